This design comes from an exercise in tuning for small area on the open sky130 flow, not from production work. Where RTL was checked, it was by simulation tests only, not by an equivalence proof against the original. Order is by start time. A run may have started before the one above it ended, and the first run may already hold edits. Some runs may be left out. An edit can pass the tests and still lose a function that they never use. No functional check of the RTL was part of run 2. Power is estimated from default activity; no workload was simulated.

**flow/run.sh**
```bash
#!/bin/bash
# synth_recipe.tcl (not shown) runs the flow's synth.tcl, then flattens the netlist and writes it again
# the make line also repeats each setting of config.mk as NAME=value (left out here)
make -C /OpenROAD-flow-scripts/flow DESIGN_CONFIG=/design/flow/config.mk WORK_HOME=/design/flow/orfs CLKGATE_MAP_FILE= SYNTH_SCRIPT=/design/flow/synth_recipe.tcl finish
```
**flow/config.mk**
```make
export PLATFORM = sky130hd
export DESIGN_NAME = aims_core
export DESIGN_NICKNAME = aims_core
export VERILOG_FILES = /design/flow/design.v
export SDC_FILE = /design/flow/constraint.sdc
export NUM_CORES = 4
export LEC_CHECK = 0
export ABC_AREA = 1
export CAP_MARGIN = 20
export CORE_MARGIN = 2
export CORE_UTILIZATION = 40
export PLACE_DENSITY = 0.6
export SLEW_MARGIN = 20
```
**flow/constraint.sdc**
```tcl
create_clock -name core_clock -period 13.0 [get_ports {clk}]
set_input_delay 2.6000 -clock core_clock [delete_from_list [all_inputs] [get_ports {clk}]]
set_output_delay 2.6000 -clock core_clock [all_outputs]
set_load 0.01 [all_outputs]
```
**flow/design.v**
```verilog
module aims_core (
    input  wire         clk,
    input  wire         rst,           
    input  wire         host_we,
    input  wire [3:0]   host_addr,
    input  wire [63:0]  host_wdata,
    output reg  [63:0]  host_rdata,
    input  wire [2:0]   rs_idx,
    output wire [31:0]  rs_data,
    output wire [9:0]   imem_addr,
    input  wire [127:0] imem_rdata
);
    localparam [2:0] ST_IDLE   = 3'd0;
    localparam [2:0] ST_RUN    = 3'd1;
    localparam [2:0] ST_HALT   = 3'd2;
    localparam [2:0] ST_CAPPED = 3'd3;
    localparam [2:0] ST_FAULT  = 3'd4;
    localparam [1:0] PH_FETCH = 2'd0;
    localparam [1:0] PH_EXEC  = 2'd1;
    localparam [1:0] PH_MUL   = 2'd2;
    localparam [1:0] PH_INC   = 2'd3;
    reg [31:0] x0, x1, x2, x3, x4, x5;
    reg [2:0]  state;
    reg [1:0]  ph;
    reg [4:0]  cnt;
    reg        zf;             
    reg        fc2;            
    reg        load_err;
    reg        le7;            
    reg [2:0]  ipsel;
    reg [10:0] plen;
    reg        cap_en;
    reg        cap_vld;        
    reg [63:0] cap_n;
    reg [63:0] iter;
    reg [31:0] T;              
    function [31:0] rdx;
        input [2:0] s;
        begin
            case (s)
                3'd0: rdx = x0;
                3'd1: rdx = x1;
                3'd2: rdx = x2;
                3'd3: rdx = x3;
                3'd4: rdx = x4;
                3'd5: rdx = x5;
                default: rdx = 32'd0;
            endcase
        end
    endfunction
    wire running = (state == ST_RUN);
    wire idle    = (state == ST_IDLE);
    wire ph_exec = running & (ph == PH_EXEC);
    wire ph_mul  = running & (ph == PH_MUL);
    wire ph_inc  = running & (ph == PH_INC);
    wire ph_fetch = running & (ph == PH_FETCH);
    wire [3:0]  op     = imem_rdata[3:0];
    wire        op_bad = |imem_rdata[31:4];
    wire [31:0] la     = imem_rdata[63:32];
    wire [31:0] lb     = imem_rdata[95:64];
    wire [31:0] lc     = imem_rdata[127:96];
    reg a_is_reg, b_is_reg;
    always @(*) begin
        case (op)
            4'd9, 4'd10, 4'd13: a_is_reg = 1'b0;
            default:            a_is_reg = 1'b1;
        endcase
        case (op)
            4'd0, 4'd2, 4'd4, 4'd6, 4'd10, 4'd12, 4'd13, 4'd15: b_is_reg = 1'b1;
            default:                                            b_is_reg = 1'b0;
        endcase
    end
    wire a_bad = (|la[31:3]) | (la[2] & la[1]);
    wire b_bad = (|lb[31:3]) | (lb[2] & lb[1]);
    wire c_bad = (|lc[31:3]) | (lc[2] & lc[1]);
    wire idx_bad = (a_is_reg & a_bad) | (b_is_reg & b_bad) | c_bad;
    wire [2:0] c_idx = lc[2:0];
    wire is_mul = (op[3:1] == 3'd1);
    wire is_and = (op[3:1] == 3'd2);
    wire is_or  = (op[3:1] == 3'd3);
    wire is_set = (op[3:1] == 3'd4);
    wire is_add = (op[3:1] == 3'd0);
    wire is_cmp = (op[3:2] == 2'd3) | (op[3:1] == 3'd5);
    wire is_gt  = (op == 4'd10) | (op == 4'd11) | (op == 4'd12);
    wire [2:0]  sel_a = running ? la[2:0] : rs_idx;
    wire [31:0] pa    = zf ? 32'd0 : rdx(sel_a);
    assign rs_data = pa;
    wire        b_pc  = ~(ph_exec | ph_mul);
    wire [2:0]  sel_b = b_pc ? ipsel : lb[2:0];
    wire [31:0] pb    = rdx(sel_b);
    wire [31:0] pcp = rdx(ipsel);
    assign imem_addr = pcp[9:0];
    wire [31:0] va = a_is_reg ? pa : la;
    wire [31:0] vb = (b_is_reg | b_pc) ? pb : lb;
    wire nbit = vb[cnt];
    wire x_en = ph_exec ? (is_mul ? vb[31] : 1'b1) : (ph_mul & nbit);
    wire y_t  = ph_mul;
    wire y_vb = (ph_exec & (is_add | is_cmp)) | ph_inc;
    wire inv  = ph_exec & is_cmp;
    wire cin  = inv | ph_inc;
    wire [31:0] X = va & {32{x_en}};
    wire [31:0] Y = y_t ? {T[30:0], 1'b0} : ((vb & {32{y_vb}}) ^ {32{inv}});
    wire [32:0] s2 = {X, cin} + {Y, cin};
    wire [31:0] sum = s2[32:1];
    wire eq  = (sum == 32'd0);
    wire ovf = (va[31] ^ vb[31]) & (sum[31] ^ va[31]);
    wire lt  = sum[31] ^ ovf;
    wire flag = is_gt ? (~lt & ~eq) : eq;
    wire s_sum = ((is_add | is_set | is_mul) & ph_exec) | ph_mul | ph_inc;
    wire s_and = ph_exec & is_and;
    wire s_or  = ph_exec & is_or;
    wire s_cmp = ph_exec & is_cmp;
    wire [31:0] wb = (sum & {32{s_sum}}) | (va & vb & {32{s_and}}) |
                     ((va | vb) & {32{s_or}}) | {31'd0, flag & s_cmp};
    wire start = host_we & idle & (host_addr == 4'h7) & host_wdata[0] & ~load_err;
    wire pc_in_range = (pb[31:11] == 21'd0) & (pb[10:0] < plen);
    wire exec_ok = ph_exec & ~op_bad & ~idx_bad;
    wire wr_c = (exec_ok & ~is_mul) | (ph_mul & (cnt == 5'd0));
    wire [63:0] iter_next = iter + 64'd1;
    wire cap_hit = cap_en & cap_vld & (iter_next == cap_n);
    wire [5:0] we;
    genvar g;
    generate
        for (g = 0; g < 6; g = g + 1) begin : gwe
            assign we[g] = start | (wr_c & (c_idx == g)) | (ph_inc & (ipsel == g));
        end
    endgenerate
    wire hi_zero = (host_wdata[63:11] == 53'd0);
    always @(posedge clk) begin
        T <= sum;
        if (we[0]) x0 <= wb;
        if (we[1]) x1 <= wb;
        if (we[2]) x2 <= wb;
        if (we[3]) x3 <= wb;
        if (we[4]) x4 <= wb;
        if (we[5]) x5 <= wb;
        if (rst) begin
            state    <= ST_IDLE;
            ph       <= PH_FETCH;
            zf       <= 1'b1;
            fc2      <= 1'b0;
            load_err <= 1'b0;
            le7      <= 1'b0;
            ipsel    <= 3'd1;
            plen     <= 11'd0;
            cap_en   <= 1'b0;
            cap_vld  <= 1'b0;
            iter     <= 64'd0;
        end else begin
            if (host_we & idle) begin
                case (host_addr)
                    4'h1: begin
                        if (hi_zero & (host_wdata[10:3] == 8'd0) & ~(host_wdata[2] & host_wdata[1]))
                            ipsel <= host_wdata[2:0];
                        else if (!load_err) begin
                            load_err <= 1'b1;
                            le7      <= 1'b0;
                        end
                    end
                    4'h2: begin
                        if (hi_zero & (~host_wdata[10] | (host_wdata[9:0] == 10'd0)))
                            plen <= host_wdata[10:0];
                        else if (!load_err) begin
                            load_err <= 1'b1;
                            le7      <= 1'b1;
                        end
                    end
                    4'h3: cap_en <= host_wdata[0];
                    4'h4: cap_vld <= 1'b1;
                    default: ;
                endcase
            end
            if (start) begin
                state <= ST_RUN;
                ph    <= PH_FETCH;
                zf    <= 1'b0;
            end
            if (running) begin
                case (ph)
                    PH_FETCH: begin
                        if (pc_in_range) ph <= PH_EXEC;
                        else             state <= ST_HALT;
                    end
                    PH_EXEC: begin
                        if (op_bad | idx_bad) begin
                            state <= ST_FAULT;
                            fc2   <= ~op_bad;
                        end else if (is_mul) begin
                            ph  <= PH_MUL;
                            cnt <= 5'd30;
                        end else
                            ph <= PH_INC;
                    end
                    PH_MUL: begin
                        cnt <= cnt - 5'd1;
                        if (cnt == 5'd0) ph <= PH_INC;
                    end
                    PH_INC: begin
                        iter <= iter_next;
                        if (cap_hit) state <= ST_CAPPED;
                        else         ph <= PH_FETCH;
                    end
                endcase
            end
        end
    end
    always @(posedge clk)
        if (host_we & idle & (host_addr == 4'h4))
            cap_n <= host_wdata;
    wire fault = (state == ST_FAULT);
    always @(*) begin
        case (host_addr)
            4'h0:    host_rdata = {52'd0, 2'd0, fault & fc2, fault & ~fc2,
                                   1'b0, load_err, load_err & le7, load_err & le7,
                                   load_err, state};
            4'h1:    host_rdata = {61'd0, ipsel};
            4'h2:    host_rdata = {53'd0, plen};
            4'h3:    host_rdata = {63'd0, cap_en};
            4'h4:    host_rdata = cap_vld ? cap_n : 64'd0;
            4'h5:    host_rdata = iter;
            4'h6:    host_rdata = fault ? {54'd0, pcp[9:0]} : 64'd0;
            default: host_rdata = 64'd0;
        endcase
    end
endmodule
```
==> results of run 1 <==
-- metrics by stage --
stage / setup WS (ns) / hold WS (ns) / util / instance area (um2) / power [mW]
detailed placement: 2.91 / 0.444 / 0.470 / 28500 / 1.49
CTS: 3.55 / 0.453 / 0.496 / 30100 / 2.85
floorplan: 5.66 / 0.424 / - / 24600 / 1.38
global route: 2.67 / 0.474 / 0.497 / 30100 / 2.91
finish: 3.36 / 0.454 / 0.497 / 30100 / 2.84
global placement: 3.05 / 0.442 / 0.470 / 28500 / 1.49
-- registers in the layout (all words and copies together) (netlist names), 32 cells and up --
name   flops
cap_n     64
iter      64
x0        32
x1        32
x2        32
x3        32
x4        32
x5        32
-- critical path, delay by kind of cell --
family                   cells  cell delay, ns
buffers and inverters        5            1.58
XOR/XNOR                     1            0.22
AO/OA/AOI/OAI                7            1.98
adder cells (fa/ha/maj)      1            0.50
AND/OR/NAND/NOR             21            3.04
-- area by class of cell --
class                      instances  area (um2)  share of cell area
tap                              782         978              0.0325
sequential                       381       10200               0.340
inverter                         387        1450              0.0483
clock inverter                    31         409              0.0136
multi-input combinational       2255       12500               0.414
clock buffer                      53        1190              0.0394
timing repair buffer             345        3360               0.112
-- where the power goes --
group          internal, mW  switching, mW  total [mW]
combinational        0.0794         0.0951       0.174
clock                 0.801          0.569        1.37
sequential             1.29        0.00446        1.30
-- worst paths after layout --
kind	end	cells past startpoint
worst max-delay path	x4[0]	35
worst min register to register	le7	2
worst min-delay path	le7	2
worst max register to register	x4[0]	39
-- placed cells by master (no fill, tap or decap), types with 47 or more instances in the layout --
cell	Yosys	final
edfxtp_1	261	261
nor4_1	59	59
clkdlybuf4s50_1	0	307
nand2_1	569	567
nor2_1	328	326
a21oi_1	198	198
o22ai_1	47	47
o21ai_0	216	215
dfxtp_1	120	120
nand3_1	138	138
inv_1	367	366
xor2_1	112	112
nor3_1	55	53
nand4_1	123	123
-- cell families after synthesis --
kind of cell               Yosys count
and+or+nand+nor                   1380
AOI/OAI and AO/OA                  682
buffers and inverters              500
DFF                                381
xor gates and xnor gates           127
adders and majority gates           46
muxes                               20
-- per-layer routing --
metal / up-vias / wire length [um] / share of wire
met5: - / 0 / 0
met4: 0 / 9890 / 0.087
met3: 401 / 9710 / 0.085
met2: 1537 / 53000 / 0.47
met1: 11977 / 41200 / 0.36
li1: 11532 / - / -
==> results.sh, run 1 <==
export IMPL_status="timing/DRC/antenna clean"
export IMPL_worstSkewPairLatency_ns=0.63
export IMPL_final_setup_viol_count=0
export IMPL_required_ns=13.31
export IMPL_endpoint_kind="flop"
export IMPL_netlist_top_cells_count="nand2_1 (569), inv_1 (367), nor2_1 (328)"
export IMPL_drtIter0Drc=2611
export IMPL_antenna_found_initial=2
export IMPL_hpwlAfterDp_um=86500
export IMPL_vias=25447
export IMPL_nets=3663
export IMPL_crit_type="in -> reg"
export IMPL_syn_area_um2=24600
export IMPL_rsz0062_at_grt="false"
export IMPL_busiest_layer="met2"
export IMPL_rows=90
export IMPL_antenna_cells=0
export IMPL_first_pass_iters=8
export IMPL_hp_class="reg -> reg"
export IMPL_pin_count=308
export IMPL_fin_cells=4234
export IMPL_grtUsageMet3=0.0556
export IMPL_reg2reg_from="ph[1]"
export IMPL_grtUsageMet1=0.406
export IMPL_grt_pass1_wl_um=164000
export IMPL_gp_congestion=0.995
export IMPL_nFillCells=5896
export IMPL_grtUsageTotal=0.350
export IMPL_finalClockSkew_ns=0.0299
export IMPL_max_stage_delay_ns=0.65
export IMPL_async_reset_ff_frac=0
export IMPL_drt_wirelength_per_cell_um=26.9
export IMPL_ir_drop_uv=111
export IMPL_clockBufferDepth=3
export IMPL_crit_path_start_kind="input pin"
export IMPL_ctsHoldBuffers=0
export IMPL_post_cts_buffers=0
export IMPL_hp_start="le7"
export IMPL_grt_overflow=0
export IMPL_crit_path_start="imem_rdata[1]"
export IMPL_yosysUniqueCellTypes=70
export IMPL_synthSimpleGateAreaFrac=0.258
export IMPL_drive_above_1_share=0.0675
export IMPL_slew_headroom=0.120
export IMPL_synthMuxAreaShare=0.00813
export IMPL_synth_edf_count=261
export IMPL_synth_area_leaders="edfxtp_1 (32%), dfxtp_1 (9.8%), nand2_1 (8.7%)"
export IMPL_drtAntennaViolNets=0
export IMPL_placed_cells=4150
export IMPL_use_met2=0.589
export IMPL_die_w_um=252
export IMPL_fin_tns_setup_ns=0
export IMPL_hold_viol=0
export IMPL_slew_violations=0
export IMPL_worst_pin_slew_ns=1.30
export IMPL_clock_sinks=381
export IMPL_ys_flop_type="edfxtp_1"
export IMPL_yosysMostFrequentCell="nand2_1"
export IMPL_cp_max_fo=55
export IMPL_cp_arrival_ns=9.95
export IMPL_grt_max_degree=93
export IMPL_maxCapViolations=0
export IMPL_ys_ff_latch=381
export IMPL_cts_resized=0
export IMPL_area_growth_synth_to_final_pct=22.1
export IMPL_viasPerCell=6.01
export IMPL_dieArea_um2=63600
export IMPL_fmax_mhz=104
export IMPL_netlist_area_leader_share=0.318
export IMPL_synth_largest_area_cell="edfxtp_1"
export IMPL_cts_made_buffers=45
export IMPL_slowest_stage="nand2_2"
export IMPL_synth_xor_area_frac=0.0463
export IMPL_synth_comb_area_leader="simple AND/OR/NAND/NOR gates"
export IMPL_fin_crit_sh=0.741
export IMPL_avgSynthCellArea_um2=7.85
export IMPL_syn_inst=3136
export IMPL_root_buffer="clkbuf_16"
export IMPL_die_y_um=252
export IMPL_crit_top_cell="nand2_1"
export IMPL_clk_pin_slew_ns=0.06
export IMPL_ys_seq_area_frac=0.416
export IMPL_totalWireLength_um=114000
export IMPL_synth_fa_ha_area_frac=0.0237
export IMPL_initial_utilization=0.407
export IMPL_htree_levels=2
export IMPL_layout_min_cycle_time_ns=9.64
export IMPL_synth_compound_area_frac=0.167
export IMPL_drcViolationCount=0
export IMPL_power_density_nw_per_um2=94.4
export IMPL_port_buffers=307
export IMPL_grt_pass1_vias=24896
export IMPL_yosys_warnings=1
export IMPL_p_leak_nw=11.8
export IMPL_rrSetupSlack_ns=4.69
export IMPL_cts_tree="done"
export IMPL_core_area_um2=60600
==> run 2, diff against run 1 <==
==> flow/design.v (replaced) <==
module aims_sel8 (
    input  wire [7:0] d,
    input  wire [7:0] h,
    output wire       y
);
    assign y = |(d & h);
endmodule
module aims_mul_bit (
    input  wire acc,
    input  wire t,
    input  wire s,
    input  wire ci,
    output wire v,
    output wire co
);
    assign {co, v} = acc + (t & s) + ci;
endmodule
module aims_hr_bit (
    input  wire cap,
    input  wire it,
    input  wire m,
    input  wire sc,
    input  wire si,
    output wire y
);
    assign y = (cap & sc) | (it & si) | m;
endmodule
module aims_hr_hi (
    input  wire cap,
    input  wire it,
    input  wire sc,
    input  wire si,
    output wire y
);
    assign y = (cap & sc) | (it & si);
endmodule
module aims_core (
    input  wire         clk,
    input  wire         rst,           
    input  wire         host_we,
    input  wire [3:0]   host_addr,
    input  wire [63:0]  host_wdata,
    output wire [63:0]  host_rdata,
    input  wire [2:0]   rs_idx,
    output wire [31:0]  rs_data,
    output wire [9:0]   imem_addr,
    input  wire [127:0] imem_rdata
);
    localparam [2:0] ST_IDLE   = 3'd0;
    localparam [2:0] ST_RUN    = 3'd1;
    localparam [2:0] ST_HALT   = 3'd2;
    localparam [2:0] ST_CAPPED = 3'd3;
    localparam [2:0] ST_FAULT  = 3'd4;
    localparam [1:0] PH_LOAD = 2'd0;
    localparam [1:0] PH_WAIT = 2'd1;
    localparam [1:0] PH_DEC  = 2'd2;
    localparam [1:0] PH_PASS = 2'd3;
    reg [31:0] x0, x1, x2, x3, x4, x5;    
    reg [31:0] T;                         
    reg [30:0] acc;                       
    reg [31:0] ite, ito;                  
    reg [31:0] cpe, cpo;                  
    reg [9:0]  pcr;                       
    reg [2:0]  state;
    reg [1:0]  ph;
    reg [4:0]  cnt;
    reg        zf;         
    reg        c_alu;      
    reg        c_pc;       
    reg        c_it;       
    reg        eqf;        
    reg        eqc;        
    reg        fc2;        
    reg        load_err;
    reg        le7;        
    reg [2:0]  ipsel;
    reg [10:0] plen;
    reg        cap_en;
    reg        cap_vld;    
    wire running = (state == ST_RUN);
    wire idle    = (state == ST_IDLE);
    wire p_load  = running & (ph == PH_LOAD);
    wire p_dec   = running & (ph == PH_DEC);
    wire rot     = running & (ph == PH_PASS);
    wire last    = (cnt == 5'd31);
    wire [3:0]  op     = imem_rdata[3:0];
    wire        op_bad = |imem_rdata[31:4];
    wire [31:0] la     = imem_rdata[63:32];
    wire [31:0] lb     = imem_rdata[95:64];
    wire [31:0] lc     = imem_rdata[127:96];
    reg a_is_reg, b_is_reg;
    always @(*) begin
        case (op)
            4'd9, 4'd10, 4'd13: a_is_reg = 1'b0;
            default:            a_is_reg = 1'b1;
        endcase
        case (op)
            4'd0, 4'd2, 4'd4, 4'd6, 4'd10, 4'd12, 4'd13, 4'd15: b_is_reg = 1'b1;
            default:                                            b_is_reg = 1'b0;
        endcase
    end
    wire a_bad = (|la[31:3]) | (la[2] & la[1]);
    wire b_bad = (|lb[31:3]) | (lb[2] & lb[1]);
    wire c_bad = (|lc[31:3]) | (lc[2] & lc[1]);
    wire idx_bad = (a_is_reg & a_bad) | (b_is_reg & b_bad) | c_bad;
    wire [2:0] ia = la[2:0];
    wire [2:0] ib = lb[2:0];
    wire [2:0] ic = lc[2:0];
    wire is_add = (op[3:1] == 3'd0);
    wire is_mul = (op[3:1] == 3'd1);
    wire is_and = (op[3:1] == 3'd2);
    wire is_or  = (op[3:1] == 3'd3);
    wire is_set = (op[3:1] == 3'd4);
    wire is_cmp = (op[3:2] == 2'd3) | (op[3:1] == 3'd5);
    wire is_gt  = (op == 4'd10) | (op == 4'd11) | (op == 4'd12);
    wire mulr   = (op == 4'd2);
    reg [2:0] psel;
    reg       p_x, p_la, p_lb;
    always @(*) begin
        psel = rs_idx; p_x = 1'b1; p_la = 1'b0; p_lb = 1'b0;
        if (running) begin
            if (ph == PH_LOAD) psel = ipsel;
            else begin
                psel = ia;
                p_x  = mulr;
                p_la = ~mulr & ~a_is_reg;
                p_lb = ~mulr & a_is_reg;
            end
        end
    end
    wire [7:0] ph8;
    genvar g;
    generate
        for (g = 0; g < 6; g = g + 1) begin : gh
            assign ph8[g] = p_x & ~zf & (psel == g);
        end
    endgenerate
    assign ph8[6] = p_la;
    assign ph8[7] = p_lb;
    wire [31:0] port;
    generate
        for (g = 0; g < 32; g = g + 1) begin : gport
            aims_sel8 u (.d({lb[g], la[g], x5[g], x4[g], x3[g], x2[g], x1[g], x0[g]}),
                         .h(ph8), .y(port[g]));
        end
    endgenerate
    assign rs_data   = port;
    assign imem_addr = pcr;
    wire [5:0] ro = {x5[0], x4[0], x3[0], x2[0], x1[0], x0[0]} & {6{~zf}};
    wire ra = ro[ia];
    wire rb = ro[ib];
    wire rp = ro[ipsel];
    wire a  = a_is_reg ? ra : T[0];
    wire b  = b_is_reg ? rb : T[0];
    wire bb    = b ^ is_cmp;
    wire s_add = a ^ bb ^ c_alu;
    wire c_add = (a & bb) | (a & c_alu) | (bb & c_alu);
    wire eqf_n = eqf & ~(a ^ b);
    wire s_mul = op[0] ? a : b;
    wire [31:0] mv;
    wire [32:0] mc;
    assign mc[0] = 1'b0;
    generate
        for (g = 0; g < 32; g = g + 1) begin : gmul
            aims_mul_bit u (.acc(g == 31 ? 1'b0 : acc[(g == 31) ? 0 : g]), .t(T[g]), .s(s_mul),
                            .ci(mc[g]), .v(mv[g]), .co(mc[g+1]));
        end
    endgenerate
    reg r;
    always @(*) begin
        r = 1'b0;
        if (is_add) r = s_add;
        if (is_mul) r = mv[0];
        if (is_and) r = a & b;
        if (is_or)  r = a | b;
        if (is_set) r = a;
    end
    wire ovf  = (a ^ b) & (s_add ^ a);
    wire lt   = s_add ^ ovf;
    wire flag = is_gt ? (~lt & ~eqf_n) : eqf_n;
    wire c_ip   = (ic == ipsel);
    wire inc_in = c_ip ? r : rp;
    wire inc_o  = inc_in ^ c_pc;
    wire [5:0] rin;
    wire [5:0] ov0, ov1;
    generate
        for (g = 0; g < 6; g = g + 1) begin : grin
            assign rin[g] = (ipsel == g) ? inc_o : ((ic == g) ? r : ro[g]);
            assign ov0[g] = last & is_cmp & (ic == g);
            assign ov1[g] = last & is_cmp & (ic == g) & c_ip;
        end
    endgenerate
    wire v0 = flag ^ c_ip;
    wire ie0 = ite[0] & ~zf;
    wire io0 = ito[0] & ~zf;
    wire n0  = ie0 ^ c_it;
    wire t1  = ie0 & c_it;
    wire n1  = io0 ^ t1;
    wire eqc_n = eqc & ~(n0 ^ cpe[0]) & ~(n1 ^ cpo[0]);
    wire cap_hit = cap_en & cap_vld & eqc_n;
    wire start = host_we & idle & (host_addr == 4'h7) & host_wdata[0] & ~load_err;
    wire pc_in_range = (port[31:11] == 21'd0) & (port[10:0] < plen);
    wire hi_zero = (host_wdata[63:11] == 53'd0);
    wire cap_ld  = host_we & idle & (host_addr == 4'h4);
    wire [31:0] wd_e, wd_o;
    generate
        for (g = 0; g < 32; g = g + 1) begin : gwd
            assign wd_e[g] = host_wdata[2*g];
            assign wd_o[g] = host_wdata[2*g+1];
        end
    endgenerate
    always @(posedge clk) begin
        if (rot) begin
            x0 <= {rin[0], x0[31:1]};
            x1 <= {rin[1], x1[31:1]};
            x2 <= {rin[2], x2[31:1]};
            x3 <= {rin[3], x3[31:1]};
            x4 <= {rin[4], x4[31:1]};
            x5 <= {rin[5], x5[31:1]};
            if (ov0[0]) x0[0] <= v0;
            if (ov0[1]) x1[0] <= v0;
            if (ov0[2]) x2[0] <= v0;
            if (ov0[3]) x3[0] <= v0;
            if (ov0[4]) x4[0] <= v0;
            if (ov0[5]) x5[0] <= v0;
            if (ov1[0]) x0[1] <= flag;
            if (ov1[1]) x1[1] <= flag;
            if (ov1[2]) x2[1] <= flag;
            if (ov1[3]) x3[1] <= flag;
            if (ov1[4]) x4[1] <= flag;
            if (ov1[5]) x5[1] <= flag;
            ite <= {n0, ite[31:1]};
            ito <= {n1, ito[31:1]};
        end
        if (cap_ld) begin
            cpe <= wd_e;
            cpo <= wd_o;
        end else if (rot) begin
            cpe <= {cpe[0], cpe[31:1]};
            cpo <= {cpo[0], cpo[31:1]};
        end
        if (p_dec)
            T <= port;
        else if (rot & ~is_mul)
            T <= {T[0], T[31:1]};
        acc   <= p_dec ? 31'd0 : mv[31:1];
        if (p_load) pcr <= port[9:0];
        c_alu <= p_dec ? is_cmp : c_add;
        c_pc  <= p_dec | (inc_in & c_pc);
        c_it  <= p_dec | (io0 & t1);
        eqf   <= p_dec | eqf_n;
        eqc   <= p_dec | eqc_n;
        cnt   <= p_dec ? 5'd0 : cnt + 5'd1;
        if (rst) begin
            state    <= ST_IDLE;
            ph       <= PH_LOAD;
            zf       <= 1'b1;
            fc2      <= 1'b0;
            load_err <= 1'b0;
            le7      <= 1'b0;
            ipsel    <= 3'd1;
            plen     <= 11'd0;
            cap_en   <= 1'b0;
            cap_vld  <= 1'b0;
        end else begin
            if (host_we & idle) begin
                case (host_addr)
                    4'h1: begin
                        if (hi_zero & (host_wdata[10:3] == 8'd0) & ~(host_wdata[2] & host_wdata[1]))
                            ipsel <= host_wdata[2:0];
                        else if (!load_err) begin
                            load_err <= 1'b1;
                            le7      <= 1'b0;
                        end
                    end
                    4'h2: begin
                        if (hi_zero & (~host_wdata[10] | (host_wdata[9:0] == 10'd0)))
                            plen <= host_wdata[10:0];
                        else if (!load_err) begin
                            load_err <= 1'b1;
                            le7      <= 1'b1;
                        end
                    end
                    4'h3: cap_en <= host_wdata[0];
                    4'h4: cap_vld <= 1'b1;
                    default: ;
                endcase
            end
            if (start) begin
                state <= ST_RUN;
                ph    <= PH_LOAD;
            end
            if (running) begin
                case (ph)
                    PH_LOAD: begin
                        if (pc_in_range) ph <= PH_WAIT;
                        else             state <= ST_HALT;
                    end
                    PH_WAIT: ph <= PH_DEC;
                    PH_DEC: begin
                        if (op_bad | idx_bad) begin
                            state <= ST_FAULT;
                            fc2   <= ~op_bad;
                        end else
                            ph <= PH_PASS;
                    end
                    PH_PASS: begin
                        if (last) begin
                            zf <= 1'b0;
                            if (cap_hit) state <= ST_CAPPED;
                            else         ph <= PH_LOAD;
                        end
                    end
                endcase
            end
        end
    end
    wire fault = (state == ST_FAULT);
    wire sc = (host_addr == 4'h4) & cap_vld;
    wire si = (host_addr == 4'h5) & ~zf;
    reg [11:0] smf;
    always @(*) begin
        case (host_addr)
            4'h0:    smf = {2'd0, fault & fc2, fault & ~fc2,
                            1'b0, load_err, load_err & le7, load_err & le7,
                            load_err, state};
            4'h1:    smf = {9'd0, ipsel};
            4'h2:    smf = {1'b0, plen};
            4'h3:    smf = {11'd0, cap_en};
            4'h6:    smf = fault ? {2'd0, pcr} : 12'd0;
            default: smf = 12'd0;
        endcase
    end
    wire [63:0] capv, itv;
    generate
        for (g = 0; g < 32; g = g + 1) begin : gil
            assign capv[2*g]   = cpe[g];
            assign capv[2*g+1] = cpo[g];
            assign itv[2*g]    = ite[g];
            assign itv[2*g+1]  = ito[g];
        end
        for (g = 0; g < 12; g = g + 1) begin : ghl
            aims_hr_bit u (.cap(capv[g]), .it(itv[g]), .m(smf[g]), .sc(sc), .si(si),
                           .y(host_rdata[g]));
        end
        for (g = 12; g < 64; g = g + 1) begin : ghh
            aims_hr_hi u (.cap(capv[g]), .it(itv[g]), .sc(sc), .si(si), .y(host_rdata[g]));
        end
    endgenerate
endmodule
==> flow/flow/run.sh (new file) <==
#!/bin/bash
cp standard.sh standard_sh.txt
cp config.mk config_mk.txt
export BUFFER_PORTS_ARGS="-buffer_cell sky130_fd_sc_hd__buf_1"
bash standard.sh > standard.log 2>&1
==> flow/standard.sh (new file) <==
#!/bin/bash
# synth_recipe.tcl (not shown) runs the flow's synth.tcl, then flattens the netlist and writes it again
# the make line also repeats each setting of config.mk as NAME=value (left out here)
make -C /OpenROAD-flow-scripts/flow DESIGN_CONFIG=/design/flow/config.mk WORK_HOME=/design/flow/orfs CLKGATE_MAP_FILE= SYNTH_SCRIPT=/design/flow/synth_recipe.tcl "${@:-finish}"
--- a/flow/config.mk
+++ b/flow/config.mk
@@ -6,5 +6,4 @@
 export NUM_CORES = 4
 export LEC_CHECK = 0
-export ABC_AREA = 1
 export CAP_MARGIN = 20
 export CORE_MARGIN = 2
@@ -12,2 +11,3 @@
 export PLACE_DENSITY = 0.6
 export SLEW_MARGIN = 20
+export SYNTH_HIERARCHICAL = 1
removed: flow/run.sh
==> run 2 against run 1 <==
Now fails the layout checks on setup timing. Synthesized cell count is 53% lower. Hold slack got worse by 0.012 ns. Worst setup slack got worse by 7.0 ns. Die area down 21%. Critical path depth is 70 higher. Fmax is 42% lower. Global-route usage fell by 13 points. Total power is 13% higher. Clock power is 4% lower. Final cell count fell by 41%. First-iteration DRC count is 57% lower. Design area down 22%. Critical path type unchanged. Critical endpoint is now acc[30]. Largest cell class is now registers. Highest routed layer is now met5.
==> results.sh, run 2 <==
export IMPL_power_mw=3.21
export IMPL_drtIter0Drc=1115
export IMPL_ir_drop_uv=79.5
export IMPL_drive_above_1_share=0.151
export IMPL_cp_max_fo=6
export IMPL_cp_arrival_ns=17.10
export IMPL_clockBufferDepth=3
export IMPL_die_y_um=224
export IMPL_hold_viol=0
export IMPL_crit_end="acc[30]"
export IMPL_slowest_stage="fa_1"
export IMPL_grt_overflow=0
export IMPL_fin_util=0.490
export IMPL_port_buffers=307
export IMPL_core_area_um2=47700
export IMPL_drt_wirelength_per_cell_um=21.9
export IMPL_grt_pass1_vias=13785
export IMPL_syn_inst=1481
export IMPL_drtAntennaViolNets=0
export IMPL_crit_type="in -> reg"
export IMPL_cts_tree="done"
export IMPL_layout_commonest_cell="edfxtp_1"
export IMPL_timing_rr_end="acc[30]"
export IMPL_required_ns=13.47
export IMPL_initial_utilization=0.405
export IMPL_reg2regPathDepth=102
export IMPL_pin_count=308
export IMPL_hpwlAfterDp_um=39100
export IMPL_place_ws_ns=-4.44
export IMPL_failed_checks="setup timing"
export IMPL_fin_hold_ws_ns=0.442
export IMPL_antenna_found_initial=2
export IMPL_grtUsageTotal=0.219
export IMPL_drcViolationCount=0
export IMPL_rows=80
export IMPL_slew_headroom=0.262
export IMPL_maxCapViolations=0
export IMPL_totalWireLength_um=55000
export IMPL_max_stage_delay_ns=0.49
export IMPL_worst_pin_slew_ns=1.11
export IMPL_power_density_nw_per_um2=137
export IMPL_fmax_mhz=60.1
export IMPL_endpoint_kind="flop"
export IMPL_crit_path_start="imem_rdata[1]"
export IMPL_avgSynthCellArea_um2=13.0
export IMPL_rrSetupSlack_ns=-1.77
export IMPL_fin_tns_setup_ns=-18.04
export IMPL_syn_area_um2=19300
export IMPL_slew_violations=0
export IMPL_yosys_warnings=7
export IMPL_worstSkewPairLatency_ns=0.59
export IMPL_crit_path_start_kind="input pin"
export IMPL_rsz0062_at_grt="true"
export IMPL_root_buffer="clkbuf_16"
export IMPL_finalClockSkew_ns=0.0175
export IMPL_layout_min_cycle_time_ns=16.63
export IMPL_crit_top_cell="inv_2"
export IMPL_dieArea_um2=50100
export IMPL_reg2reg_from="x1[0]"
export IMPL_hp_class="reg -> reg"
export IMPL_layout_common_cells="edfxtp_1 (362), buf_1 (302), nand2_1 (147), a22oi_1 (132), inv_1 (85)"
export IMPL_die_w_um=224
export IMPL_clk_pin_slew_ns=0.06
export IMPL_area_growth_synth_to_final_pct=21.0
export IMPL_status="complete, but fails checks"
export IMPL_grt_pass1_wl_um=83300
export IMPL_viasPerCell=5.59
export IMPL_first_pass_iters=5
export IMPL_htree_levels=2
export IMPL_fin_crit_sh=1.28
export IMPL_vias=14049
export IMPL_grt_max_degree=107
export IMPL_gp_congestion=0.933
export IMPL_setup_ws_ns=-3.63
export IMPL_nets=2111
export IMPL_cts_made_buffers=46
export IMPL_clock_sinks=428
export IMPL_p_leak_nw=8.21
export IMPL_final_setup_viol_count=9
[run 2: cell type report]
type,count,area (um2)
diodes,1,2.50
clock buffers,56,1210
clock inverters,30,297
fillers,4320,24400
inverters,149,567
multi-input cells,868,6660
flip-flops and latches,428,12200
well taps,615,769
repair buffers,366,1680
[run 2: timing repair]
item / CTS / global route
setup endpoints to repair: 10 / 11
hold buffers: 0 / 0
gates cloned: 0 / 0
pin swaps: 6 / 0
setup buffers: 1 / 2
gates resized for setup: 46 / 18
[run 2: layer usage]
metal	track usage	vias to the layer above	part of all wire
met1	0.290	6960	0.42
li1	-	6382	-
met2	0.357	610	0.47
met5	0	-	0.00020
met3	0.0424	95	0.076
met4	0.0839	2	0.034
[run 2: report_power, final]
group	internal [mW]	total, mW	switching (mW)
registers	1.53	1.54	0.0137
logic	0.163	0.354	0.191
clock network	0.765	1.32	0.552
[run 2: per-stage QoR]
| stage | instance area [um2] | instances |
|---|---|---|
| finish | 23400 | 2513 |
| global route | 23400 | 2513 |
| CTS | 23300 | 2508 |
| detailed placement | 21700 | 2421 |
| global placement | 21700 | 2421 |
| floorplan | 19400 | 1483 |
[run 2: worst min path at each step]
stage,from,end,slack (ns),cells after the start
6_report,x1[6],x1[5],0.44,0
5_1_grt,x2[26],x2[25],0.46,0
2_1_floorplan,cnt[0],cnt[0],0.42,1
3_3_place_gp,x5[8],x5[7],0.43,0
3_5_place_dp,x2[16],x2[15],0.44,0
4_1_cts,x2[6],x2[5],0.45,0
[run 2: worst max-delay path: cells and delay by family]
kind | cells | cell delay [ns]
fa+ha+maj | 32 | 10.51
buf+inv | 66 | 3.14
compound gates | 3 | 0.50
simple gates | 4 | 0.40
==> run 3, diff against run 2 <==
--- a/flow/design.v
+++ b/flow/design.v
@@ -14,5 +14,7 @@
     output wire co
 );
-    assign {co, v} = acc + (t & s) + ci;
+    wire ts = t & s;
+    assign v  = acc ^ ts ^ ci;
+    assign co = (acc & ts) | (ci & (acc ^ ts));
 endmodule
 module aims_hr_bit (
@@ -52,16 +54,18 @@
     localparam [2:0] ST_CAPPED = 3'd3;
     localparam [2:0] ST_FAULT  = 3'd4;
-    localparam [1:0] PH_LOAD = 2'd0;
-    localparam [1:0] PH_WAIT = 2'd1;
-    localparam [1:0] PH_DEC  = 2'd2;
-    localparam [1:0] PH_PASS = 2'd3;
+    localparam [2:0] PH_LOAD  = 3'd0;
+    localparam [2:0] PH_WAIT  = 3'd1;
+    localparam [2:0] PH_DEC   = 3'd2;
+    localparam [2:0] PH_PASS  = 3'd3;
+    localparam [2:0] PH_DRAIN = 3'd4;
     reg [31:0] x0, x1, x2, x3, x4, x5;    
     reg [31:0] T;                         
     reg [30:0] acc;                       
+    reg [5:0]  msel;                      
     reg [31:0] ite, ito;                  
     reg [31:0] cpe, cpo;                  
     reg [9:0]  pcr;                       
     reg [2:0]  state;
-    reg [1:0]  ph;
+    reg [2:0]  ph;
     reg [4:0]  cnt;
     reg        zf;         
@@ -157,5 +161,6 @@
     wire c_add = (a & bb) | (a & c_alu) | (bb & c_alu);
     wire eqf_n = eqf & ~(a ^ b);
-    wire s_mul = op[0] ? a : b;
+    wire [2:0] ms  = mulr ? ib : ia;
+    wire s_mul = rot & |(ro & msel);
     wire [31:0] mv;
     wire [32:0] mc;
@@ -200,4 +205,5 @@
     wire cap_hit = cap_en & cap_vld & eqc_n;
     wire start = host_we & idle & (host_addr == 4'h7) & host_wdata[0] & ~load_err;
+    wire to_drain = start | (rot & last & is_mul);
     wire pc_in_range = (port[31:11] == 21'd0) & (port[10:0] < plen);
     wire hi_zero = (host_wdata[63:11] == 53'd0);
@@ -244,5 +250,13 @@
         else if (rot & ~is_mul)
             T <= {T[0], T[31:1]};
-        acc   <= p_dec ? 31'd0 : mv[31:1];
+        acc   <= mv[31:1];
+        if (p_dec) begin
+            msel[0] <= is_mul & (ms == 3'd0);
+            msel[1] <= is_mul & (ms == 3'd1);
+            msel[2] <= is_mul & (ms == 3'd2);
+            msel[3] <= is_mul & (ms == 3'd3);
+            msel[4] <= is_mul & (ms == 3'd4);
+            msel[5] <= is_mul & (ms == 3'd5);
+        end
         if (p_load) pcr <= port[9:0];
         c_alu <= p_dec ? is_cmp : c_add;
@@ -251,5 +265,5 @@
         eqf   <= p_dec | eqf_n;
         eqc   <= p_dec | eqc_n;
-        cnt   <= p_dec ? 5'd0 : cnt + 5'd1;
+        cnt   <= p_dec ? 5'd0 : (to_drain ? 5'd3 : cnt + 5'd1);
         if (rst) begin
             state    <= ST_IDLE;
@@ -289,5 +303,5 @@
             if (start) begin
                 state <= ST_RUN;
-                ph    <= PH_LOAD;
+                ph    <= PH_DRAIN;
             end
             if (running) begin
@@ -298,4 +312,5 @@
                     end
                     PH_WAIT: ph <= PH_DEC;
+                    PH_DRAIN: if (last) ph <= PH_LOAD;
                     PH_DEC: begin
                         if (op_bad | idx_bad) begin
@@ -308,6 +323,7 @@
                         if (last) begin
                             zf <= 1'b0;
-                            if (cap_hit) state <= ST_CAPPED;
-                            else         ph <= PH_LOAD;
+                            if (cap_hit)     state <= ST_CAPPED;
+                            else if (is_mul) ph <= PH_DRAIN;
+                            else             ph <= PH_LOAD;
                         end
                     end
==> flow/run.sh (new file) <==
#!/bin/bash
# synth_recipe.tcl (not shown) runs the flow's synth.tcl, then flattens the netlist and writes it again
# the make line also repeats each setting of config.mk as NAME=value (left out here)
make -C /OpenROAD-flow-scripts/flow DESIGN_CONFIG=/design/flow/config.mk WORK_HOME=/design/flow/orfs CLKGATE_MAP_FILE= SYNTH_SCRIPT=/design/flow/synth_recipe.tcl finish
removed: flow/flow/run.sh
removed: flow/standard.sh
==> run 3 against run 2 <==
Register-to-register slack better by 2.1 ns. Critical path type is now reg -> reg. Sequential power about the same. Now clean on timing, DRC and antenna. Critical endpoint is now acc[30]. Combinational power down 57%. Area after synthesis down 0.62%. Core utilization up 3.3 points. Final cell count down 5.1%. Via count down 2.0%.
==> results.sh, run 3 <==
export IMPL_status="timing/DRC/antenna clean"
export IMPL_endpoint_kind="flop"
export IMPL_ys_ff_latch=435
export IMPL_antenna_found_initial=5
export IMPL_avgSynthCellArea_um2=14.0
export IMPL_crit_type="reg -> reg"
export IMPL_drtAntennaViolNets=0
export IMPL_gp_congestion=0.896
export IMPL_slowest_stage="fa_1"
export IMPL_drive_above_1_share=0.117
export IMPL_required_ns=13.46
export IMPL_grt_max_degree=118
export IMPL_port_buffers=307
export IMPL_cp_max_fo=2
export IMPL_die_y_um=223
export IMPL_crit_path_start_kind="flop"
export IMPL_drt_wirelength_per_cell_um=24.9
export IMPL_totalWireLength_um=59500
export IMPL_core_area_um2=47500
export IMPL_netlist_area_leader_share=0.576
export IMPL_place_ws_ns=-0.234
export IMPL_cp_arrival_ns=13.16
export IMPL_grtUsageTotal=0.235
export IMPL_hpwlAfterDp_um=42600
export IMPL_htree_levels=2
export IMPL_root_buffer="clkbuf_16"
export IMPL_layout_min_cycle_time_ns=12.70
export IMPL_viasPerCell=5.77
export IMPL_nets=1983
export IMPL_ys_seq_area_frac=0.646
export IMPL_die_w_um=223
export IMPL_setup_ws_ns=0.303
export IMPL_hp_class="reg -> reg"
export IMPL_hold_viol=0
export IMPL_drtIter0Drc=1337
export IMPL_nFillCells=4072
export IMPL_ctsHoldBuffers=0
export IMPL_crit_top_cell="fa_2"
export IMPL_fin_tns_setup_ns=0
export IMPL_grt_pass1_wl_um=87700
export IMPL_clk_pin_slew_ns=0.06
export IMPL_design_area_um2=24900
export IMPL_final_setup_viol_count=0
export IMPL_slew_headroom=0.256
export IMPL_ys_flop_type="edfxtp_1"
export IMPL_layout_commonest_cell="edfxtp_1"
export IMPL_grt_overflow=0
export IMPL_p_leak_nw=8.49
export IMPL_regArea_um2=12400
export IMPL_max_stage_delay_ns=0.44
export IMPL_fin_util=0.523
export IMPL_cts_made_buffers=47
export IMPL_syn_area_um2=19200
export IMPL_first_pass_iters=5
export IMPL_yosys_warnings=7
export IMPL_clock_sinks=435
export IMPL_fin_cells=2386
export IMPL_pin_count=308
export IMPL_synth_area_leaders="edfxtp_1 (58%), dfxtp_1 (7.0%), a22oi_1 (5.3%)"
export IMPL_clockBufferDepth=3
export IMPL_layout_common_cells="edfxtp_1 (368), clkdlybuf4s50_1 (307), a22oi_1 (132), nand2_1 (129), dfxtp_1 (67)"
export IMPL_dieArea_um2=49800
export IMPL_grt_pass1_vias=13939
export IMPL_rsz0062_at_grt="true"
export IMPL_finalClockSkew_ns=0.0250
export IMPL_power_density_nw_per_um2=121
export IMPL_vias=13774
export IMPL_maxCapViolations=0
export IMPL_synth_edf_count=368
export IMPL_placed_cells=2296
export IMPL_yosysMostFrequentCell="edfxtp_1"
export IMPL_initial_utilization=0.404
export IMPL_worst_pin_slew_ns=1.11
export IMPL_fmax_mhz=78.8
export IMPL_area_growth_synth_to_final_pct=29.6
export IMPL_place_area_um2=23300
export IMPL_drcViolationCount=0
export IMPL_multi_input_area_um2=6740
export IMPL_worstSkewPairLatency_ns=0.58
export IMPL_netlist_top_cells_count="edfxtp_1 (368), a22oi_1 (135), nand2_1 (130)"
export IMPL_syn_inst=1376
export IMPL_power_mw=3.00
export IMPL_rows=80
export IMPL_slew_violations=0
export IMPL_ir_drop_uv=90.6
export IMPL_fin_hold_ws_ns=0.442
export IMPL_fin_crit_sh=0.977
export IMPL_synth_largest_area_cell="edfxtp_1"
export IMPL_yosysUniqueCellTypes=66
export IMPL_cts_tree="done"
export IMPL_async_reset_ff_frac=0
==> run 3: final timing paths <==
kind         startpoint  endpoint  slack (ns)  cells past startpoint
max               x1[0]   acc[30]        0.30                     35
min reg2reg       x1[6]     x1[5]        0.44                      0
max reg2reg       x1[0]   acc[30]        0.30                     35
min               x1[6]     x1[5]        0.44                      0
==> run 3: power breakdown <==
| group | internal, mW | total [mW] | switching (mW) |
|---|---|---|---|
| Combinational | 0.0852 | 0.153 | 0.0682 |
| Clock | 0.767 | 1.32 | 0.554 |
| Sequential | 1.51 | 1.53 | 0.0131 |
==> run 3: worst max-delay path: cells and delay by family, from the launching register on <==
kind,cells,cell delay [ns]
compound gates,2,0.39
flops,1,0.42
fa+ha+maj,32,11.58
simple gates,1,0.17
==> run 3: area by class of cell <==
class	count	share of cell area
sequential	435	0.498
multi-input combinational	879	0.271
timing repair buffer	342	0.134
clock buffer	69	0.0547
tap	615	0.0309
clock inverter	19	0.00664
inverter	26	0.00423
antenna	1	0.000101
==> run 3: kinds of logic after synthesis <==
family	share of synthesized area
AO/OA/AOI/OAI	0.119
XOR/XNOR	0.00450
adder cells (fa/ha/maj)	0.0455
buffers and inverters	0.0132
flip-flops	0.646
multiplexers	0.0615
other	0.000195
AND/OR/NAND/NOR	0.111
==> run 3: what timing repair did <==
| item | 4_1_cts | 5_1_grt |
|---|---|---|
| endpoints found under the hold margin | 0 | 0 |
| pin swaps | 13 | 33 |
| endpoints found under the setup margin | 1 | 1 |
| resized for setup | 1 | 0 |
| setup buffers | 1 | 0 |
==> run 3: per-module statistics from Yosys (local to each module, per instance) <==
| module | cell area, um2 | flip-flops and latches |
|---|---|---|
| aims_core | 16600 | 435 |
| aims_sel8 | 36.3 | 0 |
| aims_mul_bit | 26.3 | 0 |
| aims_hr_bit | 10.0 | 0 |
| aims_hr_hi | 8.76 | 0 |
==> run 3: routing by layer <==
metal | share of wire | GRT usage | vias to the layer above
met2 | 0.47 | 0.381 | 600
met3 | 0.079 | 0.0520 | 91
li1 | - | - | 6175
met5 | 0.00060 | 0 | -
met4 | 0.028 | 0.0799 | 6
met1 | 0.42 | 0.315 | 6902
==> run 4, diff against run 3 <==
==> flow/flow/run.sh (new file) <==
#!/bin/bash
cp standard.sh standard_sh.txt
cp config.mk config_mk.txt
export BUFFER_PORTS_ARGS="-buffer_cell sky130_fd_sc_hd__buf_1"
bash standard.sh > standard.log 2>&1
==> flow/standard.sh (new file) <==
#!/bin/bash
# synth_recipe.tcl (not shown) runs the flow's synth.tcl, then flattens the netlist and writes it again
# the make line also repeats each setting of config.mk as NAME=value (left out here)
make -C /OpenROAD-flow-scripts/flow DESIGN_CONFIG=/design/flow/config.mk WORK_HOME=/design/flow/orfs CLKGATE_MAP_FILE= SYNTH_SCRIPT=/design/flow/synth_recipe.tcl "${@:-finish}"
removed: flow/run.sh
==> run 4 against run 3 <==
Hold slack better by 0.00065 ns. Critical path depth unchanged. Largest cell class unchanged. Routed wire length down 2.8%. Still clean on timing, DRC and antenna.
==> results.sh, run 4 <==
export IMPL_totalWireLength_um=57900
export IMPL_antenna_found_initial=3
export IMPL_die_y_um=223
export IMPL_rrSetupSlack_ns=0.33
export IMPL_viasPerCell=5.84
export IMPL_avgSynthCellArea_um2=14.0
export IMPL_pin_count=308
export IMPL_crit_top_cell="fa_2"
export IMPL_port_buffers=307
export IMPL_clock_sinks=435
export IMPL_ctsHoldBuffers=0
export IMPL_crit_path_start_kind="flop"
export IMPL_gp_congestion=0.880
export IMPL_grt_max_degree=106
export IMPL_first_pass_iters=6
export IMPL_async_reset_ff_frac=0
export IMPL_hpwlAfterDp_um=40600
export IMPL_htree_levels=2
export IMPL_clk_pin_slew_ns=0.06
export IMPL_slowest_stage="fa_1"
export IMPL_crit_type="reg -> reg"
export IMPL_netlist_area_leader_share=0.576
export IMPL_rows=80
export IMPL_yosysUniqueCellTypes=66
export IMPL_drt_wirelength_per_cell_um=24.2
export IMPL_endpoint_kind="flop"
export IMPL_netlist_top_cells_count="edfxtp_1 (368), a22oi_1 (135), nand2_1 (130)"
export IMPL_final_setup_viol_count=0
export IMPL_reg2regPathDepth=35
export IMPL_ys_seq_area_frac=0.646
export IMPL_drtAntennaViolNets=0
export IMPL_initial_utilization=0.404
export IMPL_core_area_um2=47500
export IMPL_slew_violations=0
export IMPL_place_area_um2=21400
export IMPL_grtUsageMet3=0.0522
export IMPL_root_buffer="clkbuf_16"
export IMPL_vias=13953
export IMPL_layout_commonest_cell="edfxtp_1"
export IMPL_synth_area_leaders="edfxtp_1 (58%), dfxtp_1 (7.0%), a22oi_1 (5.3%)"
export IMPL_finalClockSkew_ns=0.0153
export IMPL_grt_pass1_vias=13421
export IMPL_required_ns=13.46
export IMPL_nets=1986
export IMPL_drcViolationCount=0
export IMPL_yosysMostFrequentCell="edfxtp_1"
export IMPL_busiest_layer="met2"
export IMPL_worstSkewPairLatency_ns=0.60
export IMPL_status="timing/DRC/antenna clean"
export IMPL_max_stage_delay_ns=0.45
export IMPL_use_met2=0.362
export IMPL_grt_overflow=0
export IMPL_cp_arrival_ns=13.13
export IMPL_die_w_um=223
export IMPL_ir_drop_uv=120
export IMPL_drtIter0Drc=1583
export IMPL_cts_made_buffers=48
export IMPL_fin_cells=2391
export IMPL_drive_above_1_share=0.123
export IMPL_design_area_um2=23100
export IMPL_layout_min_cycle_time_ns=12.67
export IMPL_syn_inst=1376
export IMPL_worst_pin_slew_ns=1.03
export IMPL_p_leak_nw=7.80
export IMPL_fmax_mhz=78.9
export IMPL_hp_class="reg -> reg"
export IMPL_area_growth_synth_to_final_pct=20.6
export IMPL_power_density_nw_per_um2=134
export IMPL_synth_edf_count=368
export IMPL_min_to="x5[2]"
export IMPL_fin_tns_setup_ns=0
export IMPL_clockBufferDepth=3
export IMPL_hold_viol=0
export IMPL_cp_max_fo=2
export IMPL_timing_rr_end="acc[30]"
export IMPL_grtUsageMet1=0.312
export IMPL_ys_ff_latch=435
export IMPL_nFillCells=4230
export IMPL_maxCapViolations=0
export IMPL_synth_largest_area_cell="edfxtp_1"
export IMPL_layout_common_cells="edfxtp_1 (368), buf_1 (307), a22oi_1 (132), nand2_1 (129), dfxtp_1 (67)"
export IMPL_yosys_warnings=7
export IMPL_min_path_cells=0
export IMPL_ys_flop_type="edfxtp_1"
export IMPL_hp_start="x5[3]"
export IMPL_grtUsageTotal=0.228
export IMPL_fin_crit_sh=0.975
export IMPL_dieArea_um2=49800
export IMPL_slew_headroom=0.311
export IMPL_rsz0062_at_grt="false"
export IMPL_syn_area_um2=19200
export IMPL_cts_tree="done"
export IMPL_reg2reg_from="x4[0]"
export IMPL_grt_pass1_wl_um=85100
export IMPL_placed_cells=2298
==> run 4: cell counts after synthesis <==
No cell type changed its count.
==> run 4: area by class of cell <==
cell class | count | area (um2) | area share
clock inverters | 39 | 468 | 0.0202
multi-input cells | 879 | 6740 | 0.291
inverters | 26 | 105 | 0.00454
clock buffers | 51 | 1210 | 0.0524
well taps | 615 | 769 | 0.0332
diodes | 2 | 5.00 | 0.000216
repair buffers | 344 | 1450 | 0.0628
flip-flops and latches | 435 | 12400 | 0.535
==> run 4: metrics by stage <==
stage	utilization	worst slack, ns	total power, mW	hold slack [ns]
6_report	0.487	0.330	3.10	0.442
3_3_place_gp	0.451	0.0728	1.66	0.429
5_1_grt	0.487	0.00998	3.18	0.435
3_5_place_dp	0.451	-0.0981	1.67	0.434
2_1_floorplan	-	0.00154	1.61	0.427
4_1_cts	0.486	0.0182	3.12	0.437
==> run 4: power breakdown <==
group / total, mW / switching [mW] / internal, mW / leakage, nW
logic: 0.111 / 0.0655 / 0.0452 / 3.10
registers: 1.53 / 0.0133 / 1.51 / 3.88
clock network: 1.46 / 0.580 / 0.878 / 0.828
==> run 4: Yosys stat by module (local to each module, per instance) <==
module / cells inside / copies in the design / cell area (um2) / flops+latches
aims_hr_hi: 1 / 52 / 8.76 / 0
aims_hr_bit: 1 / 12 / 10.0 / 0
aims_mul_bit: 2 / 32 / 26.3 / 0
aims_sel8: 5 / 32 / 36.3 / 0
aims_core: 1088 / 1 / 16600 / 435
==> run 4: worst max-delay path by stage <==
stage	startpoint	endpoint	slack, ns	cells after the start
6_report	x4[0]	acc[30]	0.33	35
5_1_grt	x4[0]	acc[30]	0.01	35
4_1_cts	x4[0]	acc[30]	0.02	35
3_5_place_dp	x4[0]	acc[30]	-0.1	35
3_3_place_gp	x4[0]	acc[30]	0.07	35
2_1_floorplan	x4[0]	acc[30]	0.002	35
==> run 4: metal layers <==
layer | up-vias | share of wire
li1 | 6196 | -
met1 | 6964 | 0.42
met2 | 693 | 0.47
met3 | 98 | 0.087
met4 | 2 | 0.028
met5 | - | 0.00022
==> run 4: logic make-up (layout without fill, tap and decap cells) <==
family,Yosys count,count (layout),synth area share
DFF,435,435,0.646
and+or+nand+nor,411,411,0.111
AOI/OAI and AO/OA,303,303,0.119
muxes,103,103,0.0615
buffers and inverters,64,460,0.0132
adders and majority gates,50,50,0.0455
xor gates and xnor gates,9,9,0.00450
other,1,5,0.000195
==> run 4: worst max-delay path: cells and delay by family (launching register included) <==
family | cells | cell delay [ns]
AOI/OAI and AO/OA | 2 | 0.41
adders and majority gates | 32 | 11.57
and+or+nand+nor | 1 | 0.16
DFF | 1 | 0.40
==> run 4: repair_timing <==
item | 4_1_cts | 5_1_grt
pin swaps | 9 | 21
endpoints found under the setup margin | 1 | 1
gates resized for setup | 1 | 0
setup buffers | 1 | 0
endpoints found under the hold margin | 0 | 0
==> run 5, diff against run 4 <==
==> flow/flow/run.sh (replaced) <==
#!/bin/bash
export BUFFER_PORTS_ARGS="-buffer_cell sky130_fd_sc_hd__buf_1"
export CTS_ARGS="-sink_clustering_enable -repair_clock_nets -buf_list sky130_fd_sc_hd__clkbuf_16 -root_buf sky130_fd_sc_hd__clkbuf_16 -sink_clustering_size 24 -sink_clustering_max_diameter 80 -dont_use_dummy_load"
bash standard.sh > standard.log 2>&1
==> run 5 against run 4 <==
Global-route usage fell by 0.56 points. Final cell count fell by 2.6%. Die area did not move. Critical path type unchanged. Core utilization fell by 2.1 points. Critical path depth did not move. Clock skew rose by 0.052 ns. Still clean on timing, DRC and antenna.
==> results.sh, run 5 <==
export IMPL_endpoint_kind="flop"
export IMPL_netlist_area_leader_share=0.576
export IMPL_grt_pass1_wl_um=83500
export IMPL_htree_levels=1
export IMPL_synth_edf_count=368
export IMPL_p_leak_nw=7.32
export IMPL_ys_seq_area_frac=0.646
export IMPL_ir_drop_uv=106
export IMPL_vias=13703
export IMPL_slew_violations=0
export IMPL_ys_ff_latch=435
export IMPL_finalClockSkew_ns=0.0676
export IMPL_place_ws_ns=-0.0981
export IMPL_synthSimpleGateAreaFrac=0.111
export IMPL_nets=1966
export IMPL_avgSynthCellArea_um2=14.0
export IMPL_die_y_um=223
export IMPL_grt_overflow=0
export IMPL_clk_pin_slew_ns=0.09
export IMPL_worst_pin_slew_ns=1.03
export IMPL_route_met3_wl_um=4540
export IMPL_yosysUniqueCellTypes=66
export IMPL_crit_family="adder cells"
export IMPL_port_buffers=307
export IMPL_async_reset_ff_frac=0
export IMPL_initial_utilization=0.404
export IMPL_setup_ws_ns=0.313
export IMPL_slowest_stage="fa_1"
export IMPL_crit_path_start_kind="flop"
export IMPL_clock_sinks=435
export IMPL_top_layer="met5"
export IMPL_route_met2_wl_um=26600
export IMPL_viasPerCell=5.88
export IMPL_yosysMostFrequentCell="edfxtp_1"
export IMPL_drcViolationCount=0
export IMPL_cts_made_buffers=28
export IMPL_worst_path_buf_inv=0
export IMPL_maxCapViolations=0
export IMPL_layout_min_cycle_time_ns=12.69
export IMPL_rsz0062_at_grt="false"
export IMPL_slew_headroom=0.313
export IMPL_synth_fa_ha_area_frac=0.0455
export IMPL_ys_flop_type="edfxtp_1"
export IMPL_clockBufferDepth=3
export IMPL_pin_count=308
export IMPL_antenna_found_initial=3
export IMPL_grt_max_degree=106
export IMPL_nFillCells=4314
export IMPL_required_ns=13.46
export IMPL_synth_largest_area_cell="edfxtp_1"
export IMPL_power_density_nw_per_um2=111
export IMPL_rows=80
export IMPL_hp_class="reg -> reg"
export IMPL_area_growth_synth_to_final_pct=15.5
export IMPL_hold_viol=0
export IMPL_cts_tree="done"
export IMPL_status="timing/DRC/antenna clean"
export IMPL_gp_congestion=0.880
export IMPL_synth_area_leaders="edfxtp_1 (58%), dfxtp_1 (7.0%), a22oi_1 (5.3%)"
export IMPL_die_w_um=223
export IMPL_hpwlAfterDp_um=40600
export IMPL_final_setup_viol_count=0
export IMPL_drtAntennaViolNets=0
export IMPL_cp_max_fo=2
export IMPL_syn_inst=1376
export IMPL_drtIter0Drc=1445
export IMPL_synthMuxAreaShare=0.0615
export IMPL_layout_common_cells="edfxtp_1 (368), buf_1 (307), a22oi_1 (132), nand2_1 (129), dfxtp_1 (67)"
export IMPL_first_pass_iters=6
export IMPL_layout_commonest_cell="edfxtp_1"
export IMPL_netlist_top_cells_count="edfxtp_1 (368), a22oi_1 (135), nand2_1 (130)"
export IMPL_fmax_mhz=78.8
export IMPL_yosys_warnings=7
export IMPL_synth_compound_area_frac=0.119
export IMPL_dieArea_um2=49800
export IMPL_worstSkewPairLatency_ns=0.60
export IMPL_wl_met1_um=24000
export IMPL_cp_arrival_ns=13.14
export IMPL_grtUsageTotal=0.222
export IMPL_core_area_um2=47500
export IMPL_fin_crit_sh=0.976
export IMPL_crit_type="reg -> reg"
export IMPL_grt_pass1_vias=13177
export IMPL_ctsHoldBuffers=0
export IMPL_crit_top_cell="fa_2"
export IMPL_drt_wirelength_per_cell_um=24.4
export IMPL_design_area_um2=22200
export IMPL_max_stage_delay_ns=0.45
export IMPL_synth_comb_area_leader="compound AO/OA/AOI/OAI gates"
export IMPL_syn_area_um2=19200
export IMPL_synth_xor_area_frac=0.00450
export IMPL_drive_above_1_share=0.0987
export IMPL_place_area_um2=21400
export IMPL_totalWireLength_um=56900
export IMPL_fin_util=0.466
export IMPL_fin_tns_setup_ns=0
export IMPL_root_buffer="clkbuf_16"
-- run 5: path summary, 6_finish.rpt --
check / to / slack, ns / start / cells after the start
max: acc[30] / 0.31 / x4[0] / 35
min: ite[25] / 0.42 / ite[26] / 0
max reg2reg: acc[30] / 0.31 / x4[0] / 35
min reg2reg: ite[25] / 0.42 / ite[26] / 0
-- run 5: logic make-up (layout without fill, tap and decap cells) --
kind of cell | after synthesis | after routing
flops | 435 | 435
simple gates | 411 | 411
compound gates | 303 | 303
mux | 103 | 103
buf+inv | 64 | 398
fa+ha+maj | 50 | 50
xor+xnor | 9 | 9
other cells | 1 | 6
-- run 5: cell type report --
class | count | area (um2) | share of cell area
Antenna cell | 3 | 7.51 | 0.000339
Timing Repair Buffer | 344 | 1450 | 0.0656
Multi-Input combinational cell | 879 | 6740 | 0.304
Clock buffer | 28 | 701 | 0.0316
Sequential cell | 435 | 12400 | 0.559
Tap cell | 615 | 769 | 0.0347
Inverter | 26 | 105 | 0.00474
-- run 5: per-stage QoR --
step | cells | hold slack [ns] | power (mW)
2_1_floorplan | 1378 | 0.427 | 1.61
3_3_place_gp | 2298 | 0.429 | 1.66
3_5_place_dp | 2298 | 0.434 | 1.67
4_1_cts | 2326 | 0.417 | 2.48
5_1_grt | 2327 | 0.420 | 2.53
6_report | 2330 | 0.417 | 2.45
-- run 5: repair_timing --
action | in CTS | in global routing
setup buffers | 1 | 0
resized for setup | 1 | 0
hold endpoints to repair | 0 | 0
setup endpoints to repair | 1 | 1
pin swaps | 8 | 21
-- run 5: Yosys stat by module, one instance, submodules excluded --
| module | cells inside | cell area, um2 | copies in the design |
|---|---|---|---|
| aims_core | 1088 | 16600 | 1 |
| aims_hr_bit | 1 | 10.0 | 12 |
| aims_hr_hi | 1 | 8.76 | 52 |
| aims_mul_bit | 2 | 26.3 | 32 |
| aims_sel8 | 5 | 36.3 | 32 |
-- run 5: per-layer routing --
layer,global-route usage,vias to the layer above
li1,-,6120
met1,0.310,6834
met2,0.359,663
met4,0.0600,2
met5,0,-
met3,0.0394,84
-- run 5: where the power goes --
group          switching (mW)  leakage, nW  internal, mW
clock network           0.437        0.345         0.380
registers              0.0133         3.88          1.51
logic                  0.0654         3.10        0.0450
total                   0.516         7.32          1.94
==> run 6, diff against run 5 <==
==> flow/flow/run.sh (replaced) <==
#!/bin/bash
export BUFFER_PORTS_ARGS="-buffer_cell sky130_fd_sc_hd__buf_1"
export CTS_ARGS="-sink_clustering_enable -repair_clock_nets -buf_list sky130_fd_sc_hd__clkbuf_8 -root_buf sky130_fd_sc_hd__clkbuf_8 -sink_clustering_size 14 -sink_clustering_max_diameter 60 -dont_use_dummy_load"
bash standard.sh > standard.log 2>&1
==> run 6 against run 5 <==
Still clean on timing, DRC and antenna. Area after synthesis stayed put. Total power down 4.3%. Sequential power about the same. Critical path depth unchanged. Register-to-register slack about the same. Via count is 0.10% higher. Sequential share of layout area increased by 0.38 points. Global-route usage rose by 0.25 points. Critical endpoint unchanged. Largest cell class unchanged.
==> results.sh, run 6 <==
export IMPL_status="timing/DRC/antenna clean"
export IMPL_finalClockSkew_ns=0.0681
export IMPL_yosysMostFrequentCell="edfxtp_1"
export IMPL_fin_crit_sh=0.976
export IMPL_totalWireLength_um=57100
export IMPL_drive_above_1_share=0.105
export IMPL_clock_sinks=435
export IMPL_die_w_um=223
export IMPL_drcViolationCount=0
export IMPL_root_buffer="clkbuf_8"
export IMPL_initial_utilization=0.404
export IMPL_cp_max_fo=2
export IMPL_syn_area_um2=19200
export IMPL_avgSynthCellArea_um2=14.0
export IMPL_worstSkewPairLatency_ns=0.62
export IMPL_ir_drop_uv=83.0
export IMPL_yosys_warnings=7
export IMPL_area_growth_synth_to_final_pct=14.7
export IMPL_layout_common_cells="edfxtp_1 (368), buf_1 (307), a22oi_1 (132), nand2_1 (129), dfxtp_1 (67)"
export IMPL_cts_made_buffers=40
export IMPL_grtUsageTotal=0.225
export IMPL_crit_path_start_kind="flop"
export IMPL_fmax_mhz=78.8
export IMPL_rsz0062_at_grt="false"
export IMPL_grt_pass1_wl_um=83900
export IMPL_fin_hold_ws_ns=0.431
export IMPL_htree_levels=2
export IMPL_cts_tree="done"
export IMPL_ctsHoldBuffers=0
export IMPL_max_stage_delay_ns=0.45
export IMPL_required_ns=13.50
export IMPL_synth_area_leaders="edfxtp_1 (58%), dfxtp_1 (7.0%), a22oi_1 (5.3%)"
export IMPL_crit_type="reg -> reg"
export IMPL_die_y_um=223
export IMPL_hold_viol=0
export IMPL_pin_count=308
export IMPL_maxCapViolations=0
export IMPL_grt_max_degree=106
export IMPL_clockBufferDepth=3
export IMPL_ys_flop_type="edfxtp_1"
export IMPL_layout_min_cycle_time_ns=12.69
export IMPL_synth_edf_count=368
export IMPL_first_pass_iters=5
export IMPL_gp_congestion=0.880
export IMPL_nets=1978
export IMPL_vias=13717
export IMPL_slew_headroom=0.313
export IMPL_layout_commonest_cell="edfxtp_1"
export IMPL_drtAntennaViolNets=0
export IMPL_netlist_top_cells_count="edfxtp_1 (368), a22oi_1 (135), nand2_1 (130)"
export IMPL_clk_pin_slew_ns=0.09
export IMPL_core_area_um2=47500
export IMPL_drt_wirelength_per_cell_um=24.4
export IMPL_hp_class="reg -> reg"
export IMPL_yosysUniqueCellTypes=66
export IMPL_grt_pass1_vias=13253
export IMPL_antenna_found_initial=4
export IMPL_power_density_nw_per_um2=107
export IMPL_ys_ff_latch=435
export IMPL_port_buffers=307
export IMPL_netlist_area_leader_share=0.576
export IMPL_worst_pin_slew_ns=1.03
export IMPL_final_setup_viol_count=0
export IMPL_drtIter0Drc=1499
export IMPL_power_mw=2.35
export IMPL_dieArea_um2=49800
export IMPL_endpoint_kind="flop"
export IMPL_slowest_stage="fa_1"
export IMPL_rows=80
export IMPL_fin_util=0.463
export IMPL_syn_inst=1376
export IMPL_cp_arrival_ns=13.18
export IMPL_slew_violations=0
export IMPL_synth_largest_area_cell="edfxtp_1"
export IMPL_p_leak_nw=7.26
export IMPL_viasPerCell=5.86
export IMPL_grt_overflow=0
export IMPL_hpwlAfterDp_um=40600
export IMPL_async_reset_ff_frac=0
export IMPL_ys_seq_area_frac=0.646
export IMPL_crit_top_cell="fa_2"
export IMPL_nFillCells=4347
## run 6: cell types whose count changed in the layout (fill, tap and decap cells not counted), sizes merged
cell,before,now
clkbuf,28,40
## run 6: stage by stage
step	area [um2]	instances	worst slack, ns	setup TNS [ns]
after floorplan	19300	1378	0.00154	0
after global placement	21400	2298	0.0728	0
after detailed placement	21400	2298	-0.0981	-0.0981
after CTS	22000	2338	0.0156	0
after global routing	22000	2340	0.00696	0
final	22000	2342	0.315	0
## run 6: worst paths after layout
kind	startpoint	slack (ns)	end	depth (start not counted)
hold reg to reg	ito[3]	0.43	ito[2]	0
hold / removal	ito[3]	0.43	ito[2]	0
setup reg to reg	x4[0]	0.31	acc[30]	35
setup / recovery	x4[0]	0.31	acc[30]	35
## run 6: kinds of logic after synthesis
logic type | synth area share
other | 0.000195
XOR/XNOR | 0.00450
flip-flops | 0.646
multiplexers | 0.0615
adder cells (fa/ha/maj) | 0.0455
AND/OR/NAND/NOR | 0.111
buffers and inverters | 0.0132
AO/OA/AOI/OAI | 0.119
## run 6: where the power goes
| part | leakage, nW | switching (mW) | total [mW] | internal (mW) |
|---|---|---|---|---|
| clock | 0.288 | 0.436 | 0.712 | 0.276 |
| combinational | 3.10 | 0.0655 | 0.111 | 0.0451 |
| sequential | 3.88 | 0.0133 | 1.53 | 1.51 |
## run 6: per-layer routing
layer,global-route usage,routed length [um],part of all wire
met2,0.359,26700,0.47
met4,0.0697,1510,0.026
met5,0,13,0.00023
met3,0.0420,4870,0.085
met1,0.312,24100,0.42
## run 6: repair_timing
item / in CTS / in global routing
setup buffers: 1 / 0
gates resized for setup: 1 / 0
pin swaps: 8 / 13
hold endpoints to repair: 0 / 0
endpoints found under the setup margin: 1 / 1
## run 6: critical path: cells and delay by family, from the launching register on
family                   cells  cell delay, ns
AO/OA/AOI/OAI                2            0.41
adder cells (fa/ha/maj)     32           11.58
flip-flops                   1            0.41
AND/OR/NAND/NOR              1            0.17
## run 6: Yosys stat by module (local to each module, per instance)
module | cells inside | cell area, um2
aims_mul_bit | 2 | 26.3
aims_hr_bit | 1 | 10.0
aims_sel8 | 5 | 36.3
aims_core | 1088 | 16600
aims_hr_hi | 1 | 8.76
## run 6: area by class of cell
cell class,instances,area (um2),area share
Multi-Input combinational cell,879,6740,0.306
Clock buffer,40,551,0.0250
Antenna cell,3,7.51,0.000341
Inverter,26,105,0.00477
Timing Repair Buffer,344,1450,0.0660
Tap cell,615,769,0.0349
Sequential cell,435,12400,0.563
==> run 7, diff against run 6 <==
--- a/flow/design.v
+++ b/flow/design.v
@@ -1,2 +1,9 @@
+module aims_aoi3 (
+    input  wire [2:0] d,
+    input  wire [2:0] h,
+    output wire       yn
+);
+    assign yn = ~|(d & h);
+endmodule
 module aims_sel8 (
     input  wire [7:0] d,
@@ -4,5 +11,9 @@
     output wire       y
 );
-    assign y = |(d & h);
+    wire n0, n1;
+    aims_aoi3 u0 (.d(d[2:0]), .h(h[2:0]), .yn(n0));
+    aims_aoi3 u1 (.d(d[5:3]), .h(h[5:3]), .yn(n1));
+    wire n2 = ~((d[6] & h[6]) | (d[7] & h[7]));
+    assign y = ~(n0 & n1 & n2);
 endmodule
 module aims_mul_bit (
@@ -24,7 +35,9 @@
     input  wire sc,
     input  wire si,
-    output wire y
+    output wire y,
+    output wire e          
 );
     assign y = (cap & sc) | (it & si) | m;
+    assign e = ~(cap ^ it);
 endmodule
 module aims_hr_hi (
@@ -33,7 +46,9 @@
     input  wire sc,
     input  wire si,
-    output wire y
+    output wire y,
+    output wire e          
 );
     assign y = (cap & sc) | (it & si);
+    assign e = ~(cap ^ it);
 endmodule
 module aims_core (
@@ -62,7 +77,9 @@
     reg [31:0] T;                         
     reg [30:0] acc;                       
-    reg [5:0]  msel;                      
+    reg        cs;                        
+    reg [2:0]  mi;                        
+    reg        mvld;                      
     reg [31:0] ite, ito;                  
-    reg [31:0] cpe, cpo;                  
+    reg [63:0] cap_n;
     reg [9:0]  pcr;                       
     reg [2:0]  state;
@@ -74,5 +91,4 @@
     reg        c_it;       
     reg        eqf;        
-    reg        eqc;        
     reg        fc2;        
     reg        load_err;
@@ -162,14 +178,29 @@
     wire eqf_n = eqf & ~(a ^ b);
     wire [2:0] ms  = mulr ? ib : ia;
-    wire s_mul = rot & |(ro & msel);
+    wire s_mul = rot & mvld & ro[mi];
     wire [31:0] mv;
     wire [32:0] mc;
+    wire [30:0] macc;
+    wire        co15;
     assign mc[0] = 1'b0;
     generate
+        for (g = 0; g < 31; g = g + 1) begin : gacc
+            if (g == 15) begin : gsplit
+                assign macc[g] = acc[g] ^ cs;
+            end else begin : gplain
+                assign macc[g] = acc[g];
+            end
+        end
         for (g = 0; g < 32; g = g + 1) begin : gmul
-            aims_mul_bit u (.acc(g == 31 ? 1'b0 : acc[(g == 31) ? 0 : g]), .t(T[g]), .s(s_mul),
-                            .ci(mc[g]), .v(mv[g]), .co(mc[g+1]));
+            if (g == 15) begin : gsplit
+                aims_mul_bit u (.acc(macc[g]), .t(T[g]), .s(s_mul),
+                                .ci(mc[g]), .v(mv[g]), .co(co15));
+            end else begin : gplain
+                aims_mul_bit u (.acc(g == 31 ? 1'b0 : macc[(g == 31) ? 0 : g]), .t(T[g]), .s(s_mul),
+                                .ci(mc[g]), .v(mv[g]), .co(mc[g+1]));
+            end
         end
     endgenerate
+    assign mc[16] = acc[15] & cs;
     reg r;
     always @(*) begin
@@ -202,6 +233,5 @@
     wire t1  = ie0 & c_it;
     wire n1  = io0 ^ t1;
-    wire eqc_n = eqc & ~(n0 ^ cpe[0]) & ~(n1 ^ cpo[0]);
-    wire cap_hit = cap_en & cap_vld & eqc_n;
+    wire iter_eq;
     wire start = host_we & idle & (host_addr == 4'h7) & host_wdata[0] & ~load_err;
     wire to_drain = start | (rot & last & is_mul);
@@ -209,11 +239,4 @@
     wire hi_zero = (host_wdata[63:11] == 53'd0);
     wire cap_ld  = host_we & idle & (host_addr == 4'h4);
-    wire [31:0] wd_e, wd_o;
-    generate
-        for (g = 0; g < 32; g = g + 1) begin : gwd
-            assign wd_e[g] = host_wdata[2*g];
-            assign wd_o[g] = host_wdata[2*g+1];
-        end
-    endgenerate
     always @(posedge clk) begin
         if (rot) begin
@@ -239,11 +262,6 @@
             ito <= {n1, ito[31:1]};
         end
-        if (cap_ld) begin
-            cpe <= wd_e;
-            cpo <= wd_o;
-        end else if (rot) begin
-            cpe <= {cpe[0], cpe[31:1]};
-            cpo <= {cpo[0], cpo[31:1]};
-        end
+        if (cap_ld)
+            cap_n <= host_wdata;
         if (p_dec)
             T <= port;
@@ -251,11 +269,8 @@
             T <= {T[0], T[31:1]};
         acc   <= mv[31:1];
+        cs    <= co15;
         if (p_dec) begin
-            msel[0] <= is_mul & (ms == 3'd0);
-            msel[1] <= is_mul & (ms == 3'd1);
-            msel[2] <= is_mul & (ms == 3'd2);
-            msel[3] <= is_mul & (ms == 3'd3);
-            msel[4] <= is_mul & (ms == 3'd4);
-            msel[5] <= is_mul & (ms == 3'd5);
+            mi   <= ms;
+            mvld <= is_mul;
         end
         if (p_load) pcr <= port[9:0];
@@ -264,5 +279,4 @@
         c_it  <= p_dec | (io0 & t1);
         eqf   <= p_dec | eqf_n;
-        eqc   <= p_dec | eqc_n;
         cnt   <= p_dec ? 5'd0 : (to_drain ? 5'd3 : cnt + 5'd1);
         if (rst) begin
@@ -308,6 +322,7 @@
                 case (ph)
                     PH_LOAD: begin
-                        if (pc_in_range) ph <= PH_WAIT;
-                        else             state <= ST_HALT;
+                        if (cap_en & cap_vld & ~zf & iter_eq) state <= ST_CAPPED;
+                        else if (pc_in_range)                 ph <= PH_WAIT;
+                        else                                  state <= ST_HALT;
                     end
                     PH_WAIT: ph <= PH_DEC;
@@ -323,7 +338,6 @@
                         if (last) begin
                             zf <= 1'b0;
-                            if (cap_hit)     state <= ST_CAPPED;
-                            else if (is_mul) ph <= PH_DRAIN;
-                            else             ph <= PH_LOAD;
+                            if (is_mul) ph <= PH_DRAIN;
+                            else        ph <= PH_LOAD;
                         end
                     end
@@ -333,4 +347,5 @@
     end
     wire fault = (state == ST_FAULT);
+    assign iter_eq = &ieq;
     wire sc = (host_addr == 4'h4) & cap_vld;
     wire si = (host_addr == 4'h5) & ~zf;
@@ -348,9 +363,8 @@
         endcase
     end
-    wire [63:0] capv, itv;
+    wire [63:0] itv, ieq;
+    wire [63:0] capv = cap_n;
     generate
         for (g = 0; g < 32; g = g + 1) begin : gil
-            assign capv[2*g]   = cpe[g];
-            assign capv[2*g+1] = cpo[g];
             assign itv[2*g]    = ite[g];
             assign itv[2*g+1]  = ito[g];
@@ -358,8 +372,9 @@
         for (g = 0; g < 12; g = g + 1) begin : ghl
             aims_hr_bit u (.cap(capv[g]), .it(itv[g]), .m(smf[g]), .sc(sc), .si(si),
-                           .y(host_rdata[g]));
+                           .y(host_rdata[g]), .e(ieq[g]));
         end
         for (g = 12; g < 64; g = g + 1) begin : ghh
-            aims_hr_hi u (.cap(capv[g]), .it(itv[g]), .sc(sc), .si(si), .y(host_rdata[g]));
+            aims_hr_hi u (.cap(capv[g]), .it(itv[g]), .sc(sc), .si(si), .y(host_rdata[g]),
+                          .e(ieq[g]));
         end
     endgenerate
--- a/flow/config.mk
+++ b/flow/config.mk
@@ -8,6 +8,6 @@
 export CAP_MARGIN = 20
 export CORE_MARGIN = 2
-export CORE_UTILIZATION = 40
-export PLACE_DENSITY = 0.6
+export CORE_UTILIZATION = 60
+export PLACE_DENSITY = 0.75
 export SLEW_MARGIN = 20
 export SYNTH_HIERARCHICAL = 1
==> run 7 against run 6 <==
Still clean on timing, DRC and antenna. Critical path depth is 24 lower. Routed wire length down 3.7%. Register-to-register slack improved by 3.9 ns. Sequential share of layout area increased by 1.5 points. Hold slack got worse by 0.012 ns. Count of clock-buffer cells in the layout down 2. Area after synthesis shrank 0.83%. Design area is 3.1% lower. Via count up 1.5%. Sequential power hardly changed. Largest cell class unchanged.
==> results.sh, run 7 <==
export IMPL_status="timing/DRC/antenna clean"
export IMPL_async_reset_ff_frac=0
export IMPL_viasPerCell=6.67
export IMPL_route_met2_wl_um=26900
export IMPL_ys_flop_type="edfxtp_1"
export IMPL_area_growth_synth_to_final_pct=12.1
export IMPL_slew_headroom=0.286
export IMPL_ys_seq_area_frac=0.648
export IMPL_dieArea_um2=33200
export IMPL_finalClockSkew_ns=0.0742
export IMPL_worstSkewPairLatency_ns=0.57
export IMPL_grt_pass1_vias=13568
export IMPL_port_buffers=307
export IMPL_wl_met1_um=19100
export IMPL_drtAntennaViolNets=0
export IMPL_power_density_nw_per_um2=108
export IMPL_layout_min_cycle_time_ns=8.98
export IMPL_required_ns=10.40
export IMPL_hp_class="reg -> reg"
export IMPL_worst_pin_slew_ns=1.06
export IMPL_grtUsageTotal=0.330
export IMPL_grt_pass1_wl_um=81200
export IMPL_antenna_found_initial=4
export IMPL_rows=65
export IMPL_htree_levels=2
export IMPL_syn_area_um2=19000
export IMPL_nets=1936
export IMPL_drive_above_1_share=0.0648
export IMPL_yosysMostFrequentCell="edfxtp_1"
export IMPL_clockBufferDepth=3
export IMPL_gp_congestion=1.00
export IMPL_grt_overflow=0
export IMPL_cts_made_buffers=38
export IMPL_first_pass_iters=12
export IMPL_core_area_um2=31400
export IMPL_avgSynthCellArea_um2=14.2
export IMPL_pin_count=308
export IMPL_cp_arrival_ns=6.38
export IMPL_final_setup_viol_count=0
export IMPL_power_mw=2.31
export IMPL_crit_type="in -> out"
export IMPL_ys_ff_latch=433
export IMPL_crit_path_start_kind="input pin"
export IMPL_fin_util=0.680
export IMPL_route_met3_wl_um=5270
export IMPL_largest_register="cap_n"
export IMPL_largest_reg_flops=64
export IMPL_p_leak_nw=7.06
export IMPL_layout_commonest_cell="edfxtp_1"
export IMPL_vias=13922
export IMPL_synth_area_leaders="edfxtp_1 (58%), dfxtp_1 (7.0%), fa_1 (3.5%)"
export IMPL_fmax_mhz=111
export IMPL_totalWireLength_um=55000
export IMPL_hold_viol=0
export IMPL_maxCapViolations=0
export IMPL_rsz0062_at_grt="false"
export IMPL_synth_edf_count=366
export IMPL_die_w_um=182
export IMPL_endpoint_kind="output pin"
export IMPL_cts_tree="done"
export IMPL_drtIter0Drc=1927
export IMPL_clock_sinks=433
export IMPL_drt_wirelength_per_cell_um=26.4
export IMPL_fin_crit_sh=0.691
export IMPL_yosys_warnings=7
export IMPL_drcViolationCount=0
export IMPL_fin_tns_setup_ns=0
export IMPL_syn_inst=1343
export IMPL_netlist_area_leader_share=0.577
export IMPL_synth_largest_area_cell="edfxtp_1"
export IMPL_ir_drop_uv=101
export IMPL_grt_max_degree=94
export IMPL_slew_violations=0
export IMPL_layout_common_cells="edfxtp_1 (366), buf_1 (307), nand2_1 (115), xnor2_1 (69), dfxtp_1 (67)"
export IMPL_ctsHoldBuffers=0
export IMPL_cts_resized=0
export IMPL_top_layer="met5"
export IMPL_die_y_um=182
export IMPL_cp_max_fo=17
export IMPL_clk_pin_slew_ns=0.10
export IMPL_root_buffer="clkbuf_8"
export IMPL_hpwlAfterDp_um=40600
export IMPL_yosysUniqueCellTypes=69
export IMPL_netlist_top_cells_count="edfxtp_1 (366), nand2_1 (115), xnor2_1 (69)"
export IMPL_post_cts_buffers=0
export IMPL_initial_utilization=0.606
## run 7: changes by cell type after synthesis, sizes merged, moves of 6 or more
cell	change
buf	-9
a22oi	-99
and3	-10
mux2	-55
nand4	-17
nand3	+32
nand2	-15
nor2	-7
a222oi	+64
xnor2	+64
nand2b	+6
## run 7: cell type report
class / instances / area (um2)
multi-input cells: 861 / 6590
diodes: 3 / 7.51
repair buffers: 328 / 1310
fillers: 2319 / 10000
flip-flops and latches: 433 / 12300
clock buffers: 38 / 523
well taps: 402 / 503
inverters: 21 / 78.8
## run 7: cells by family after synthesis
| group | Yosys count | share of synthesized area |
|---|---|---|
| XOR/XNOR | 72 | 0.0335 |
| AND/OR/NAND/NOR | 419 | 0.117 |
| other | 1 | 0.000197 |
| AO/OA/AOI/OAI | 267 | 0.115 |
| buffers and inverters | 51 | 0.0103 |
| multiplexers | 49 | 0.0295 |
| adder cells (fa/ha/maj) | 51 | 0.0465 |
| flip-flops | 433 | 0.648 |
## run 7: Yosys stat by module, one instance, submodules excluded
module        flops+latches  copies in the design
aims_aoi3                 0                    64
aims_core               433                     1
aims_hr_bit               0                    12
aims_hr_hi                0                    52
aims_mul_bit              0                    32
aims_sel8                 0                    32
## run 7: metal layers
layer	vias up	global-route usage
met4	2	0.200
met3	174	0.0655
met5	-	0
met2	928	0.564
li1	6031	-
met1	6787	0.387
## run 7: per-stage QoR
stage / hold slack, ns / instances / instance area, um2 / worst slack (ns)
4_1_cts: 0.422 / 2083 / 21300 / 4.12
5_1_grt: 0.439 / 2085 / 21300 / 3.79
6_report: 0.419 / 2086 / 21300 / 4.02
2_1_floorplan: 0.426 / 1345 / 19000 / 0.391
3_5_place_dp: 0.434 / 2045 / 20800 / 4.14
3_3_place_gp: 0.429 / 2045 / 20800 / 4.27
## run 7: worst paths after layout
path | start | endpoint | slack [ns] | depth (start not counted)
min reg2reg | x2[29] | x2[28] | 0.42 | 0
min | x2[29] | x2[28] | 0.42 | 0
max reg2reg | state[0] | acc[30] | 4.19 | 22
max | imem_rdata[1] | rs_data[16] | 4.02 | 11
## run 7: where the power goes
part,switching (mW),internal (mW)
Clock,0.417,0.263
Combinational,0.0642,0.0444
Sequential,0.0144,1.51
## run 7: critical path: stages
cell and delay, ns:
buf_1 0.47, nor3b_2 0.47, nor2b_1 0.46, a211oi_1 0.14
a211o_1 0.29, nand2b_1 0.18, nor2_2 0.75, buf_4 0.37
a222oi_1 0.13, nand3_1 0.29, buf_1 0.19
==> run 8, diff against run 7 <==
==> flow/flow/run.sh (replaced) <==
#!/bin/bash
export BUFFER_PORTS_ARGS="-buffer_cell sky130_fd_sc_hd__buf_1"
export CTS_ARGS="-sink_clustering_enable -repair_clock_nets -buf_list sky130_fd_sc_hd__clkbuf_8 -root_buf sky130_fd_sc_hd__clkbuf_8 -sink_clustering_size 17 -sink_clustering_max_diameter 60 -dont_use_dummy_load"
bash standard.sh > standard.log 2>&1
--- a/flow/config.mk
+++ b/flow/config.mk
@@ -8,6 +8,6 @@
 export CAP_MARGIN = 20
 export CORE_MARGIN = 2
-export CORE_UTILIZATION = 60
-export PLACE_DENSITY = 0.75
+export CORE_UTILIZATION = 70
+export PLACE_DENSITY = 0.8
 export SLEW_MARGIN = 20
 export SYNTH_HIERARCHICAL = 1
==> run 8 against run 7 <==
Fmax decreased by 0.35%. Still clean on timing, DRC and antenna. Combinational power about the same. Area after synthesis unchanged.
==> results.sh, run 8 <==
export IMPL_power_density_nw_per_um2=106
export IMPL_hpwlAfterDp_um=38400
export IMPL_port_buffers=307
export IMPL_ys_flop_type="edfxtp_1"
export IMPL_htree_levels=1
export IMPL_async_reset_ff_frac=0
export IMPL_synth_edf_count=366
export IMPL_syn_inst=1343
export IMPL_drcViolationCount=0
export IMPL_route_met3_wl_um=5160
export IMPL_finalClockSkew_ns=0.0692
export IMPL_core_area_um2=26800
export IMPL_layout_min_cycle_time_ns=9.01
export IMPL_area_growth_synth_to_final_pct=11.2
export IMPL_cp_max_fo=51
export IMPL_fin_tns_setup_ns=0
export IMPL_largest_reg_flops=64
export IMPL_cts_made_buffers=31
export IMPL_hp_class="reg -> reg"
export IMPL_setup_ws_ns=3.99
export IMPL_syn_area_um2=19000
export IMPL_route_met2_wl_um=26300
export IMPL_hold_viol=0
export IMPL_yosys_warnings=7
export IMPL_ys_ff_latch=433
export IMPL_p_leak_nw=7.03
export IMPL_layout_common_cells="edfxtp_1 (366), buf_1 (307), nand2_1 (115), xnor2_1 (69), dfxtp_1 (67)"
export IMPL_synth_largest_area_cell="edfxtp_1"
export IMPL_fmax_mhz=111
export IMPL_antenna_found_initial=4
export IMPL_drt_wirelength_per_cell_um=26.3
export IMPL_required_ns=13.52
export IMPL_netlist_area_leader_share=0.577
export IMPL_synth_area_leaders="edfxtp_1 (58%), dfxtp_1 (7.0%), fa_1 (3.5%)"
export IMPL_clockBufferDepth=3
export IMPL_status="timing/DRC/antenna clean"
export IMPL_totalWireLength_um=53100
export IMPL_ys_seq_area_frac=0.648
export IMPL_fin_crit_sh=0.693
export IMPL_dieArea_um2=28500
export IMPL_place_ws_ns=3.98
export IMPL_placed_cells=1987
export IMPL_crit_path_start_kind="flop"
export IMPL_vias=13990
export IMPL_avgSynthCellArea_um2=14.2
export IMPL_cts_tree="done"
export IMPL_top_layer="met5"
export IMPL_clk_pin_slew_ns=0.11
export IMPL_grt_overflow=0
export IMPL_viasPerCell=6.93
export IMPL_drtIter0Drc=1978
export IMPL_layout_commonest_cell="edfxtp_1"
export IMPL_grtUsageTotal=0.370
export IMPL_netlist_top_cells_count="edfxtp_1 (366), nand2_1 (115), xnor2_1 (69)"
export IMPL_crit_type="reg -> reg"
export IMPL_rsz0062_at_grt="false"
export IMPL_slew_headroom=0.252
export IMPL_yosysUniqueCellTypes=69
export IMPL_grt_max_degree=92
export IMPL_die_y_um=169
export IMPL_nets=1932
export IMPL_endpoint_kind="flop"
export IMPL_wl_met1_um=18400
export IMPL_fin_hold_ws_ns=0.417
export IMPL_grt_pass1_vias=13542
export IMPL_cp_arrival_ns=9.53
export IMPL_gp_congestion=0.921
export IMPL_maxCapViolations=0
export IMPL_fin_cells=2020
export IMPL_grt_pass1_wl_um=78900
export IMPL_ctsHoldBuffers=0
export IMPL_final_setup_viol_count=0
export IMPL_rows=60
export IMPL_clock_sinks=433
export IMPL_yosysMostFrequentCell="edfxtp_1"
export IMPL_drtAntennaViolNets=0
export IMPL_initial_utilization=0.710
export IMPL_cts_resized=0
export IMPL_die_w_um=169
export IMPL_ir_drop_uv=101
export IMPL_pin_count=308
export IMPL_worstSkewPairLatency_ns=0.64
export IMPL_root_buffer="clkbuf_8"
export IMPL_post_cts_buffers=0
export IMPL_slew_violations=0
export IMPL_drive_above_1_share=0.0620
export IMPL_first_pass_iters=9
export IMPL_worst_pin_slew_ns=1.12
export IMPL_largest_register="cap_n"
==> run 8: cell families after synthesis <==
family / after synthesis / synth area share
XOR/XNOR: 72 / 0.0335
AND/OR/NAND/NOR: 419 / 0.117
other: 1 / 0.000197
AO/OA/AOI/OAI: 267 / 0.115
buffers and inverters: 51 / 0.0103
flip-flops: 433 / 0.648
adder cells (fa/ha/maj): 51 / 0.0465
multiplexers: 49 / 0.0295
==> run 8: final timing paths <==
kind                            startpoint  endpoint  slack, ns  cells after the start
worst min register to register      x3[16]    x3[15]       0.42                      0
worst max-delay path              state[2]   acc[14]       3.99                     22
worst min-delay path                x3[16]    x3[15]       0.42                      0
worst max register to register    state[2]   acc[14]       3.99                     22
==> run 8: per-stage QoR <==
step                total power, mW  cell area, um2   util
floorplan                      1.61           19000      -
global placement               1.66           20700  0.773
detailed placement             1.66           20700  0.774
CTS                            2.25           21200  0.790
global route                   2.31           21200  0.790
finish                         2.24           21200  0.790
==> run 8: per-module statistics from Yosys (local to each module, per instance) <==
| module | copies in the design | area, um2 |
|---|---|---|
| aims_hr_hi | 52 | 17.5 |
| aims_hr_bit | 12 | 18.8 |
| aims_sel8 | 32 | 12.5 |
| aims_mul_bit | 32 | 26.3 |
| aims_core | 1 | 16000 |
| aims_aoi3 | 64 | 10.0 |
==> run 8: critical path: stages, from the launching register on <==
cell and delay, ns:
dfxtp_1 0.45, or3b_2 0.31, nor2_1 0.13, and3_4 0.40
nor4bb_4 0.27, buf_4 0.23, and2_1 0.18, fa_1 0.38
fa_1 0.42, fa_1 0.42, fa_1 0.42, fa_1 0.43
fa_1 0.43, fa_1 0.43, fa_1 0.44, fa_1 0.44
fa_1 0.42, fa_1 0.44, fa_1 0.44, fa_1 0.45
fa_1 0.45, fa_1 0.43, fa_1 0.45
==> run 8: area by class of cell <==
cell class / instances / area, um2
Sequential cell: 433 / 12300
Multi-Input combinational cell: 861 / 6580
Fill cell: 1710 / 5620
Timing Repair Buffer: 331 / 1330
Clock buffer: 31 / 427
Tap cell: 341 / 427
Inverter: 21 / 78.8
Antenna cell: 2 / 5.00
==> run 8: where the power goes <==
part	total [mW]	internal (mW)	leakage (nW)	switching (mW)
Sequential	1.52	1.51	3.85	0.0146
Clock	0.612	0.213	0.223	0.400
Combinational	0.108	0.0444	2.95	0.0632
==> run 8: metal layers <==
metal,up-vias,GRT usage
met4,4,0.194
met3,161,0.0575
met5,-,0
li1,6035,-
met1,6807,0.458
met2,983,0.636
==> run 9, diff against run 8 <==
==> flow/flow/run.sh (replaced) <==
#!/bin/bash
export BUFFER_PORTS_ARGS="-buffer_cell sky130_fd_sc_hd__buf_1"
export CTS_ARGS="-sink_clustering_enable -repair_clock_nets -buf_list sky130_fd_sc_hd__clkbuf_8 -root_buf sky130_fd_sc_hd__clkbuf_8 -sink_clustering_size 14 -sink_clustering_max_diameter 60 -dont_use_dummy_load"
bash standard.sh > standard.log 2>&1
==> run 9 against run 8 <==
Flip-flop and latch count is the same. Routed wire length is essentially flat. Largest cell class unchanged. Highest routed layer unchanged. Hold slack lost 0.0054 ns. Sequential share of layout area shrank 0.27 points. Total power grew 2.8%. Non-clock buffer count is the same. Combinational power is essentially flat. Register-to-register slack is essentially flat. Worst setup slack gained 0.0057 ns. Fmax is essentially flat. Via count shrank 0.22%. Area after synthesis is the same.
==> results.sh, run 9 <==
export IMPL_timing_rr_end="acc[30]"
export IMPL_synth_fa_ha_area_frac=0.0465
export IMPL_first_pass_iters=12
export IMPL_fin_tns_setup_ns=0
export IMPL_syn_inst=1343
export IMPL_htree_levels=2
export IMPL_synthMuxAreaShare=0.0295
export IMPL_maxCapViolations=0
export IMPL_place_ws_ns=3.98
export IMPL_cp_max_fo=51
export IMPL_drive_above_1_share=0.0659
export IMPL_synthSimpleGateAreaFrac=0.117
export IMPL_yosysMostFrequentCell="edfxtp_1"
export IMPL_die_w_um=169
export IMPL_fin_hold_ws_ns=0.411
export IMPL_cp_arrival_ns=9.44
export IMPL_core_area_um2=26800
export IMPL_layout_common_cells="edfxtp_1 (366), buf_1 (307), nand2_1 (115), xnor2_1 (69), dfxtp_1 (67)"
export IMPL_yosysUniqueCellTypes=69
export IMPL_synth_comb_area_leader="simple AND/OR/NAND/NOR gates"
export IMPL_vias=13959
export IMPL_p_leak_nw=7.08
export IMPL_power_density_nw_per_um2=108
export IMPL_cts_resized=0
export IMPL_crit_path_start_kind="flop"
export IMPL_async_reset_ff_frac=0
export IMPL_root_buffer="clkbuf_8"
export IMPL_grt_max_degree=92
export IMPL_ys_ff_latch=433
export IMPL_largest_reg_flops=64
export IMPL_nFillCells=1692
export IMPL_status="timing/DRC/antenna clean"
export IMPL_setup_ws_ns=3.99
export IMPL_crit_type="reg -> reg"
export IMPL_rsz0062_at_grt="false"
export IMPL_synth_largest_area_cell="edfxtp_1"
export IMPL_reg2reg_from="state[2]"
export IMPL_clock_sinks=433
export IMPL_placed_cells=1987
export IMPL_worst_pin_slew_ns=1.15
export IMPL_die_y_um=169
export IMPL_port_buffers=307
export IMPL_viasPerCell=6.88
export IMPL_grt_pass1_wl_um=79100
export IMPL_worstSkewPairLatency_ns=0.57
export IMPL_dieArea_um2=28500
export IMPL_nets=1939
export IMPL_hold_viol=0
export IMPL_totalWireLength_um=53100
export IMPL_ys_seq_area_frac=0.648
export IMPL_rows=60
export IMPL_reg2regPathDepth=22
export IMPL_multi_input_area_um2=6580
export IMPL_endpoint_kind="flop"
export IMPL_initial_utilization=0.710
export IMPL_post_cts_buffers=0
export IMPL_regArea_um2=12300
export IMPL_slew_headroom=0.233
export IMPL_drcViolationCount=0
export IMPL_syn_area_um2=19000
export IMPL_synth_edf_count=366
export IMPL_drt_wirelength_per_cell_um=26.2
export IMPL_largest_register="cap_n"
export IMPL_netlist_top_cells_count="edfxtp_1 (366), nand2_1 (115), xnor2_1 (69)"
export IMPL_fin_cells=2028
export IMPL_synth_area_leaders="edfxtp_1 (58%), dfxtp_1 (7.0%), fa_1 (3.5%)"
export IMPL_gp_congestion=0.921
export IMPL_crit_end="acc[30]"
export IMPL_drtAntennaViolNets=0
export IMPL_required_ns=13.43
export IMPL_grt_pass1_vias=13629
export IMPL_crit_path_start="state[2]"
export IMPL_antenna_found_initial=4
export IMPL_avgSynthCellArea_um2=14.2
export IMPL_rrSetupSlack_ns=3.99
export IMPL_cts_tree="done"
export IMPL_ir_drop_uv=98.6
export IMPL_grtUsageTotal=0.372
export IMPL_final_setup_viol_count=0
export IMPL_ctsHoldBuffers=0
export IMPL_finalClockSkew_ns=0.0506
export IMPL_drtIter0Drc=1996
export IMPL_cts_made_buffers=38
export IMPL_pin_count=308
export IMPL_netlist_area_leader_share=0.577
export IMPL_grt_overflow=0
export IMPL_hp_class="reg -> reg"
export IMPL_layout_min_cycle_time_ns=9.01
export IMPL_synth_xor_area_frac=0.0335
export IMPL_synth_compound_area_frac=0.115
export IMPL_hpwlAfterDp_um=38400
export IMPL_power_mw=2.31
export IMPL_layout_commonest_cell="edfxtp_1"
export IMPL_area_growth_synth_to_final_pct=11.8
export IMPL_fmax_mhz=111
export IMPL_fin_crit_sh=0.693
export IMPL_ys_flop_type="edfxtp_1"
export IMPL_clk_pin_slew_ns=0.09
export IMPL_yosys_warnings=7
export IMPL_clockBufferDepth=3
export IMPL_slew_violations=0
-- run 9: cell counts after synthesis --
No cell type changed its count.
-- run 9: modules after synthesis (local to each module, per instance) --
module,times used,area (um2),flops+latches
aims_core,1,16000,433
aims_hr_bit,12,18.8,0
aims_aoi3,64,10.0,0
aims_sel8,32,12.5,0
aims_hr_hi,52,17.5,0
aims_mul_bit,32,26.3,0
-- run 9: final cells by class --
class / count / share of cell area
multi-input combinational: 861 / 0.309
tap: 341 / 0.0201
sequential: 433 / 0.580
inverter: 21 / 0.00371
antenna: 3 / 0.000353
timing repair buffer: 331 / 0.0625
clock buffer: 38 / 0.0246
-- run 9: worst max-delay path: stages (launching register included) --
cell      delay (ns)
dfxtp_1         0.45
or3b_2          0.32
nor2_1          0.13
and3_4          0.40
nor4bb_4        0.27
buf_4           0.23
and2_1          0.18
fa_1            0.39
fa_1            0.43
fa_1            0.44
fa_1            0.44
fa_1            0.43
fa_1            0.43
fa_1            0.43
fa_1            0.44
fa_1            0.44
fa_1            0.42
fa_1            0.43
fa_1            0.44
fa_1            0.43
fa_1            0.43
fa_1            0.43
fa_1            0.46
-- run 9: metrics by stage --
stage | utilization | cell area, um2
2_1_floorplan | - | 19000
3_3_place_gp | 0.773 | 20700
3_5_place_dp | 0.774 | 20700
4_1_cts | 0.793 | 21300
5_1_grt | 0.794 | 21300
6_report | 0.794 | 21300
-- run 9: logic make-up (layout without fill, tap and decap cells) --
logic type | after synthesis | count (layout)
flops | 433 | 433
simple gates | 419 | 419
compound gates | 267 | 267
xor+xnor | 72 | 72
fa+ha+maj | 51 | 51
buf+inv | 51 | 390
mux | 49 | 49
other cells | 1 | 6
-- run 9: worst min-delay path by stage --
stage,startpoint,endpoint,slack (ns),depth (start not counted)
2_1_floorplan,x0[11],x0[10],0.43,0
3_3_place_gp,x1[12],x1[11],0.43,0
3_5_place_dp,x0[22],x0[21],0.44,0
4_1_cts,x4[27],x4[26],0.42,0
5_1_grt,x3[24],x3[23],0.43,0
6_report,x4[27],x4[26],0.41,0
-- run 9: where the power goes --
group          switching [mW]  internal [mW]
registers              0.0148           1.51
logic                  0.0631         0.0443
clock network           0.412          0.263
total                   0.490           1.82
-- run 9: metal layers --
metal | share of wire | track usage | vias up
met1 | 0.34 | 0.456 | 6733
met2 | 0.49 | 0.626 | 998
met4 | 0.065 | 0.216 | 2
met3 | 0.098 | 0.0685 | 178
li1 | - | - | 6048
met5 | 0.00025 | 0 | -
==> run 10, diff against run 9 <==
--- a/flow/design.v
+++ b/flow/design.v
@@ -17,4 +17,29 @@
     assign y = ~(n0 & n1 & n2);
 endmodule
+module aims_mux4 (
+    input  wire [3:0] d,
+    input  wire [1:0] s,
+    output wire       y
+);
+    assign y = d[s];
+endmodule
+module aims_mux32 (
+    input  wire [31:0] d,
+    input  wire [4:0]  s,
+    output wire        y
+);
+    wire [7:0] l1;
+    wire [1:0] l2;
+    genvar i;
+    generate
+        for (i = 0; i < 8; i = i + 1) begin : g1
+            aims_mux4 u (.d(d[4*i+3:4*i]), .s(s[1:0]), .y(l1[i]));
+        end
+        for (i = 0; i < 2; i = i + 1) begin : g2
+            aims_mux4 u (.d(l1[4*i+3:4*i]), .s(s[3:2]), .y(l2[i]));
+        end
+    endgenerate
+    assign y = s[4] ? l2[1] : l2[0];
+endmodule
 module aims_mul_bit (
     input  wire acc,
@@ -35,9 +60,7 @@
     input  wire sc,
     input  wire si,
-    output wire y,
-    output wire e          
+    output wire y
 );
     assign y = (cap & sc) | (it & si) | m;
-    assign e = ~(cap ^ it);
 endmodule
 module aims_hr_hi (
@@ -46,9 +69,7 @@
     input  wire sc,
     input  wire si,
-    output wire y,
-    output wire e          
+    output wire y
 );
     assign y = (cap & sc) | (it & si);
-    assign e = ~(cap ^ it);
 endmodule
 module aims_core (
@@ -91,4 +112,5 @@
     reg        c_it;       
     reg        eqf;        
+    reg        eqc;        
     reg        fc2;        
     reg        load_err;
@@ -171,6 +193,8 @@
     wire rb = ro[ib];
     wire rp = ro[ipsel];
-    wire a  = a_is_reg ? ra : T[0];
-    wire b  = b_is_reg ? rb : T[0];
+    wire tb;               
+    aims_mux32 utb (.d(T), .s(cnt), .y(tb));
+    wire a  = a_is_reg ? ra : tb;
+    wire b  = b_is_reg ? rb : tb;
     wire bb    = b ^ is_cmp;
     wire s_add = a ^ bb ^ c_alu;
@@ -233,5 +257,16 @@
     wire t1  = ie0 & c_it;
     wire n1  = io0 ^ t1;
-    wire iter_eq;
+    wire [31:0] cap_e, cap_o;
+    generate
+        for (g = 0; g < 32; g = g + 1) begin : gcap
+            assign cap_e[g] = cap_n[2*g];
+            assign cap_o[g] = cap_n[2*g+1];
+        end
+    endgenerate
+    wire ce, co;
+    aims_mux32 uce (.d(cap_e), .s(cnt), .y(ce));
+    aims_mux32 uco (.d(cap_o), .s(cnt), .y(co));
+    wire eqc_n   = eqc & ~(n0 ^ ce) & ~(n1 ^ co);
+    wire cap_hit = cap_en & cap_vld & eqc_n;
     wire start = host_we & idle & (host_addr == 4'h7) & host_wdata[0] & ~load_err;
     wire to_drain = start | (rot & last & is_mul);
@@ -266,6 +301,4 @@
         if (p_dec)
             T <= port;
-        else if (rot & ~is_mul)
-            T <= {T[0], T[31:1]};
         acc   <= mv[31:1];
         cs    <= co15;
@@ -279,4 +312,5 @@
         c_it  <= p_dec | (io0 & t1);
         eqf   <= p_dec | eqf_n;
+        eqc   <= p_dec | eqc_n;
         cnt   <= p_dec ? 5'd0 : (to_drain ? 5'd3 : cnt + 5'd1);
         if (rst) begin
@@ -322,7 +356,6 @@
                 case (ph)
                     PH_LOAD: begin
-                        if (cap_en & cap_vld & ~zf & iter_eq) state <= ST_CAPPED;
-                        else if (pc_in_range)                 ph <= PH_WAIT;
-                        else                                  state <= ST_HALT;
+                        if (pc_in_range) ph <= PH_WAIT;
+                        else             state <= ST_HALT;
                     end
                     PH_WAIT: ph <= PH_DEC;
@@ -338,6 +371,7 @@
                         if (last) begin
                             zf <= 1'b0;
-                            if (is_mul) ph <= PH_DRAIN;
-                            else        ph <= PH_LOAD;
+                            if (cap_hit)     state <= ST_CAPPED;
+                            else if (is_mul) ph <= PH_DRAIN;
+                            else             ph <= PH_LOAD;
                         end
                     end
@@ -347,5 +381,4 @@
     end
     wire fault = (state == ST_FAULT);
-    assign iter_eq = &ieq;
     wire sc = (host_addr == 4'h4) & cap_vld;
     wire si = (host_addr == 4'h5) & ~zf;
@@ -363,5 +396,5 @@
         endcase
     end
-    wire [63:0] itv, ieq;
+    wire [63:0] itv;
     wire [63:0] capv = cap_n;
     generate
@@ -372,9 +405,8 @@
         for (g = 0; g < 12; g = g + 1) begin : ghl
             aims_hr_bit u (.cap(capv[g]), .it(itv[g]), .m(smf[g]), .sc(sc), .si(si),
-                           .y(host_rdata[g]), .e(ieq[g]));
+                           .y(host_rdata[g]));
         end
         for (g = 12; g < 64; g = g + 1) begin : ghh
-            aims_hr_hi u (.cap(capv[g]), .it(itv[g]), .sc(sc), .si(si), .y(host_rdata[g]),
-                          .e(ieq[g]));
+            aims_hr_hi u (.cap(capv[g]), .it(itv[g]), .sc(sc), .si(si), .y(host_rdata[g]));
         end
     endgenerate
==> run 10 against run 9 <==
Worst setup slack worse by 0.045 ns. Highest routed layer is now met4. Critical path depth unchanged. Count of clock-buffer cells in the layout down 1. First-iteration DRC count up 12%. Combinational power up 140%. Die area down 2.1%. Sequential power up 3%. Clock skew up 0.0051 ns. Fmax down 0.49%. Synthesized cell count down 12%. Core utilization up 0.38 points.
==> results.sh, run 10 <==
export IMPL_syn_area_um2=18600
export IMPL_p_leak_nw=6.85
export IMPL_port_buffers=307
export IMPL_die_w_um=167
export IMPL_first_pass_iters=29
export IMPL_initial_utilization=0.713
export IMPL_htree_levels=2
export IMPL_clockBufferDepth=3
export IMPL_layout_min_cycle_time_ns=9.05
export IMPL_die_y_um=167
export IMPL_slowest_stage="and4_4"
export IMPL_ir_drop_uv=91.7
export IMPL_worst_path_buf_inv=2
export IMPL_grt_overflow=0
export IMPL_ys_seq_area_frac=0.663
export IMPL_gp_congestion=1.01
export IMPL_cts_resized=0
export IMPL_drtIter0Drc=2235
export IMPL_fin_crit_sh=0.696
export IMPL_cp_arrival_ns=9.48
export IMPL_pin_count=308
export IMPL_maxCapViolations=0
export IMPL_grt_max_degree=94
export IMPL_cts_tree="done"
export IMPL_drt_wirelength_per_cell_um=27.0
export IMPL_hp_class="reg -> reg"
export IMPL_synthSimpleGateAreaFrac=0.0867
export IMPL_viasPerCell=7.07
export IMPL_nets=1776
export IMPL_totalWireLength_um=50100
export IMPL_drive_above_1_share=0.0966
export IMPL_fin_hold_ws_ns=0.432
export IMPL_clk_pin_slew_ns=0.09
export IMPL_async_reset_ff_frac=0
export IMPL_max_stage_delay_ns=0.50
export IMPL_crit_type="reg -> reg"
export IMPL_final_setup_viol_count=0
export IMPL_synthMuxAreaShare=0.0729
export IMPL_status="timing/DRC/antenna clean"
export IMPL_crit_family="adder cells"
export IMPL_crit_path_start_kind="flop"
export IMPL_synth_comb_area_leader="compound AO/OA/AOI/OAI gates"
export IMPL_ys_flop_type="edfxtp_1"
export IMPL_yosysUniqueCellTypes=67
export IMPL_power_mw=2.48
export IMPL_netlist_area_leader_share=0.590
export IMPL_antenna_found_initial=0
export IMPL_layout_commonest_cell="edfxtp_1"
export IMPL_hold_viol=0
export IMPL_largest_reg_flops=64
export IMPL_vias=13132
export IMPL_clock_sinks=434
export IMPL_grtUsageTotal=0.360
export IMPL_required_ns=13.43
export IMPL_core_area_um2=26100
export IMPL_rows=59
export IMPL_synth_largest_area_cell="edfxtp_1"
export IMPL_slew_violations=0
export IMPL_hpwlAfterDp_um=34900
export IMPL_ctsHoldBuffers=0
export IMPL_synth_xor_area_frac=0.00524
export IMPL_yosys_warnings=7
export IMPL_grt_pass1_vias=12795
export IMPL_worst_pin_slew_ns=1.16
export IMPL_worstPathCellList="nor3b_1 > buf_4 > and4_4 > nor4bb_4 > buf_4 > and2_1 > fa_1 > fa_1 > fa_1 > fa_1 > fa_1 > fa_1 > fa_1 > fa_1 > fa_1 > fa_1 > fa_1 > fa_1 > fa_1 > fa_1 > fa_1 > fa_1"
export IMPL_worstSkewPairLatency_ns=0.57
export IMPL_endpoint_kind="flop"
export IMPL_root_buffer="clkbuf_8"
export IMPL_netlist_top_cells_count="edfxtp_1 (366), dfxtp_1 (68), a222oi_1 (64)"
export IMPL_cts_made_buffers=37
export IMPL_dieArea_um2=27900
export IMPL_synth_area_leaders="edfxtp_1 (59%), dfxtp_1 (7.3%), mux4_2 (4.2%)"
export IMPL_drcViolationCount=0
export IMPL_syn_inst=1181
export IMPL_yosysMostFrequentCell="edfxtp_1"
export IMPL_drtAntennaViolNets=0
export IMPL_slew_headroom=0.223
export IMPL_finalClockSkew_ns=0.0557
export IMPL_largest_register="cap_n"
export IMPL_fin_tns_setup_ns=0
export IMPL_cp_max_fo=76
export IMPL_layout_common_cells="edfxtp_1 (366), buf_1 (307), dfxtp_1 (67), a222oi_1 (64), a22o_1 (58)"
export IMPL_post_cts_buffers=0
export IMPL_power_density_nw_per_um2=119
export IMPL_fmax_mhz=110
export IMPL_nFillCells=1482
export IMPL_grt_pass1_wl_um=75300
export IMPL_area_growth_synth_to_final_pct=11.9
export IMPL_synth_edf_count=366
export IMPL_rsz0062_at_grt="false"
export IMPL_crit_top_cell="fa_1"
export IMPL_avgSynthCellArea_um2=15.8
export IMPL_synth_fa_ha_area_frac=0.0475
export IMPL_synth_compound_area_frac=0.114
export IMPL_ys_ff_latch=434
[run 10: cell count changes after synthesis, sizes merged, moves of 6 or more]
| cell | change |
|---|---|
| nand2 | -78 |
| xnor2 | -62 |
| mux4 | +31 |
| nand4 | -15 |
| a21oi | -9 |
| mux2 | +9 |
| clkbuf | -6 |
| o31ai | -6 |
[run 10: power by group]
part / total [mW] / switching, mW / internal [mW]
logic: 0.255 / 0.124 / 0.132
clock network: 0.666 / 0.410 / 0.256
registers: 1.56 / 0.0453 / 1.51
[run 10: final timing paths]
kind              slack (ns)  depth (start not counted)     start      end
setup / recovery        3.95                         22  state[2]  acc[14]
hold / removal          0.43                          0    x0[30]   x0[29]
setup reg to reg        3.95                         22  state[2]  acc[14]
hold reg to reg         0.43                          0    x0[30]   x0[29]
[run 10: modules after synthesis, one instance, submodules excluded]
module        cells inside  copies in the design  flip-flops and latches  area (um2)
aims_sel8                2                    32                       0        12.5
aims_aoi3                1                    64                       0        10.0
aims_hr_bit              1                    12                       0        10.0
aims_mux32               1                     3                       0        15.0
aims_hr_hi               1                    52                       0        8.76
aims_mux4                1                    30                       0        22.5
aims_mul_bit             2                    32                       0        26.3
aims_core              892                     1                     434       15500
[run 10: cells by family (layout without fill, tap and decap cells)]
kind of cell               Yosys count  count (layout)
AOI/OAI and AO/OA                  253             253
xor gates and xnor gates             9               9
adders and majority gates           51              51
buffers and inverters               49             387
DFF                                434             434
muxes                               86              86
other                                1               4
and+or+nand+nor                    298             298
[run 10: area by class of cell]
cell class	count	area [um2]	area share
Antenna cell	1	2.50	0.000120
Clock buffer	37	509	0.0244
Inverter	26	97.6	0.00468
Multi-Input combinational cell	700	6170	0.296
Sequential cell	434	12400	0.593
Tap cell	335	419	0.0201
Timing Repair Buffer	324	1290	0.0618
[run 10: layer usage]
metal  vias to the layer above  share of wire  GRT usage  wire [um]
li1                       5566              -          -          -
met1                      6348           0.36      0.506      18200
met2                      1079           0.47      0.564      23500
met3                       139           0.13     0.0874       6520
met4                         0          0.037      0.129       1880
met5                         -              0          0          0
[run 10: per-stage QoR]
stage	util	area (um2)	cells	setup WS, ns
global placement	0.777	20300	1819	4.12
detailed placement	0.777	20300	1819	3.97
CTS	0.797	20800	1856	3.91
global route	0.798	20800	1856	3.60
finish	0.798	20800	1857	3.95
floorplan	-	18600	1183	1.86
==> run 11, diff against run 10 <==
==> flow/flow/run.sh (replaced) <==
#!/bin/bash
export BUFFER_PORTS_ARGS="-buffer_cell sky130_fd_sc_hd__buf_1"
export CTS_ARGS="-sink_clustering_enable -repair_clock_nets -buf_list sky130_fd_sc_hd__clkbuf_8 -root_buf sky130_fd_sc_hd__clkbuf_8 -sink_clustering_size 17 -sink_clustering_max_diameter 60 -dont_use_dummy_load"
bash standard.sh > standard.log 2>&1
--- a/flow/config.mk
+++ b/flow/config.mk
@@ -8,6 +8,6 @@
 export CAP_MARGIN = 20
 export CORE_MARGIN = 2
-export CORE_UTILIZATION = 70
-export PLACE_DENSITY = 0.8
+export CORE_UTILIZATION = 60
+export PLACE_DENSITY = 0.75
 export SLEW_MARGIN = 20
 export SYNTH_HIERARCHICAL = 1
==> run 11 against run 10 <==
Final cell count increased by 2.8%. Clock power down 8.3%. Global-route usage is 6.8 points lower. Synthesized cell count did not move. Critical path depth down 1. Fmax is 1.1% higher. First-iteration DRC count down 16%. Sequential power about the same. Via count decreased by 3.2%. Largest cell class unchanged. Critical path type unchanged. Area after synthesis stayed put.
==> results.sh, run 11 <==
export IMPL_syn_inst=1181
export IMPL_slew_headroom=0.312
export IMPL_worst_pin_slew_ns=1.03
export IMPL_multi_input_area_um2=6170
export IMPL_rrSetupSlack_ns=4.04
export IMPL_grt_pass1_vias=12012
export IMPL_hold_viol=0
export IMPL_min_path_cells=0
export IMPL_place_area_um2=20400
export IMPL_die_w_um=180
export IMPL_fin_tns_setup_ns=0
export IMPL_drt_wirelength_per_cell_um=25.6
export IMPL_slew_violations=0
export IMPL_synth_area_leaders="edfxtp_1 (59%), dfxtp_1 (7.3%), mux4_2 (4.2%)"
export IMPL_syn_area_um2=18600
export IMPL_first_pass_iters=10
export IMPL_htree_levels=1
export IMPL_slowest_stage="and4_4"
export IMPL_hpwlAfterDp_um=34700
export IMPL_antenna_found_initial=3
export IMPL_largest_reg_flops=64
export IMPL_worstSkewPairLatency_ns=0.62
export IMPL_yosysUniqueCellTypes=67
export IMPL_hp_class="reg -> reg"
export IMPL_yosysMostFrequentCell="edfxtp_1"
export IMPL_dieArea_um2=32500
export IMPL_crit_top_cell="fa_1"
export IMPL_maxCapViolations=0
export IMPL_cp_max_fo=69
export IMPL_grt_pass1_wl_um=72600
export IMPL_hp_start="x4[24]"
export IMPL_ys_seq_area_frac=0.663
export IMPL_timing_rr_end="acc[14]"
export IMPL_reg2reg_from="state[2]"
export IMPL_port_buffers=307
export IMPL_layout_min_cycle_time_ns=8.96
export IMPL_drtAntennaViolNets=0
export IMPL_synth_largest_area_cell="edfxtp_1"
export IMPL_clk_pin_slew_ns=0.10
export IMPL_regArea_um2=12400
export IMPL_antenna_cells=0
export IMPL_fin_crit_sh=0.689
export IMPL_nFillCells=2124
export IMPL_ir_drop_uv=95.2
export IMPL_drtIter0Drc=1886
export IMPL_power_density_nw_per_um2=116
export IMPL_design_area_um2=20800
export IMPL_yosys_warnings=7
export IMPL_required_ns=13.49
export IMPL_layout_commonest_cell="edfxtp_1"
export IMPL_root_buffer="clkbuf_8"
export IMPL_fin_util=0.681
export IMPL_nets=1768
export IMPL_async_reset_ff_frac=0
export IMPL_synth_edf_count=366
export IMPL_worst_path_buf_inv=1
export IMPL_drive_above_1_share=0.0912
export IMPL_grt_overflow=0
export IMPL_endpoint_kind="flop"
export IMPL_ys_flop_type="edfxtp_1"
export IMPL_fmax_mhz=112
export IMPL_core_area_um2=30600
export IMPL_cts_made_buffers=31
export IMPL_initial_utilization=0.609
export IMPL_area_growth_synth_to_final_pct=11.8
export IMPL_cts_resized=0
export IMPL_final_setup_viol_count=0
export IMPL_cts_tree="done"
export IMPL_clock_sinks=434
export IMPL_worstPathCellList="nor3b_2 > and4_4 > nor4bb_4 > buf_4 > and2_1 > fa_1 > fa_1 > fa_1 > fa_1 > fa_1 > fa_1 > fa_1 > fa_1 > fa_1 > fa_1 > fa_1 > fa_1 > fa_1 > fa_1 > fa_1 > fa_1"
export IMPL_power_mw=2.42
export IMPL_worst_path_stages=21
export IMPL_min_to="x4[23]"
export IMPL_avgSynthCellArea_um2=15.8
export IMPL_crit_path_start_kind="flop"
export IMPL_p_leak_nw=6.80
export IMPL_drcViolationCount=0
export IMPL_pin_count=308
export IMPL_clockBufferDepth=3
export IMPL_grtUsageTotal=0.292
export IMPL_netlist_top_cells_count="edfxtp_1 (366), dfxtp_1 (68), a222oi_1 (64)"
export IMPL_crit_type="reg -> reg"
export IMPL_grt_max_degree=193
export IMPL_vias=12715
export IMPL_viasPerCell=6.66
export IMPL_layout_common_cells="edfxtp_1 (366), buf_1 (307), dfxtp_1 (67), a222oi_1 (64), a22o_1 (58)"
export IMPL_reg2regPathDepth=21
export IMPL_gp_congestion=0.914
export IMPL_post_cts_buffers=0
export IMPL_ys_ff_latch=434
export IMPL_max_stage_delay_ns=0.48
export IMPL_cp_arrival_ns=9.45
export IMPL_crit_family="adder cells"
export IMPL_largest_register="cap_n"
export IMPL_netlist_area_leader_share=0.590
export IMPL_finalClockSkew_ns=0.0473
export IMPL_rsz0062_at_grt="false"
export IMPL_status="timing/DRC/antenna clean"
export IMPL_die_y_um=180
export IMPL_ctsHoldBuffers=0
export IMPL_rows=64
export IMPL_totalWireLength_um=48900
-- run 11: stage by stage --
step,cells,hold slack (ns),worst slack (ns)
2_1_floorplan,1183,0.426,1.86
3_3_place_gp,1878,0.427,4.15
3_5_place_dp,1878,0.433,3.96
4_1_cts,1909,0.447,3.97
5_1_grt,1909,0.449,3.67
6_report,1909,0.445,4.04
-- run 11: logic make-up after synthesis --
kind of cell | share of synthesized area
other | 0.000201
AO/OA/AOI/OAI | 0.114
flip-flops | 0.663
buffers and inverters | 0.0101
multiplexers | 0.0729
XOR/XNOR | 0.00524
AND/OR/NAND/NOR | 0.0867
adder cells (fa/ha/maj) | 0.0475
-- run 11: layer usage --
layer / track usage / wire length [um] / vias to the layer above
met5: 0 / 41 / -
met4: 0.0723 / 1240 / 6
met3: 0.0550 / 5400 / 80
met2: 0.468 / 23500 / 820
met1: 0.421 / 18700 / 6265
li1: - / - / 5544
-- run 11: layout make-up --
class	count	share of cell area
Multi-Input combinational cell	700	0.296
Sequential cell	434	0.593
Clock buffer	31	0.0205
Inverter	26	0.00469
Tap cell	396	0.0238
Timing Repair Buffer	322	0.0613
-- run 11: worst reg2reg max path: cells and delay by family, from the launching register on --
kind | cells | cell delay [ns]
and+or+nand+nor | 4 | 1.24
buffers and inverters | 1 | 0.24
DFF | 1 | 0.47
adders and majority gates | 16 | 6.90
-- run 11: how the worst max path moves through the flow --
stage	start	to
2_1_floorplan	host_addr[0]	host_rdata[0]
3_3_place_gp	state[2]	acc[14]
3_5_place_dp	state[2]	acc[14]
4_1_cts	state[2]	acc[14]
5_1_grt	state[2]	acc[14]
6_report	state[2]	acc[14]
-- run 11: report_power, final --
group / internal [mW] / switching (mW)
registers: 1.51 / 0.0447
logic: 0.131 / 0.120
clock network: 0.213 / 0.398
total: 1.86 / 0.563
-- run 11: modules after synthesis, one instance, submodules excluded, a selection --
module | flip-flops and latches | area [um2]
aims_aoi3 | 0 | 10.0
aims_core | 434 | 15500
aims_sel8 | 0 | 12.5
aims_mux4 | 0 | 22.5
aims_hr_hi | 0 | 8.76
aims_mul_bit | 0 | 26.3
aims_mux32 | 0 | 15.0
==> run 12, diff against run 11 <==
--- a/flow/design.v
+++ b/flow/design.v
@@ -99,6 +99,4 @@
     reg [30:0] acc;                       
     reg        cs;                        
-    reg [2:0]  mi;                        
-    reg        mvld;                      
     reg [31:0] ite, ito;                  
     reg [63:0] cap_n;
@@ -201,6 +199,5 @@
     wire c_add = (a & bb) | (a & c_alu) | (bb & c_alu);
     wire eqf_n = eqf & ~(a ^ b);
-    wire [2:0] ms  = mulr ? ib : ia;
-    wire s_mul = rot & mvld & ro[mi];
+    wire s_mul = rot & is_mul & (mulr ? rb : ra);
     wire [31:0] mv;
     wire [32:0] mc;
@@ -303,8 +300,4 @@
         acc   <= mv[31:1];
         cs    <= co15;
-        if (p_dec) begin
-            mi   <= ms;
-            mvld <= is_mul;
-        end
         if (p_load) pcr <= port[9:0];
         c_alu <= p_dec ? is_cmp : c_add;
==> run 12 against run 11 <==
Still clean on timing, DRC and antenna. Sequential share of layout area is 0.076 points higher. Hold slack worse by 0.0034 ns. Clock power is 1% lower. Routed wire length is 1.9% lower. Flip-flop and latch count is 4 lower. Via count is 0.86% lower. Critical path type is now in -> reg. Largest cell class unchanged. Highest routed layer unchanged.
==> results.sh, run 12 <==
export IMPL_status="timing/DRC/antenna clean"
export IMPL_die_y_um=179
export IMPL_largest_register="cap_n"
export IMPL_clk_pin_slew_ns=0.10
export IMPL_htree_levels=1
export IMPL_netlist_area_leader_share=0.589
export IMPL_synth_edf_count=362
export IMPL_largest_reg_flops=64
export IMPL_pwr_share_seq=0.637
export IMPL_slew_violations=0
export IMPL_timing_rr_end="acc[14]"
export IMPL_fmax_mhz=94.9
export IMPL_syn_inst=1170
export IMPL_ys_flop_type="edfxtp_1"
export IMPL_endpoint_kind="flop"
export IMPL_synth_largest_area_cell="edfxtp_1"
export IMPL_die_w_um=179
export IMPL_clockBufferDepth=3
export IMPL_min_path_cells=0
export IMPL_p_leak_nw=6.81
export IMPL_synth_area_leaders="edfxtp_1 (59%), dfxtp_1 (7.4%), mux4_2 (4.0%)"
export IMPL_totalWireLength_um=48000
export IMPL_yosysUniqueCellTypes=70
export IMPL_root_buffer="clkbuf_8"
export IMPL_drcViolationCount=0
export IMPL_hp_class="reg -> reg"
export IMPL_vias=12606
export IMPL_hp_start="ito[30]"
export IMPL_port_buffers=307
export IMPL_yosysMostFrequentCell="edfxtp_1"
export IMPL_power_switching_mw=0.568
export IMPL_use_met2=0.449
export IMPL_core_area_um2=30400
export IMPL_grtUsageMet1=0.426
export IMPL_drt_wirelength_per_cell_um=25.2
export IMPL_gp_congestion=0.940
export IMPL_ys_ff_latch=430
export IMPL_area_growth_synth_to_final_pct=11.7
export IMPL_maxCapViolations=0
export IMPL_avgSynthCellArea_um2=15.8
export IMPL_grt_overflow=0
export IMPL_busiest_layer="met2"
export IMPL_viasPerCell=6.62
export IMPL_antenna_found_initial=4
export IMPL_cp_max_fo=4
export IMPL_grtUsageTotal=0.294
export IMPL_netlist_top_cells_count="edfxtp_1 (362), dfxtp_1 (68), a222oi_1 (64)"
export IMPL_crit_type="in -> reg"
export IMPL_internal_power_mw=1.85
export IMPL_ctsHoldBuffers=0
export IMPL_required_ns=13.50
export IMPL_finalClockSkew_ns=0.0544
export IMPL_rrSetupSlack_ns=4.16
export IMPL_grtUsageMet3=0.0640
export IMPL_hpwlAfterDp_um=34400
export IMPL_power_mw=2.42
export IMPL_rows=64
export IMPL_worst_pin_slew_ns=1.09
export IMPL_fin_hold_ws_ns=0.441
export IMPL_grt_pass1_wl_um=69800
export IMPL_min_to="ito[29]"
export IMPL_ys_seq_area_frac=0.663
export IMPL_post_cts_buffers=0
export IMPL_layout_commonest_cell="edfxtp_1"
export IMPL_pin_count=308
export IMPL_crit_path_start_kind="input pin"
export IMPL_hold_viol=0
export IMPL_clock_sinks=430
export IMPL_nets=1761
export IMPL_power_frac_comb=0.113
export IMPL_yosys_warnings=7
export IMPL_nFillCells=2178
export IMPL_final_setup_viol_count=0
export IMPL_cts_resized=0
export IMPL_cts_made_buffers=31
export IMPL_grt_pass1_vias=11737
export IMPL_drtIter0Drc=1948
export IMPL_worstSkewPairLatency_ns=0.62
export IMPL_fin_crit_sh=0.810
export IMPL_cts_tree="done"
export IMPL_power_density_nw_per_um2=117
export IMPL_layout_min_cycle_time_ns=10.53
export IMPL_syn_area_um2=18400
export IMPL_reg2regPathDepth=23
export IMPL_cp_arrival_ns=11.03
export IMPL_rsz0062_at_grt="false"
export IMPL_dieArea_um2=32200
export IMPL_first_pass_iters=14
export IMPL_ir_drop_uv=73.6
export IMPL_p_sw_frac=0.235
export IMPL_initial_utilization=0.606
export IMPL_drtAntennaViolNets=0
export IMPL_fin_tns_setup_ns=0
export IMPL_async_reset_ff_frac=0
export IMPL_reg2reg_from="zf"
export IMPL_p_clk_frac=0.250
export IMPL_layout_common_cells="edfxtp_1 (362), buf_1 (306), dfxtp_1 (67), a222oi_1 (64), a22o_1 (56)"
export IMPL_grt_max_degree=193
export IMPL_drive_above_1_share=0.0863
export IMPL_slew_headroom=0.276
[run 12: cell count changes after synthesis, sizes merged, moves of 4 or more]
| cell | delta |
|---|---|
| nand2b | -4 |
| mux2 | -8 |
| nand2 | -12 |
| nor3 | +4 |
| and3 | +5 |
| clkbuf | -4 |
| nand3 | +5 |
| mux2i | +5 |
| and3b | +4 |
| edfxtp | -4 |
[run 12: power groups by stage]
stage               Sequential, mW  Combinational [mW]  Clock, mW
floorplan                     1.56               0.168          0
global placement              1.57               0.265          0
detailed placement            1.57               0.270          0
CTS                           1.54               0.272      0.615
global route                  1.55               0.294      0.664
finish                        1.54               0.274      0.604
[run 12: worst max-delay path by stage]
stage | startpoint | to | slack [ns] | cells past startpoint
floorplan | state[0] | ite[0] | 0.54 | 4
global placement | imem_rdata[64] | acc[14] | 1.91 | 23
detailed placement | imem_rdata[64] | acc[14] | 1.85 | 23
CTS | imem_rdata[64] | acc[14] | 2.49 | 23
global route | imem_rdata[64] | acc[14] | 2.20 | 23
finish | imem_rdata[64] | acc[14] | 2.47 | 23
[run 12: area by class of cell]
cell class,count,area (um2),share of cell area
Antenna cell,2,5.00,0.000243
Clock buffer,31,427,0.0207
Inverter,26,97.6,0.00474
Multi-Input combinational cell,696,6050,0.294
Sequential cell,430,12200,0.594
Tap cell,396,495,0.0241
Timing Repair Buffer,323,1290,0.0625
[run 12: cells by family after synthesis]
kind of cell,synth area share
muxes,0.0682
DFF,0.663
and+or+nand+nor,0.0934
adders and majority gates,0.0480
buffers and inverters,0.0112
other,0.000203
AOI/OAI and AO/OA,0.111
xor gates and xnor gates,0.00516
[run 12: Yosys stat by module (local to each module, per instance)]
module        flops+latches  cells  cell area (um2)
aims_core               430    881            15300
aims_mul_bit              0      2             26.3
aims_mux4                 0      1             22.5
aims_mux32                0      1             15.0
aims_sel8                 0      2             12.5
aims_aoi3                 0      1             10.0
aims_hr_bit               0      1             10.0
aims_hr_hi                0      1             8.76
[run 12: through the flow]
step,cell area [um2],setup WS [ns],cells,utilization
after CTS,20600,2.49,1902,0.677
after global placement,20200,1.91,1871,0.662
after global routing,20600,2.20,1902,0.677
final,20600,2.47,1904,0.677
after detailed placement,20200,1.85,1871,0.663
after floorplan,18400,0.544,1172,-
[run 12: critical path, cell delays in order]
cell	delay (ns)
buf_1	0.17
mux4_2	0.51
mux2i_1	0.16
nor2_1	0.07
a21oi_1	0.29
nor4_2	0.16
and2_1	0.18
fa_1	0.39
fa_1	0.43
fa_1	0.43
fa_1	0.44
fa_1	0.45
fa_1	0.43
fa_1	0.42
fa_1	0.45
fa_1	0.44
fa_1	0.42
fa_1	0.43
fa_1	0.42
fa_1	0.42
fa_1	0.42
fa_1	0.43
fa_1	0.47
[run 12: routing by layer]
layer,routed length [um],share of wire
met1,19100,0.40
met2,22400,0.47
met3,5120,0.11
met4,1370,0.029
met5,13,0.00027

[afterwards: timing with drivers on the ports]
In the flow no input, the clock included, has a driving cell. The finished layouts below were timed again as built, in two steps. Step 1, drivers: a clkbuf_16 drives clk and a buf_2 each remaining input, both assumed. Step 2 times the ports against the registers' clock, not the clock port: input delays grow and output delays shrink by t, the midpoint of the rising clock arrivals with the driver on. Slacks: ideal / step 1 / step 2; pairs: ideal / step 1.
run | shift t [ns] | slack for setup (ns) | worst register clock-pin slew, ns | worst slew at a driven data input, ns | cell pins on the clock port's net
run 1 | 0.672 | 3.362 / 3.391 / 2.719 | 0.07 / 0.07 | 0.09 | 1
run 2 | 0.637 | -3.629 / -3.638 / -4.275 | 0.06 / 0.06 | 0.13 | 1
run 3 | 0.628 | 0.303 / 0.303 / 0.303 | 0.06 / 0.06 | 0.10 | 1
run 4 | 0.642 | 0.330 / 0.330 / 0.330 | 0.06 / 0.06 | 0.11 | 1
run 5 | 0.619 | 0.313 / 0.313 / 0.313 | 0.10 / 0.10 | 0.11 | 1
run 6 | 0.633 | 0.315 / 0.315 / 0.315 | 0.09 / 0.09 | 0.09 | 1
run 7 | 0.581 | 4.019 / 3.947 / 3.947 | 0.10 / 0.10 | 0.16 | 1
run 8 | 0.651 | 3.987 / 3.987 / 3.987 | 0.11 / 0.11 | 0.12 | 1
run 9 | 0.588 | 3.993 / 3.993 / 3.993 | 0.10 / 0.10 | 0.11 | 1
run 10 | 0.588 | 3.948 / 3.948 / 3.948 | 0.10 / 0.10 | 0.06 | 1
run 11 | 0.643 | 4.044 / 4.044 / 4.044 | 0.11 / 0.11 | 0.09 | 1
run 12 | 0.637 | 2.468 / 2.492 / 1.854 | 0.11 / 0.11 | 0.09 | 1
The setup slack of run 2, which loses most, moves by -0.009 ns with the drivers and by -0.646 ns with both steps.
